Context: an optimization exercise on an open-source flow, tuned for small area. The choices shown serve that exercise and are no tape-out recipe. RTL that was checked went through simulation tests only; none was proved equivalent to the original. The runs stand in the order in which they began. Some may have run side by side, so a run need not build on the results above it, and the first need not be the original design. Not every run is shown, and edits may drop behaviour that the tests do not exercise. Function not checked in runs 2 to 4: the RTL went through the layout flow alone. Power figures rest on the tool's default switching activity, not on a simulated workload.

==> design.v <==
module imu_frame_decoder (
    input  wire        clk,
    input  wire        rst,         
    input  wire        in_valid,
    input  wire [7:0]  in_byte,
    input  wire [31:0] now,
    output reg  [1:0]  fstate,
    output wire [31:0] acc_x,
    output wire [31:0] acc_y,
    output wire [31:0] acc_z,
    output wire [31:0] gyro_x,
    output wire [31:0] gyro_y,
    output wire [31:0] gyro_z,
    output wire [31:0] angle_x,
    output wire [31:0] angle_y,
    output wire [31:0] angle_z,
    output wire [31:0] mag_x,
    output wire [31:0] mag_y,
    output wire [31:0] mag_z,
    output wire [31:0] temp,
    output reg  [15:0] version,
    output reg  [31:0] ts,
    output reg         valid,
    output reg  [31:0] wd_last
);
    localparam [1:0] S_IDLE        = 2'd0;
    localparam [1:0] S_RECEIVING   = 2'd1;
    localparam [1:0] S_FRAME_READY = 2'd2;
    localparam [1:0] S_FRAME_ERROR = 2'd3;
    reg  [3:0] cnt;         
    reg  [7:0] csum;        
    reg  [7:0] lo, hi;      
    reg        t_known;     
    reg  [1:0] t_idx;       
    wire recv     = (fstate == S_RECEIVING);
    wire acc_byte = in_valid && !rst;
    wire at_tag   = recv && (cnt == 4'd1);
    wire at_end   = recv && (cnt == 4'd10);
    wire good     = acc_byte && at_end && (csum == in_byte);
    wire is_gyro  = (t_idx == 2'd1);
    wire is_ang   = (t_idx == 2'd2);
    wire        tmode = (cnt == 4'd10);
    wire [15:0] raw   = tmode ? {lo, hi} : {in_byte, lo};
    wire [16:0] v     = {raw[15], raw} + (tmode ? 17'd12325 : 17'd0);
    wire        sgn   = v[16];
    wire [15:0] m     = sgn ? (~v[15:0] + 16'd1) : v[15:0];
    wire        s3 = (m[15:8] == 8'd0);
    wire [15:0] m1 = s3 ? {m[7:0], 8'd0} : m;
    wire        s2 = (m1[15:12] == 4'd0);
    wire [15:0] m2 = s2 ? {m1[11:0], 4'd0} : m1;
    wire        s1 = (m2[15:14] == 2'd0);
    wire [15:0] m3 = s1 ? {m2[13:0], 2'd0} : m2;
    wire        s0 = !m3[15];
    wire [15:0] x  = s0 ? {m3[14:0], 1'b0} : m3;
    wire  [3:0] p  = ~{s3, s2, s1, s0};           
    wire        nz = x[15];
    wire [17:0] x3 = {2'd0, x} + {1'd0, x, 1'b0};
    wire [23:0] fa = is_ang  ? {x3, 6'd0} : {x, 8'd0};
    wire [23:0] fb = is_gyro ? {5'd0, x3, 1'b0} : is_ang ? {4'd0, x3, 2'd0} : 24'd0;
    wire [23:0] d  = fa - fb;
    wire [22:0] fmant = d[23] ? d[22:0] : {d[21:0], 1'b0};
    wire [17:0] qs = x3 + {10'd0, x3[17:8]} + 18'd4;
    wire  [9:0] q  = qs[17:8];
    wire  [7:0] r  = x3[7:0] + q[7:0];
    wire [22:0] tq = q[9] ? {q[8:0], r, r[7:2]} : {q[7:0], r, r[7:1]};
    wire        tg = q[9] ? r[1] : r[0];
    wire [22:0] tmant = tq + {22'd0, tg};
    wire        bb   = tmode ? q[9] : d[23];
    wire  [7:0] base = tmode   ? 8'd118 :
                       is_gyro ? 8'd122 :
                       is_ang  ? 8'd119 :
                       (t_idx == 2'd0) ? 8'd115 : 8'd126;
    wire  [7:0] e    = nz ? (base + {4'd0, p} + {7'd0, bb}) : 8'd0;
    wire [22:0] mant = tmode ? tmant : fmant;
    wire [29:0] cf = {sgn, e[7], e[6], e[3:0], mant};
    reg  [27:0] st0, st1, st2;
    reg  [20:0] acc_r  [0:2];
    reg  [27:0] gyro_r [0:2];
    reg  [26:0] ang_r  [0:2];
    reg  [20:0] mag_r  [0:2];
    reg  [29:0] temp_r;
    function [31:0] expand28;    
        input [27:0] c;
        expand28 = {c[27:26], c[25], c[25], c[25:21], c[20:0], 2'b00};
    endfunction
    assign acc_x   = expand28({acc_r[0],  7'd0});
    assign acc_y   = expand28({acc_r[1],  7'd0});
    assign acc_z   = expand28({acc_r[2],  7'd0});
    assign gyro_x  = expand28(gyro_r[0]);
    assign gyro_y  = expand28(gyro_r[1]);
    assign gyro_z  = expand28(gyro_r[2]);
    assign angle_x = expand28({ang_r[0], 1'b0});
    assign angle_y = expand28({ang_r[1], 1'b0});
    assign angle_z = expand28({ang_r[2], 1'b0});
    assign mag_x   = expand28({mag_r[0], 7'd0});
    assign mag_y   = expand28({mag_r[1], 7'd0});
    assign mag_z   = expand28({mag_r[2], 7'd0});
    assign temp    = {temp_r[29:28], temp_r[27], temp_r[27], temp_r[27:0]};
    wire ld_acc  = good && t_known && (t_idx == 2'd0);
    wire ld_gyro = good && t_known && (t_idx == 2'd1);
    wire ld_ang  = good && t_known && (t_idx == 2'd2);
    wire ld_mag  = good && t_known && (t_idx == 2'd3);
    always @(posedge clk) begin
        if (in_valid) begin
            lo <= in_byte;
            hi <= lo;
            csum <= (recv ? csum : 8'd0) + in_byte;
            if (recv)
                cnt <= cnt + 4'd1;
            else
                cnt <= 4'd1;
            if (at_tag) begin
                t_known <= (in_byte[7:3] == 5'b01010) &&
                           (in_byte[2:0] != 3'd0) && (in_byte[2:0] <= 3'd4);
                t_idx   <= in_byte[1:0] - 2'd1;
            end
            if (recv && cnt == 4'd3) st0 <= cf[29:2];
            if (recv && cnt == 4'd5) st1 <= cf[29:2];
            if (recv && cnt == 4'd7) st2 <= cf[29:2];
        end
    end
    always @(posedge clk) begin
        if (rst)
            fstate <= S_IDLE;
        else if (in_valid) begin
            if (recv) begin
                if (cnt == 4'd10)
                    fstate <= (csum == in_byte) ? S_FRAME_READY : S_FRAME_ERROR;
            end else
                fstate <= (in_byte == 8'h55) ? S_RECEIVING : S_IDLE;
        end
    end
    always @(posedge clk) begin
        if (rst) begin
            acc_r[0] <= 21'd0;  acc_r[1] <= 21'd0;  acc_r[2] <= 21'd0;
            gyro_r[0] <= 28'd0; gyro_r[1] <= 28'd0; gyro_r[2] <= 28'd0;
            ang_r[0] <= 27'd0;  ang_r[1] <= 27'd0;  ang_r[2] <= 27'd0;
            mag_r[0] <= 21'd0;  mag_r[1] <= 21'd0;  mag_r[2] <= 21'd0;
            temp_r  <= 30'd0;
            version <= 16'd0;
            ts      <= 32'd0;
            valid   <= 1'b0;
            wd_last <= 32'd0;
        end else begin
            if (good)
                wd_last <= now;
            if (good && t_known) begin
                ts    <= now;
                valid <= 1'b1;
            end
            if (ld_acc) begin
                acc_r[0] <= st0[27:7]; acc_r[1] <= st1[27:7]; acc_r[2] <= st2[27:7];
            end
            if (ld_gyro) begin
                gyro_r[0] <= st0; gyro_r[1] <= st1; gyro_r[2] <= st2;
            end
            if (ld_ang) begin
                ang_r[0] <= st0[27:1]; ang_r[1] <= st1[27:1]; ang_r[2] <= st2[27:1];
                version  <= {lo, hi};
            end
            if (ld_mag) begin
                mag_r[0] <= st0[27:7]; mag_r[1] <= st1[27:7]; mag_r[2] <= st2[27:7];
            end
            if (ld_acc || ld_mag)
                temp_r <= cf;
        end
    end
endmodule
==> run.sh <==
#!/bin/bash
# synth_recipe.tcl (not shown) runs the flow's synth.tcl, then flattens the netlist and writes it again
# the make line also repeats each setting of config.mk as NAME=value (left out here)
make -C /OpenROAD-flow-scripts/flow DESIGN_CONFIG=/design/flow/config.mk WORK_HOME=/design/flow/orfs CLKGATE_MAP_FILE= SYNTH_SCRIPT=/design/flow/synth_recipe.tcl finish
==> config.mk <==
export PLATFORM = sky130hd
export DESIGN_NAME = imu_frame_decoder
export DESIGN_NICKNAME = imu_frame_decoder
export VERILOG_FILES = /design/flow/design.v
export SDC_FILE = /design/flow/constraint.sdc
export NUM_CORES = 4
export LEC_CHECK = 0
export ABC_AREA = 1
export CAP_MARGIN = 20
export CORE_MARGIN = 2
export CORE_UTILIZATION = 30
export SLEW_MARGIN = 20
==> constraint.sdc <==
create_clock -name core_clock -period 70.0 [get_ports {clk}]
set_input_delay 14.0000 -clock core_clock [delete_from_list [all_inputs] [get_ports {clk}]]
set_output_delay 14.0000 -clock core_clock [all_outputs]
set_load 0.01 [all_outputs]
==> summary.txt, run 1 <==
ratio of cells with drive above 1 in the final layout=7.12%; Achievable Freq=40.1 MHz; number of enable flip-flop cells after synthesis=115; hold-fix buffers at CTS=0; Crit. End Element=flop; largest fanout on the critical path=19; final hold vios=0; number of global-route vias before repair=21500; unrepaired setup endpoints after global routing=no; Die H=294 um; vias per cell=4.80; area share of the largest cell type after synthesis=32.0%; Routed Antenna Nets=0; Netlist cell types=57; CORE AREA=0.0836 sq mm; Worst Setup Start Kind=input pin; cell-internal power=0.686 mW; Clock transition at path regs=0.06 ns; CTS tree=done; Final Max Slew Viols=0; drt wl/cell=19.4 um; Worst Path Arrival=25.27 ns; Die X=294 um; post-synthesis cell area=0.0253 sq mm; Switching Fraction=45.4%; Hold Crit Class=reg -> reg; vias=23100; H-tree Lvls=2; Least-Margin Pin Slew=1.10 ns; TritonCTS Buffers=55; Leak=13.4 nW; R2R setup slack=56.85 ns; Peak VDD IR=0.0480 mV; final net count=3813; DR pass1 iterations=6; most frequent cells in the layout=nor2_1, nand2_1, clkdlybuf4s50_1; clk_skew=0.0257 ns; max_slew headroom=26.8%; post-synth top area cell=dfxtp_1; setup violators final=0; clock network fraction of total power=24.0%; Mapped Cells=3326; Syn Area/Cell=7.61 sq um; WS Path Type=in -> reg; combinational share of power=50.0%; Synth area leaders=dfxtp_1, edfxtp_1, nor2_1; clock sinks=519; DRT Wirelength=93300 um; Seq pwr share=26.0%; Layout Area Growth over Synthesis=27.9%; commonest non-fill, non-tap cell in the layout=nor2_1; CP dominant cell by count=nand2_1; Total Power=1.26 mW; Antenna Cells=0; Setup Fix Bufs, Post-CTS=0; ys flop type=dfxtp_1; status=no timing/DRC/antenna violations; setup total negative slack=0 ns; Starting Density=30.3%; worst skew pair latency=0.62 ns; slowest cell on the critical path=clkdlybuf4s50_1; Async S/R FF share, synth=0%; Die ar.=0.0867 sq mm; Power Dens Cells=38.8 mW/mm^2; largest net degree at the start of global routing=106; max cap viols=0; initial antenna violation count=0; DRC=0; first-pass GRT wire length=138000 um; # IOs=542; Seq/Total Area, Yosys=45.6%; #FFs+latches synth=519; gr usage total=20.6%; gr ovfl total=0; GP Congestion=0.930; yosys warns=5; WP data required=70.32 ns; Tmin final=24.95 ns; NetSw=0.570 mW; DP HPWL=66500 um; CP peak stage delay=0.64 ns; crit share post-route=35.6%; DRT iter0 DRCs=1574; Port-buffer cells=472; CTS Buffer Depth=3; FILL cells=8665; Root Buffer=clkbuf_16; standard-cell row count=106; Resize count post-CTS=0
registers in the layout (all words and copies together), names as in the netlist, 8 cells and up:
name / count
gyro_r: 84
ang_r: 81
acc_r: 63
mag_r: 63
ts: 32
wd_last: 32
temp_r: 30
st0: 28
st1: 28
st2: 28
version: 16
csum: 8
hi: 8
lo: 8
cell families (layout without fill, tap and decap cells):
kind of cell    count (synthesis)  count (layout)  synth area share [%]
flops                         519             519                  45.6
other cells                     1              69                0.0148
xor+xnor                       56              56                  1.94
fa+ha+maj                      80              80                  4.10
simple gates                 1553            1553                  26.3
buf+inv                       506             849                  9.26
compound gates                611             611                  12.7
metal layers:
layer	global-route usage (%)	up-vias	routed length [um]
li1	-	11400	-
met2	34.9	741	44600
met1	26.7	10900	40100
met3	3.20	121	5680
met5	0	-	0
met4	6.56	0	2950
per-stage QoR:
stage	std cells	worst slack, ns	utilization (%)	hold WS [ns]	cell area, sq um
floorplan	3394	47.21	-	0.447	25600
global placement	4713	44.75	36.5	0.447	30500
detailed placement	4713	44.64	36.5	0.453	30500
CTS	4817	45.23	38.7	0.462	32400
global route	4817	43.89	38.7	0.476	32400
finish	4817	45.05	38.7	0.459	32400
worst max-delay path, delay by kind of cell:
kind                       cells  cell delay, ns
adders and majority gates      5            1.67
buffers and inverters          8            1.56
and+or+nand+nor               34            4.76
xor gates and xnor gates       3            0.87
AOI/OAI and AO/OA             11            2.35
final timing paths:
kind | start | end | cells after the start
max | in_byte[2] | st0[6]$_DFFE_PP_ | 61
min | ang_r[1][21]$_SDFFE_PP0P_ | ang_r[1][21]$_SDFFE_PP0P_ | 2
max reg2reg | cnt[0]$_SDFFCE_PN1P_ | st0[6]$_DFFE_PP_ | 65
min reg2reg | ang_r[1][21]$_SDFFE_PP0P_ | ang_r[1][21]$_SDFFE_PP0P_ | 2
final cells by class:
| cell class | count | area, sq um | share of cell area [%] |
|---|---|---|---|
| multi-input cells | 2369 | 11700 | 36.3 |
| flip-flops and latches | 519 | 11500 | 35.7 |
| repair buffers | 497 | 4910 | 15.2 |
| clock buffers | 87 | 1750 | 5.39 |
| well taps | 1080 | 1350 | 4.17 |
| inverters | 248 | 946 | 2.92 |
| clock inverters | 17 | 136 | 0.421 |
synth_stat cells (9+ instances only):
| master | count |
|---|---|
| nand4_1 | 18 |
| o21ai_1 | 32 |
| buf_4 | 97 |
| xnor2_1 | 18 |
| inv_1 | 222 |
| a21oi_1 | 202 |
| or2_2 | 9 |
| xor2_1 | 38 |
| nor2_1 | 621 |
| clkbuf_1 | 141 |
| nor2_2 | 19 |
| nand2_2 | 34 |
| nand2_1 | 557 |
| inv_2 | 20 |
| nand3_1 | 237 |
| edfxtp_1 | 115 |
| ha_1 | 75 |
| nand3_2 | 17 |
| dfxtp_1 | 404 |
| o21ai_0 | 336 |
power groups by stage:
stage	combinational, mW	sequential (mW)	clock [mW]
finish	0.628	0.326	0.301
global route	0.697	0.327	0.318
CTS	0.624	0.326	0.307
detailed placement	0.620	0.333	0
global placement	0.626	0.333	0
floorplan	0.457	0.331	0
==> inputs of run 2 (changes only) <==
==> design.v (replaced) <==
module imu_rca #(
    parameter integer W = 8
) (
    input  wire [W-1:0] a,
    input  wire [W-1:0] b,
    input  wire         ci,
    output wire [W-1:0] s,
    output wire         co
);
    wire [W:0] c;
    assign c[0] = ci;
    genvar i;
    generate
        for (i = 0; i < W; i = i + 1) begin : g_bit
            assign s[i]   = a[i] ^ b[i] ^ c[i];
            assign c[i+1] = (a[i] & b[i]) | (c[i] & (a[i] ^ b[i]));
        end
    endgenerate
    assign co = c[W];
endmodule
module imu_frame_decoder (
    input  wire        clk,
    input  wire        rst,         
    input  wire        in_valid,
    input  wire [7:0]  in_byte,
    input  wire [31:0] now,
    output reg  [1:0]  fstate,
    output wire [31:0] acc_x,
    output wire [31:0] acc_y,
    output wire [31:0] acc_z,
    output wire [31:0] gyro_x,
    output wire [31:0] gyro_y,
    output wire [31:0] gyro_z,
    output wire [31:0] angle_x,
    output wire [31:0] angle_y,
    output wire [31:0] angle_z,
    output wire [31:0] mag_x,
    output wire [31:0] mag_y,
    output wire [31:0] mag_z,
    output wire [31:0] temp,
    output reg  [15:0] version,
    output reg  [31:0] ts,
    output reg         valid,
    output reg  [31:0] wd_last
);
    localparam [1:0] S_IDLE        = 2'd0;
    localparam [1:0] S_RECEIVING   = 2'd1;
    localparam [1:0] S_FRAME_READY = 2'd2;
    localparam [1:0] S_FRAME_ERROR = 2'd3;
    reg  [3:0] cnt;         
    reg  [7:0] csum;        
    reg  [7:0] lo, hi;      
    reg        t_known;     
    reg  [1:0] t_idx;       
    wire recv     = (fstate == S_RECEIVING);
    wire acc_byte = in_valid && !rst;
    wire at_tag   = recv && (cnt == 4'd1);
    wire at_end   = recv && (cnt == 4'd10);
    wire good     = acc_byte && at_end && (csum == in_byte);
    wire is_gyro  = (t_idx == 2'd1);
    wire is_ang   = (t_idx == 2'd2);
    wire        tmode = (cnt == 4'd10);
    wire [15:0] raw   = tmode ? {lo, hi} : {in_byte, lo};
    wire [16:0] v;
    imu_rca #(.W(17)) u_off (.a({raw[15], raw}), .b(tmode ? 17'd12325 : 17'd0),
                             .ci(1'b0), .s(v), .co());
    wire        sgn   = v[16];
    wire [15:0] m;
    imu_rca #(.W(16)) u_abs (.a(v[15:0] ^ {16{sgn}}), .b(16'd0), .ci(sgn),
                             .s(m), .co());
    wire        s3 = (m[15:8] == 8'd0);
    wire [15:0] m1 = s3 ? {m[7:0], 8'd0} : m;
    wire        s2 = (m1[15:12] == 4'd0);
    wire [15:0] m2 = s2 ? {m1[11:0], 4'd0} : m1;
    wire        s1 = (m2[15:14] == 2'd0);
    wire [15:0] m3 = s1 ? {m2[13:0], 2'd0} : m2;
    wire        s0 = !m3[15];
    wire [15:0] x  = s0 ? {m3[14:0], 1'b0} : m3;
    wire  [3:0] p  = ~{s3, s2, s1, s0};           
    wire        nz = x[15];
    wire [17:0] x3;
    assign x3[0] = x[0];
    imu_rca #(.W(16)) u_x3 (.a({1'b0, x[15:1]}), .b(x), .ci(1'b0),
                            .s(x3[16:1]), .co(x3[17]));
    wire  [7:0] y4h;
    imu_rca #(.W(8)) u_y4 (.a(x3[17:10]), .b(8'd0), .ci(1'b1), .s(y4h), .co());
    wire [17:0] qs;
    imu_rca #(.W(18)) u_q (.a(x3), .b({8'd0, y4h, x3[9:8]}), .ci(1'b0),
                           .s(qs), .co());
    wire  [9:0] q  = qs[17:8];
    wire  [7:0] r;
    imu_rca #(.W(8)) u_r (.a(x3[7:0]), .b(q[7:0]), .ci(1'b0), .s(r), .co());
    wire [22:0] tq = q[9] ? {q[8:0], r, r[7:2]} : {q[7:0], r, r[7:1]};
    wire        tg = q[9] ? r[1] : r[0];
    wire [23:0] fa = tmode  ? {1'b1, tq} :
                     is_ang ? {x3, 6'd0} : {x, 8'd0};
    wire [23:0] fb = tmode   ? {24{tg}} :
                     is_gyro ? {5'd0, x3, 1'b0} :
                     is_ang  ? {4'd0, x3, 2'd0} : 24'd0;
    wire [23:0] d;
    imu_rca #(.W(24)) u_d (.a(fa), .b(~fb), .ci(1'b1), .s(d), .co());
    wire [22:0] mant = d[23] ? d[22:0] : {d[21:0], 1'b0};
    wire        bb   = tmode ? q[9] : d[23];
    wire  [7:0] base = tmode   ? 8'd118 :
                       is_gyro ? 8'd122 :
                       is_ang  ? 8'd119 :
                       (t_idx == 2'd0) ? 8'd115 : 8'd126;
    wire  [7:0] esum;
    imu_rca #(.W(8)) u_e (.a(base), .b({4'd0, p}), .ci(bb), .s(esum), .co());
    wire  [7:0] e    = nz ? esum : 8'd0;
    wire [29:0] cf = {sgn, e[7], e[6], e[3:0], mant};
    reg  [27:0] st0_n, st1_n, st2_n;
    reg  [20:0] acc_r0, acc_r1, acc_r2;
    reg  [27:0] gyro_r0, gyro_r1, gyro_r2;
    reg  [26:0] ang_r0, ang_r1, ang_r2;
    reg  [20:0] mag_r0, mag_r1, mag_r2;
    reg  [29:0] temp_r;
    function [31:0] expand28;    
        input [27:0] c;
        expand28 = {c[27:26], c[25], c[25], c[25:21], c[20:0], 2'b00};
    endfunction
    assign acc_x   = expand28({acc_r0, 7'd0});
    assign acc_y   = expand28({acc_r1, 7'd0});
    assign acc_z   = expand28({acc_r2, 7'd0});
    assign gyro_x  = expand28(gyro_r0);
    assign gyro_y  = expand28(gyro_r1);
    assign gyro_z  = expand28(gyro_r2);
    assign angle_x = expand28({ang_r0, 1'b0});
    assign angle_y = expand28({ang_r1, 1'b0});
    assign angle_z = expand28({ang_r2, 1'b0});
    assign mag_x   = expand28({mag_r0, 7'd0});
    assign mag_y   = expand28({mag_r1, 7'd0});
    assign mag_z   = expand28({mag_r2, 7'd0});
    assign temp    = {temp_r[29:28], temp_r[27], temp_r[27], temp_r[27:0]};
    wire ld_acc  = good && t_known && (t_idx == 2'd0);
    wire ld_gyro = good && t_known && (t_idx == 2'd1);
    wire ld_ang  = good && t_known && (t_idx == 2'd2);
    wire ld_mag  = good && t_known && (t_idx == 2'd3);
    wire        nr   = !rst;
    wire [27:0] g0   = ~(st0_n | {28{rst}});
    wire [27:0] g1   = ~(st1_n | {28{rst}});
    wire [27:0] g2   = ~(st2_n | {28{rst}});
    wire [29:0] gcf  = cf  & {30{nr}};
    wire [31:0] gnow = now & {32{nr}};
    wire [15:0] gver = {lo, hi} & {16{nr}};
    wire [3:0] cnt_inc;
    imu_rca #(.W(4)) u_cnt (.a(cnt), .b(4'd0), .ci(1'b1), .s(cnt_inc), .co());
    wire [7:0] csum_nx;
    imu_rca #(.W(8)) u_cs (.a(recv ? csum : 8'd0), .b(in_byte), .ci(1'b0),
                           .s(csum_nx), .co());
    always @(posedge clk) begin
        if (in_valid) begin
            lo   <= in_byte;
            hi   <= lo;
            csum <= csum_nx;
            cnt  <= recv ? cnt_inc : 4'd1;
            if (at_tag) begin
                t_known <= (in_byte[7:3] == 5'b01010) &&
                           (in_byte[2:0] != 3'd0) && (in_byte[2:0] <= 3'd4);
                t_idx   <= in_byte[1:0] - 2'd1;
            end
            if (recv && cnt == 4'd3) st0_n <= ~cf[29:2];
            if (recv && cnt == 4'd5) st1_n <= ~cf[29:2];
            if (recv && cnt == 4'd7) st2_n <= ~cf[29:2];
        end
    end
    always @(posedge clk) begin
        if (rst)
            fstate <= S_IDLE;
        else if (in_valid) begin
            if (recv) begin
                if (cnt == 4'd10)
                    fstate <= (csum == in_byte) ? S_FRAME_READY : S_FRAME_ERROR;
            end else
                fstate <= (in_byte == 8'h55) ? S_RECEIVING : S_IDLE;
        end
    end
    always @(posedge clk) begin
        if (good || rst)
            wd_last <= gnow;
        if ((good && t_known) || rst) begin
            ts    <= gnow;
            valid <= nr;
        end
        if (ld_acc || rst) begin
            acc_r0 <= g0[27:7]; acc_r1 <= g1[27:7]; acc_r2 <= g2[27:7];
        end
        if (ld_gyro || rst) begin
            gyro_r0 <= g0; gyro_r1 <= g1; gyro_r2 <= g2;
        end
        if (ld_ang || rst) begin
            ang_r0 <= g0[27:1]; ang_r1 <= g1[27:1]; ang_r2 <= g2[27:1];
            version <= gver;
        end
        if (ld_mag || rst) begin
            mag_r0 <= g0[27:7]; mag_r1 <= g1[27:7]; mag_r2 <= g2[27:7];
        end
        if (ld_acc || ld_mag || rst)
            temp_r <= gcf;
    end
endmodule
==> flow/run.sh (new file) <==
#!/bin/bash
# The standard layout (standard.sh: ORFS synth .. finish, unchanged synthesis),
# with two knobs: the input/output port buffers are buf_1 cells, and clock tree
# synthesis inserts no dummy loads.  Make's full output goes to flow_make.log.
set -euo pipefail
bash standard.sh \
  "BUFFER_PORTS_ARGS=-buffer_cell sky130_fd_sc_hd__buf_1" \
  "CTS_ARGS=-sink_clustering_enable -repair_clock_nets -dont_use_dummy_load" \
  finish > flow_make.log 2>&1
==> standard.sh (new file) <==
#!/bin/bash
# synth_recipe.tcl (not shown) runs the flow's synth.tcl, then flattens the netlist and writes it again
# the make line also repeats each setting of config.mk as NAME=value (left out here)
make -C /OpenROAD-flow-scripts/flow DESIGN_CONFIG=/design/flow/config.mk WORK_HOME=/design/flow/orfs CLKGATE_MAP_FILE= SYNTH_SCRIPT=/design/flow/synth_recipe.tcl "${@:-finish}"
removed: run.sh
==> summary.txt, run 2 <==
number of enable flip-flop cells after synthesis=517 (was 115); unrepaired setup endpoints after global routing=no (unchanged); slowest cell on the critical path=o21ai_0 (was clkdlybuf4s50_1); WS Path Type=in -> reg (unchanged); clk_skew=0.0605 ns (was 0.0257 ns); Hold Crit Class=reg -> reg (unchanged); GP Congestion=0.861 (was 0.930); Die ar.=0.0755 sq mm (was 0.0867 sq mm); routed wl met3=3330 um (was 5680 um); gr ovfl total=0 (unchanged); CTS Buffer Depth=3 (unchanged); commonest non-fill, non-tap cell in the layout=edfxtp_1 (was nor2_1); clock network fraction of total power=23.3% (was 24.0%); Layout Area Growth over Synthesis=17.6% (was 27.9%); #FFs+latches synth=519 (unchanged); # IOs=542 (unchanged); Switching Fraction=36.1% (was 45.4%); routed wl met2=25800 um (was 44600 um); Synth area leaders=edfxtp_1, fa_1, nor2_1 (was dfxtp_1, edfxtp_1, nor2_1); Peak VDD IR=0.0265 mV (was 0.0480 mV); Least-Margin Pin Slew=0.982 ns (was 1.10 ns); largest fanout on the critical path=23 (was 19); Die H=275 um (was 294 um); Async S/R FF share, synth=0% (unchanged); TritonCTS Buffers=54 (was 55); Antenna Cells=0 (unchanged); Mapped Cells=1574 (was 3326); DRT iter0 DRCs=880 (was 1574); Syn Area/Cell=14.0 sq um (was 7.61 sq um); final cell count without fillers=3007 (was 4817); Top Layer Used=met4 (unchanged); max_slew headroom=34.5% (was 26.8%); Tmin final=40.40 ns (was 24.95 ns); first-pass GRT wire length=77300 um (was 138000 um); initial antenna violation count=1 (was 0); final net count=2200 (was 3813); largest net degree at the start of global routing=65 (was 106); Clock transition at path regs=0.06 ns (about the same); combinational share of power=37.7% (was 50.0%); Final Max Slew Viols=0 (unchanged); post-synth top area cell=edfxtp_1 (was dfxtp_1); top flop regs=ts x32, wd_last x32, temp_r x30 (was gyro_r x84, ang_r x81); CORE AREA=0.0728 sq mm (was 0.0836 sq mm); WP data required=70.28 ns (was 70.32 ns); final worst setup slack=29.60 ns (was 45.05 ns); commonest cells in the synthesized netlist=edfxtp_1, nor2_1, inv_1 (was nor2_1, nand2_1, dfxtp_1); Seq/Total Area, Yosys=70.7% (was 45.6%); gr usage total=13.5% (was 20.6%); Root Buffer=clkbuf_16 (unchanged); standard-cell row count=99 (was 106); clock sinks=519 (unchanged); final hold vios=0 (unchanged); CTS tree=done (unchanged); cell-internal power=0.650 mW (was 0.686 mW); Die X=275 um (was 294 um); crit share post-route=57.7% (was 35.6%); Total Power=1.02 mW (was 1.26 mW); status=no timing/DRC/antenna violations (unchanged); most frequent cell after synthesis=edfxtp_1 (was nor2_1); dpl cells=2952 (was 4713); drt wl/cell=17.7 um (was 19.4 um); DP HPWL=38300 um (was 66500 um); ys flop type=edfxtp_1 (was dfxtp_1); Starting Density=30.2% (was 30.3%); number of global-route vias before repair=12800 (was 21500); DRT met1 WL=22900 um (was 40100 um); CP peak stage delay=0.52 ns (was 0.64 ns); Power Dens Cells=39.3 mW/mm^2 (was 38.8 mW/mm^2); post-synthesis cell area=0.0220 sq mm (was 0.0253 sq mm); H-tree Lvls=2 (unchanged); ratio of cells with drive above 1 in the final layout=7.71% (was 7.12%); pre-CTS WS=29.01 ns (was 44.64 ns); yosys warns=1 (was 5); CP dominant cell by count=fa_1 (was nand2_1); Resize count post-CTS=0 (unchanged); setup violators final=0 (unchanged); hold-fix buffers at CTS=0 (unchanged); Worst Path Arrival=40.69 ns (was 25.27 ns); Netlist cell types=52 (was 57); worst skew pair latency=0.59 ns (was 0.62 ns); vias per cell=4.32 (was 4.80); Port-buffer cells=472 (unchanged); DRT Wirelength=53300 um (was 93300 um); Routed Antenna Nets=0 (unchanged); Seq pwr share=38.9% (was 26.0%); Worst Setup Start Kind=input pin (unchanged); Setup Fix Bufs, Post-CTS=0 (unchanged); NetSw=0.367 mW (was 0.570 mW); Achievable Freq=24.8 MHz (was 40.1 MHz); max cap viols=0 (unchanged); most frequent cells in the layout=edfxtp_1, buf_1, nor2_1 (was nor2_1, nand2_1, clkdlybuf4s50_1); DRC=0 (unchanged); Leak=9.79 nW (was 13.4 nW); Crit. End Element=flop (unchanged); setup total negative slack=0 ns (unchanged); DR pass1 iterations=5 (was 6); area share of the largest cell type after synthesis=70.5% (was 32.0%); vias=13000 (was 23100)
run 2: power groups by stage:
stage	clock, mW	sequential [mW]	combinational (mW)
3_3_place_gp	0	0.402	0.388
2_1_floorplan	0	0.412	0.259
6_report	0.238	0.396	0.384
5_1_grt	0.256	0.398	0.440
4_1_cts	0.244	0.396	0.388
3_5_place_dp	0	0.402	0.387
run 2: final timing paths:
kind	from	endpoint	slack, ns	cells past startpoint
max	in_byte[0]	st1_n[25]$_DFFE_PP_	29.60	117
min	lo[0]$_DFFE_PP_	hi[0]$_DFFE_PP_	0.47	0
max reg2reg	cnt[0]$_SDFFCE_PN1P_	st1_n[25]$_DFFE_PP_	40.04	132
min reg2reg	lo[0]$_DFFE_PP_	hi[0]$_DFFE_PP_	0.47	0
run 2: cell families (layout without fill, tap and decap cells):
| group | Yosys count | count (layout) | share of synthesized area (%) |
|---|---|---|---|
| buffers and inverters | 342 | 748 | 7.74 |
| AOI/OAI and AO/OA | 147 | 147 | 4.01 |
| xor gates and xnor gates | 26 | 26 | 1.03 |
| DFF | 519 | 519 | 70.7 |
| muxes | 4 | 4 | 0.182 |
| adders and majority gates | 107 | 107 | 7.96 |
| other | 1 | 69 | 0.0170 |
| and+or+nand+nor | 428 | 428 | 8.33 |
run 2: critical path: cells and delay by family:
family | cells | cell delay (ns)
fa+ha+maj | 70 | 20.05
simple gates | 18 | 2.74
compound gates | 5 | 1.77
buf+inv | 22 | 1.65
xor+xnor | 1 | 0.24
mux | 1 | 0.18
run 2: final cells by class:
type,instances,area (sq um)
Inverter,204,771
Timing Repair Buffer,490,1930
Multi-Input combinational cell,781,5060
Tap cell,959,1200
Fill cell,7138,47000
Clock buffer,54,1350
Sequential cell,519,15600
run 2: metrics by stage:
step / hold slack (ns) / area [sq um] / util, %
5_1_grt: 0.491 / 25900 / 35.5
6_report: 0.470 / 25900 / 35.5
3_3_place_gp: 0.456 / 24500 / 33.6
4_1_cts: 0.480 / 25800 / 35.5
3_5_place_dp: 0.479 / 24500 / 33.6
2_1_floorplan: 0.426 / 22300 / -
run 2: routing by layer:
layer / vias up / GRT usage [%]
met5: - / 0
met4: 0 / 3.88
met3: 75 / 2.57
met2: 473 / 22.5
met1: 6359 / 17.8
li1: 6081 / -
==> inputs of run 3 (changes only) <==
--- a/design.v
+++ b/design.v
@@ -91,15 +91,13 @@
     wire  [7:0] r;
     imu_rca #(.W(8)) u_r (.a(x3[7:0]), .b(q[7:0]), .ci(1'b0), .s(r), .co());
-    wire [22:0] tq = q[9] ? {q[8:0], r, r[7:2]} : {q[7:0], r, r[7:1]};
-    wire        tg = q[9] ? r[1] : r[0];
-    wire [23:0] fa = tmode  ? {1'b1, tq} :
-                     is_ang ? {x3, 6'd0} : {x, 8'd0};
-    wire [23:0] fb = tmode   ? {24{tg}} :
-                     is_gyro ? {5'd0, x3, 1'b0} :
-                     is_ang  ? {4'd0, x3, 2'd0} : 24'd0;
-    wire [23:0] d;
-    imu_rca #(.W(24)) u_d (.a(fa), .b(~fb), .ci(1'b1), .s(d), .co());
-    wire [22:0] mant = d[23] ? d[22:0] : {d[21:0], 1'b0};
-    wire        bb   = tmode ? q[9] : d[23];
+    wire [25:0] fa = tmode  ? {q, r, r} :
+                     is_ang ? {x3, 8'd0} : {x, 10'd0};
+    wire [25:0] fb = tmode   ? {25'h1ffffff, ~q[9]} :
+                     is_gyro ? {5'd0, x3, 3'd0} :
+                     is_ang  ? {4'd0, x3, 4'd0} : 26'd0;
+    wire [25:0] d;
+    imu_rca #(.W(26)) u_d (.a(fa), .b(~fb), .ci(1'b1), .s(d), .co());
+    wire        bb   = d[25];
+    wire [22:0] mant = bb ? d[24:2] : d[23:1];
     wire  [7:0] base = tmode   ? 8'd118 :
                        is_gyro ? 8'd122 :
--- a/flow/run.sh
+++ b/flow/run.sh
@@ -6,4 +6,4 @@
 bash standard.sh \
   "BUFFER_PORTS_ARGS=-buffer_cell sky130_fd_sc_hd__buf_1" \
-  "CTS_ARGS=-sink_clustering_enable -repair_clock_nets -dont_use_dummy_load" \
+  "CTS_ARGS=-sink_clustering_enable -repair_clock_nets -dont_use_dummy_load -buf_list sky130_fd_sc_hd__clkbuf_4 -sink_clustering_size 10 -sink_clustering_max_diameter 60" \
   finish > flow_make.log 2>&1
==> summary.txt, run 3 <==
Die ar.=0.0752 sq mm (was 0.0755 sq mm); yosys warns=1 (unchanged); largest fanout on the critical path=24 (was 23); post-synthesis cell area=0.0219 sq mm (was 0.0220 sq mm); Setup Fix Bufs, Post-CTS=0 (unchanged); Resize count post-CTS=0 (unchanged); post-synthesis adder-cell area fraction=7.92% (was 7.96%); gr ovfl total=0 (unchanged); CP dominant cell by count=fa_1 (unchanged); clock network fraction of total power=15.7% (was 23.3%); CTS Buffer Depth=3 (unchanged); Root Buffer=clkbuf_4 (was clkbuf_16); number of global-route vias before repair=12400 (was 12800); FILL cells=7249 (was 7138); post-synthesis compound-gate area fraction=3.06% (was 4.01%); TritonCTS Buffers=66 (was 54); post-synth top area cell=edfxtp_1 (unchanged); Worst Path Arrival=40.11 ns (was 40.69 ns); combinational share of power=38.5% (was 37.7%); setup total negative slack=0 ns (unchanged); Port-buffer cells=472 (unchanged); Die X=274 um (was 275 um); Leak=9.47 nW (was 9.79 nW); first-pass GRT wire length=76500 um (was 77300 um); register area=0.0156 sq mm (unchanged); # IOs=542 (unchanged); number of enable flip-flop cells after synthesis=517 (unchanged); Power Dens Cells=34.5 mW/mm^2 (was 39.3 mW/mm^2); Seq pwr share=45.8% (was 38.9%); status=no timing/DRC/antenna violations (unchanged); DP HPWL=38500 um (was 38300 um); Crit. End Element=flop (unchanged); ratio of cells with drive above 1 in the final layout=8.16% (was 7.71%); Layout Area Growth over Synthesis=13.7% (was 17.6%); setup violators final=0 (unchanged); Mapped Cells=1564 (was 1574); dpl cells=2939 (was 2952); top flop regs=ts x32, wd_last x32, temp_r x30 (unchanged); standard-cell row count=99 (unchanged); WP data required=70.48 ns (was 70.28 ns); largest family of logic cells by synthesized area=simple AND/OR/NAND/NOR gates (unchanged); GP Congestion=0.861 (about the same); Synth area leaders=edfxtp_1, fa_1, buf_4 (was edfxtp_1, fa_1, nor2_1); Clock transition at path regs=0.10 ns (was 0.06 ns); Tmin final=39.64 ns (was 40.40 ns); ys flop type=edfxtp_1 (unchanged); DRT Wirelength=52800 um (was 53300 um); largest net degree at the start of global routing=66 (was 65); Starting Density=30.2% (about the same); area of the multi-input gates=0.00496 sq mm (was 0.00506 sq mm); Routed Antenna Nets=0 (unchanged); Netlist cell types=53 (was 52); most frequent cell after synthesis=edfxtp_1 (unchanged); slowest cell on the critical path=o21ai_0 (unchanged); unrepaired setup endpoints after global routing=no (unchanged); Hold Crit Class=reg -> reg (unchanged); DRT iter0 DRCs=767 (was 880); final net count=2199 (was 2200); gr usage total=13.5% (about the same); max cap viols=0 (unchanged); clock sinks=519 (unchanged); simple logic cell fraction of the synthesized area=8.94% (was 8.33%); DR pass1 iterations=5 (unchanged); Peak VDD IR=0.0192 mV (was 0.0265 mV); initial antenna violation count=4 (was 1); CP peak stage delay=0.49 ns (was 0.52 ns); worst skew pair latency=0.81 ns (was 0.59 ns); final hold vios=0 (unchanged); hold-fix buffers at CTS=0 (unchanged); area share of the largest cell type after synthesis=70.9% (was 70.5%); post-synthesis mux area share=0.0914% (was 0.182%); Switching Fraction=37.0% (was 36.1%); Seq/Total Area, Yosys=71.1% (was 70.7%); WS Path Type=in -> reg (unchanged); max_slew headroom=40.2% (was 34.5%); H-tree Lvls=3 (was 2); cell-internal power=0.542 mW (was 0.650 mW); Achievable Freq=25.2 MHz (was 24.8 MHz); Die H=274 um (was 275 um); Async S/R FF share, synth=0% (unchanged); commonest cells in the synthesized netlist=edfxtp_1, inv_1, nor2_1 (was edfxtp_1, nor2_1, inv_1); DRC=0 (unchanged); crit share post-route=56.6% (was 57.7%); Syn Area/Cell=14.0 sq um (about the same); vias per cell=4.25 (was 4.32); Worst Setup Start Kind=input pin (unchanged); xor/xnor cell area share of the yosys netlist=1.20% (was 1.03%); clk_skew=0.105 ns (was 0.0605 ns); Least-Margin Pin Slew=0.897 ns (was 0.982 ns); final cell count without fillers=3011 (was 3007); CTS tree=done (unchanged); #FFs+latches synth=519 (unchanged); NetSw=0.318 mW (was 0.367 mW); drt wl/cell=17.5 um (was 17.7 um); most frequent cells in the layout=edfxtp_1, buf_1, inv_1, nor2_1, nand2_1 (was edfxtp_1, buf_1, nor2_1); vias=12800 (was 13000); commonest non-fill, non-tap cell in the layout=edfxtp_1 (unchanged); Final Max Slew Viols=0 (unchanged); CORE AREA=0.0726 sq mm (was 0.0728 sq mm)
==> run 3: cell count changes in the layout (fill, tap and decap cells not counted), moves of 6 or more <==
cell	delta
nand2_2	+9
o21ai_0	-28
nor2_2	+7
diode_2	+6
nand2_1	+35
clkbuf_16	-54
nor2_1	-21
a21oi_1	+7
clkbuf_4	+66
o21ai_2	-16
==> run 3: final timing paths <==
check / startpoint / endpoint / slack [ns] / depth (start not counted)
max: in_byte[0] / st1_n[25]$_DFFE_PP_ / 30.36 / 111
min: lo[2]$_DFFE_PP_ / hi[2]$_DFFE_PP_ / 0.46 / 0
max reg2reg: cnt[0]$_SDFFCE_PN1P_ / st1_n[25]$_DFFE_PP_ / 41.12 / 123
min reg2reg: lo[2]$_DFFE_PP_ / hi[2]$_DFFE_PP_ / 0.46 / 0
==> run 3: per-layer routing <==
metal | part of all wire (%) | track usage [%] | wire [um] | vias up
met5 | 0.030 | 0 | 16 | -
met4 | 2.4 | 4.51 | 1280 | 2
met3 | 5.8 | 2.64 | 3040 | 93
met2 | 50 | 22.9 | 26200 | 483
met1 | 42 | 17.1 | 22300 | 6169
li1 | - | - | - | 6055
==> run 3: critical path, delay by kind of cell <==
kind / cells / cell delay [ns]
xor gates and xnor gates: 1 / 0.24
AOI/OAI and AO/OA: 4 / 1.14
adders and majority gates: 68 / 20.69
buffers and inverters: 22 / 1.70
and+or+nand+nor: 16 / 2.29
==> run 3: cell families after synthesis <==
group                      count (synthesis)
AOI/OAI and AO/OA                        108
xor gates and xnor gates                  30
adders and majority gates                108
buffers and inverters                    339
DFF                                      519
muxes                                      2
other                                      1
and+or+nand+nor                          457
==> run 3: cell type report <==
| class | instances | area share [%] |
|---|---|---|
| tap | 959 | 4.82 |
| timing repair buffer | 494 | 7.79 |
| sequential | 519 | 62.5 |
| clock buffer | 66 | 1.99 |
| antenna | 6 | 0.0603 |
| multi-input combinational | 774 | 19.9 |
| inverter | 193 | 2.91 |
==> run 3: power groups by stage <==
stage                     Combinational [mW]  Clock [mW]  Sequential, mW
after floorplan                        0.229           0           0.411
after global placement                 0.333           0           0.401
after detailed placement               0.335           0           0.401
after CTS                              0.337       0.143           0.394
after global routing                   0.381       0.154           0.396
final                                  0.331       0.135           0.394
==> run 3: metrics by stage <==
| stage | util (%) | instance area, sq um | hold WS (ns) | power, mW | worst slack (ns) |
|---|---|---|---|---|---|
| 2_1_floorplan | - | 22200 | 0.426 | 0.640 | 31.52 |
| 3_3_place_gp | 33.6 | 24400 | 0.433 | 0.734 | 30.09 |
| 3_5_place_dp | 33.6 | 24400 | 0.448 | 0.736 | 29.64 |
| 4_1_cts | 34.3 | 24900 | 0.474 | 0.874 | 30.48 |
| 5_1_grt | 34.3 | 24900 | 0.477 | 0.931 | 28.96 |
| 6_report | 34.3 | 24900 | 0.462 | 0.860 | 30.36 |
==> inputs of run 4 (changes only) <==
--- a/flow/run.sh
+++ b/flow/run.sh
@@ -6,4 +6,4 @@
 bash standard.sh \
   "BUFFER_PORTS_ARGS=-buffer_cell sky130_fd_sc_hd__buf_1" \
-  "CTS_ARGS=-sink_clustering_enable -repair_clock_nets -dont_use_dummy_load -buf_list sky130_fd_sc_hd__clkbuf_4 -sink_clustering_size 10 -sink_clustering_max_diameter 60" \
+  "CTS_ARGS=-sink_clustering_enable -repair_clock_nets -dont_use_dummy_load -buf_list sky130_fd_sc_hd__clkbuf_8" \
   finish > flow_make.log 2>&1
==> summary.txt, run 4 <==
post-synthesis compound-gate area fraction=3.06% (unchanged); CORE AREA=0.0726 sq mm (unchanged); worst skew pair latency=0.67 ns (was 0.81 ns); Total Power=0.932 mW (was 0.860 mW); Achievable Freq=25.1 MHz (was 25.2 MHz); gr usage total=13.5% (about the same); final hold vios=0 (unchanged); dpl cells=2939 (unchanged); Power Dens Cells=36.5 mW/mm^2 (was 34.5 mW/mm^2); ratio of cells with drive above 1 in the final layout=8.92% (was 8.16%); worst reg2reg path depth=123 (unchanged); most frequent cell after synthesis=edfxtp_1 (unchanged); number of global-route vias before repair=12500 (was 12400); most frequent cells in the layout=edfxtp_1, buf_1, inv_1, nor2_1, nand2_1 (unchanged); gr ovfl total=0 (unchanged); Mapped Cells=1564 (unchanged); H-tree Lvls=3 (unchanged); DRT iter0 DRCs=841 (was 767); Tmin final=39.79 ns (was 39.64 ns); Synth area leaders=edfxtp_1, fa_1, buf_4 (unchanged); area share of the largest cell type after synthesis=70.9% (unchanged); Die X=274 um (unchanged); vias=12800 (about the same); slowest cell on the critical path=o21ai_0 (unchanged); Syn Area/Cell=14.0 sq um (unchanged); Least-Margin Pin Slew=0.898 ns (was 0.897 ns); drt wl/cell=17.5 um (about the same); Netlist cell types=53 (unchanged); post-synth top area cell=edfxtp_1 (unchanged); clk_skew=0.0703 ns (was 0.105 ns); Final Max Slew Viols=0 (unchanged); # IOs=542 (unchanged); #FFs+latches synth=519 (unchanged); post-synthesis cell area=0.0219 sq mm (unchanged); Seq/Total Area, Yosys=71.1% (unchanged); number of enable flip-flop cells after synthesis=517 (unchanged); max cap viols=0 (unchanged); Starting Density=30.2% (unchanged); FILL cells=7171 (was 7249); WS Path Type=in -> reg (unchanged); Layout Area Growth over Synthesis=16.6% (was 13.7%); standard-cell row count=99 (unchanged); TritonCTS Buffers=83 (was 66); hold-fix buffers at CTS=0 (unchanged); DRC=0 (unchanged); register area=0.0156 sq mm (unchanged); largest family of logic cells by synthesized area=simple AND/OR/NAND/NOR gates (unchanged); area of the multi-input gates=0.00496 sq mm (unchanged); Clock transition at path regs=0.05 ns (was 0.10 ns); WP data required=70.37 ns (was 70.48 ns); setup violators final=0 (unchanged); final net count=2216 (was 2199); largest net degree at the start of global routing=66 (unchanged); clock sinks=519 (unchanged); post-synthesis mux area share=0.0914% (unchanged); Crit. End Element=flop (unchanged); Design Area, Final=0.0255 sq mm (was 0.0249 sq mm); Peak VDD IR=0.0193 mV (was 0.0192 mV); vias per cell=4.24 (was 4.25); DRT Wirelength=53000 um (was 52800 um); Port-buffer cells=472 (unchanged); Top Family by Delay on Critical Path=adder cells (unchanged); Setup Fix Bufs, Post-CTS=0 (unchanged); post-synthesis adder-cell area fraction=7.92% (unchanged); simple logic cell fraction of the synthesized area=8.94% (unchanged); initial antenna violation count=1 (was 4); CP dominant cell by count=fa_1 (unchanged); Stages on worst setup path=111 (unchanged); CP peak stage delay=0.49 ns (about the same); final cell count without fillers=3025 (was 3011); Async S/R FF share, synth=0% (unchanged); yosys warns=1 (unchanged); Root Buffer=clkbuf_8 (was clkbuf_4); commonest cells in the synthesized netlist=edfxtp_1, inv_1, nor2_1 (unchanged); DP HPWL=38500 um (unchanged); Leak=9.77 nW (was 9.47 nW); setup total negative slack=0 ns (unchanged); Worst Path Arrival=40.16 ns (was 40.11 ns); DR pass1 iterations=5 (unchanged); CTS Buffer Depth=3 (unchanged); Finished Core Util=35.2% (was 34.3%); top flop regs=ts x32, wd_last x32, temp_r x30 (unchanged); largest fanout on the critical path=24 (unchanged); Resize count post-CTS=0 (unchanged); first-pass GRT wire length=76400 um (was 76500 um); Worst Setup Start Kind=input pin (unchanged); Worst Hold Depth=0 (unchanged); Routed Antenna Nets=0 (unchanged); commonest non-fill, non-tap cell in the layout=edfxtp_1 (unchanged); cell area after placement=0.0244 sq mm (unchanged); Hold Crit Class=reg -> reg (unchanged); CTS tree=done (unchanged); Die ar.=0.0752 sq mm (unchanged); WP buf/inv=22 (unchanged); crit share post-route=56.8% (was 56.6%); xor/xnor cell area share of the yosys netlist=1.20% (unchanged); ys flop type=edfxtp_1 (unchanged); GP Congestion=0.861 (unchanged); Die H=274 um (unchanged); status=no timing/DRC/antenna violations (unchanged); max_slew headroom=40.1% (was 40.2%); unrepaired setup endpoints after global routing=no (unchanged)
==> run 4: cell counts after synthesis <==
Identical to the previous run, type by type.
==> run 4: cells by family (layout without fill, tap and decap cells) <==
family          after synthesis  in the layout
flops                       519            519
xor+xnor                     30             30
fa+ha+maj                   108            108
compound gates              108            108
buf+inv                     339            770
mux                           2              2
simple gates                457            457
other cells                   1             72
==> run 4: area by class of cell <==
cell class | count | share of cell area (%)
diodes | 3 | 0.0294
clock buffers | 83 | 4.47
inverters | 193 | 2.84
multi-input cells | 774 | 19.4
flip-flops and latches | 519 | 60.9
well taps | 959 | 4.70
repair buffers | 494 | 7.60
==> run 4: stage by stage <==
| step | setup slack, ns | hold WS (ns) |
|---|---|---|
| detailed placement | 29.64 | 0.448 |
| finish | 30.21 | 0.452 |
| global route | 28.77 | 0.493 |
| CTS | 30.30 | 0.462 |
| floorplan | 31.52 | 0.426 |
| global placement | 30.09 | 0.433 |
==> run 4: power by group <==
| part | internal, mW | total [mW] | switching (mW) |
|---|---|---|---|
| sequential | 0.388 | 0.395 | 0.00686 |
| clock | 0.104 | 0.205 | 0.101 |
| combinational | 0.112 | 0.332 | 0.220 |
| total | 0.603 | 0.932 | 0.328 |
==> run 4: metal layers <==
layer	wire (um)	track usage (%)	vias up	share of wire (%)
met5	0	0	-	0
met4	1560	5.08	0	3.0
met3	3090	2.81	101	5.8
met2	26300	23.0	492	50
met1	22000	16.9	6160	42
li1	-	-	6061	-
==> run 4: final timing paths <==
kind	start	end	slack (ns)
max	in_byte[0]	st1_n[25]$_DFFE_PP_	30.21
min	lo[2]$_DFFE_PP_	hi[2]$_DFFE_PP_	0.45
max reg2reg	cnt[0]$_SDFFCE_PN1P_	st1_n[25]$_DFFE_PP_	41.16
min reg2reg	lo[2]$_DFFE_PP_	hi[2]$_DFFE_PP_	0.45
==> run 4: worst register-to-register path, delay by kind of cell, from the launching register on <==
| family | cells | cell delay (ns) |
|---|---|---|
| AND/OR/NAND/NOR | 18 | 2.60 |
| AO/OA/AOI/OAI | 5 | 1.31 |
| buffers and inverters | 23 | 1.70 |
| flip-flops | 1 | 0.43 |
| XOR/XNOR | 1 | 0.25 |
| adder cells (fa/ha/maj) | 76 | 22.33 |
==> inputs of run 5 (changes only) <==
--- a/design.v
+++ b/design.v
@@ -61,5 +61,5 @@
     wire is_ang   = (t_idx == 2'd2);
     wire        tmode = (cnt == 4'd10);
-    wire [15:0] raw   = tmode ? {lo, hi} : {in_byte, lo};
+    wire [15:0] raw   = {lo, hi};
     wire [16:0] v;
     imu_rca #(.W(17)) u_off (.a({raw[15], raw}), .b(tmode ? 17'd12325 : 17'd0),
@@ -158,7 +158,7 @@
                 t_idx   <= in_byte[1:0] - 2'd1;
             end
-            if (recv && cnt == 4'd3) st0_n <= ~cf[29:2];
-            if (recv && cnt == 4'd5) st1_n <= ~cf[29:2];
-            if (recv && cnt == 4'd7) st2_n <= ~cf[29:2];
+            if (recv && cnt == 4'd4) st0_n <= ~cf[29:2];
+            if (recv && cnt == 4'd6) st1_n <= ~cf[29:2];
+            if (recv && cnt == 4'd8) st2_n <= ~cf[29:2];
         end
     end
--- a/flow/run.sh
+++ b/flow/run.sh
@@ -6,4 +6,4 @@
 bash standard.sh \
   "BUFFER_PORTS_ARGS=-buffer_cell sky130_fd_sc_hd__buf_1" \
-  "CTS_ARGS=-sink_clustering_enable -repair_clock_nets -dont_use_dummy_load -buf_list sky130_fd_sc_hd__clkbuf_8" \
+  "CTS_ARGS=-sink_clustering_enable -repair_clock_nets -dont_use_dummy_load -buf_list {sky130_fd_sc_hd__clkbuf_4 sky130_fd_sc_hd__clkbuf_8} -sink_clustering_size 10 -sink_clustering_max_diameter 50" \
   finish > flow_make.log 2>&1
==> summary.txt, run 5 <==
Antenna Cells=0 (was 3); H-tree Lvls=3 (unchanged); ys flop type=edfxtp_1 (unchanged); DP HPWL=37400 um (was 38500 um); gr ovfl total=0 (unchanged); unrepaired setup endpoints after global routing=no (unchanged); vias per cell=4.23 (was 4.24); max_slew headroom=27.9% (was 40.1%); Setup Fix Bufs, Post-CTS=0 (unchanged); Routed Antenna Nets=0 (unchanged); Layout Area Growth over Synthesis=15.9% (was 16.6%); post-synthesis cell area=0.0217 sq mm (was 0.0219 sq mm); Starting Density=30.3% (was 30.2%); Worst Hold Launch=lo[5]$_DFFE_PP_ (was lo[2]$_DFFE_PP_); Seq pwr share=40.6% (was 42.4%); top flop regs=ts x32, wd_last x32, temp_r x30 (unchanged); area of the multi-input gates=0.00479 sq mm (was 0.00496 sq mm); standard-cell row count=98 (was 99); commonest cells in the synthesized netlist=edfxtp_1, nor2_1, inv_1 (was edfxtp_1, inv_1, nor2_1); Netlist cell types=45 (was 53); crit share post-route=41.7% (was 56.8%); Achievable Freq=34.3 MHz (was 25.1 MHz); cell-internal power=0.614 mW (was 0.603 mW); Finished Core Util=35.2% (about the same); cell area after placement=0.0242 sq mm (was 0.0244 sq mm); first-pass GRT wire length=77000 um (was 76400 um); gr usage total=13.7% (was 13.5%); Final Max Slew Viols=0 (unchanged); Worst Path Arrival=29.62 ns (was 40.16 ns); yosys warns=1 (unchanged); pre-CTS WS=40.87 ns (was 29.64 ns); Switching Fraction=37.7% (was 35.2%); largest fanout on the critical path=25 (was 24); WP buf/inv=18 (was 22); Design Area, Final=0.0251 sq mm (was 0.0255 sq mm); CP peak stage delay=0.60 ns (was 0.49 ns); DRT iter0 DRCs=926 (was 841); Tmin final=29.18 ns (was 39.79 ns); commonest non-fill, non-tap cell in the layout=edfxtp_1 (unchanged); Async S/R FF share, synth=0% (unchanged); Synth area leaders=edfxtp_1, fa_1, nor2_1 (was edfxtp_1, fa_1, buf_4); DRC=0 (unchanged); Die ar.=0.0745 sq mm (was 0.0752 sq mm); Syn Area/Cell=14.0 sq um (about the same); CTS tree=done (unchanged); number of enable flip-flop cells after synthesis=517 (unchanged); Leak=9.60 nW (was 9.77 nW); combinational share of power=41.0% (was 35.6%); Die X=273 um (was 274 um); final hold vios=0 (unchanged); Root Buffer=clkbuf_8 (unchanged); Peak VDD IR=0.0264 mV (was 0.0193 mV); setup total negative slack=0 ns (unchanged); NetSw=0.372 mW (was 0.328 mW); drt wl/cell=17.7 um (was 17.5 um); status=no timing/DRC/antenna violations (unchanged); Seq/Total Area, Yosys=71.7% (was 71.1%); post-synth top area cell=edfxtp_1 (unchanged); hold-fix buffers at CTS=0 (unchanged); area share of the largest cell type after synthesis=71.6% (was 70.9%); # IOs=542 (unchanged); slowest cell on the critical path=nor2_4 (was o21ai_0); clock network fraction of total power=18.5% (was 22.0%); WP data required=70.44 ns (was 70.37 ns); Least-Margin Pin Slew=1.08 ns (was 0.898 ns); final worst setup slack=40.82 ns (was 30.21 ns); clock sinks=519 (unchanged); Top Family by Delay on Critical Path=adder cells (unchanged); FILL cells=7043 (was 7171); DRT Wirelength=52600 um (was 53000 um); reg2reg start=cnt[0]$_SDFFCE_PN1P_ (unchanged); final net count=2183 (was 2216); Port-buffer cells=472 (unchanged); Resize count post-CTS=0 (unchanged); GP Congestion=0.847 (was 0.861); max cap viols=0 (unchanged); CTS Buffer Depth=3 (unchanged); worst skew pair latency=0.65 ns (was 0.67 ns); initial antenna violation count=0 (was 1); Die H=273 um (was 274 um); Power Dens Cells=39.2 mW/mm^2 (was 36.5 mW/mm^2); largest net degree at the start of global routing=68 (was 66); Clock transition at path regs=0.07 ns (was 0.05 ns); register area=0.0156 sq mm (unchanged); Critical Path Source=cnt[0]$_SDFFCE_PN1P_ (was in_byte[0]); WS Path Type=reg -> reg (was in -> reg); TritonCTS Buffers=68 (was 83); Mapped Cells=1547 (was 1564); ratio of cells with drive above 1 in the final layout=6.55% (was 8.92%); most frequent cells in the layout=edfxtp_1, buf_1, nor2_1 (was edfxtp_1, buf_1, inv_1, nor2_1, nand2_1); DR pass1 iterations=5 (unchanged); most frequent cell after synthesis=edfxtp_1 (unchanged); number of global-route vias before repair=12600 (was 12500); setup violators final=0 (unchanged); CP dominant cell by count=fa_1 (unchanged); #FFs+latches synth=519 (unchanged); vias=12600 (was 12800); Hold Crit Class=reg -> reg (unchanged); clk_skew=0.0893 ns (was 0.0703 ns); CORE AREA=0.0715 sq mm (was 0.0726 sq mm); Worst Setup Start Kind=flop (was input pin); Crit. End Element=flop (unchanged)
==> run 5: cell count changes in the layout (fill, tap and decap cells not counted), sizes merged, moves of 5 or more <==
cell    delta
nand2     -41
nand3     +30
clkbuf    -15
o21ai     -12
nand4      -5
nor2       +5
o21bai     +5
==> run 5: path summary, 6_finish.rpt <==
check / to / slack (ns) / cells after the start
min: hi[5]$_DFFE_PP_ / 0.47 / 0
max reg2reg: temp_r[28]$_DFFE_PP_ / 40.82 / 117
max: temp_r[28]$_DFFE_PP_ / 40.82 / 117
min reg2reg: hi[5]$_DFFE_PP_ / 0.47 / 0
==> run 5: logic make-up (layout without fill, tap and decap cells) <==
kind of cell | after synthesis | in the layout | synth area share (%)
DFF | 519 | 519 | 71.7
buffers and inverters | 342 | 756 | 7.70
xor gates and xnor gates | 30 | 30 | 1.25
and+or+nand+nor | 448 | 448 | 8.51
muxes | 1 | 1 | 0.0461
AOI/OAI and AO/OA | 97 | 97 | 2.65
adders and majority gates | 109 | 109 | 8.09
other | 1 | 69 | 0.0173
==> run 5: final cells by class <==
cell class / instances / area share [%]
Timing Repair Buffer: 492 / 7.66
Tap cell: 950 / 4.73
Clock buffer: 68 / 3.72
Sequential cell: 519 / 61.9
Inverter: 196 / 2.93
Multi-Input combinational cell: 754 / 19.0
==> run 5: worst register-to-register path, delay by kind of cell, from the launching register on <==
kind | cells | cell delay, ns
fa+ha+maj | 75 | 22.04
compound gates | 5 | 1.20
flops | 1 | 0.44
xor+xnor | 2 | 0.41
simple gates | 17 | 3.71
buf+inv | 18 | 1.25
==> run 5: layer usage <==
layer / track usage, % / share of wire (%) / up-vias / routed length (um)
met5: 0 / 0 / - / 0
met4: 4.11 / 1.8 / 0 / 952
met3: 3.07 / 6.3 / 66 / 3300
met2: 23.0 / 49 / 432 / 25800
met1: 17.7 / 43 / 6142 / 22500
li1: - / - / 5966 / -
==> run 5: per-stage QoR <==
step                      power [mW]  hold WS [ns]  cells
after floorplan                0.687         0.426   1615
after detailed placement       0.817         0.436   2911
after global routing            1.07         0.487   2979
after CTS                       1.00         0.474   2979
final                          0.985         0.472   2979
after global placement         0.817         0.435   2911
==> run 5: power by group through the flow <==
stage / Combinational (mW) / Clock [mW] / Sequential [mW]
2_1_floorplan: 0.271 / 0 / 0.416
3_5_place_dp: 0.411 / 0 / 0.407
6_report: 0.404 / 0.182 / 0.400
5_1_grt: 0.469 / 0.202 / 0.402
3_3_place_gp: 0.410 / 0 / 0.407
4_1_cts: 0.413 / 0.192 / 0.400
==> inputs of run 6 (changes only) <==
--- a/flow/run.sh
+++ b/flow/run.sh
@@ -6,4 +6,4 @@
 bash standard.sh \
   "BUFFER_PORTS_ARGS=-buffer_cell sky130_fd_sc_hd__buf_1" \
-  "CTS_ARGS=-sink_clustering_enable -repair_clock_nets -dont_use_dummy_load -buf_list {sky130_fd_sc_hd__clkbuf_4 sky130_fd_sc_hd__clkbuf_8} -sink_clustering_size 10 -sink_clustering_max_diameter 50" \
+  "CTS_ARGS=-sink_clustering_enable -repair_clock_nets -dont_use_dummy_load -buf_list sky130_fd_sc_hd__clkbuf_4 -sink_clustering_size 8 -sink_clustering_max_diameter 40" \
   finish > flow_make.log 2>&1
==> summary.txt, run 6 <==
Port-buffer cells=472 (unchanged); top flop regs=ts x32, wd_last x32, temp_r x30 (unchanged); most frequent cell after synthesis=edfxtp_1 (unchanged); ratio of cells with drive above 1 in the final layout=7.38% (was 6.55%); # IOs=542 (unchanged); yosys warns=1 (unchanged); GP Congestion=0.847 (unchanged); Mapped Cells=1547 (unchanged); Die H=273 um (unchanged); DR pass1 iterations=7 (was 5); final worst setup slack=40.71 ns (was 40.82 ns); status=no timing/DRC/antenna violations (unchanged); area share of the largest cell type after synthesis=71.6% (unchanged); Root Buffer=clkbuf_4 (was clkbuf_8); Resize count post-CTS=0 (unchanged); CTS tree=done (unchanged); CTS Buffer Depth=3 (unchanged); Synth area leaders=edfxtp_1, fa_1, nor2_1 (unchanged); DP HPWL=37400 um (unchanged); crit share post-route=41.8% (was 41.7%); number of global-route vias before repair=12700 (was 12600); Fin Hold WS=0.424 ns (was 0.472 ns); Total Power=0.952 mW (was 0.985 mW); dpl cells=2911 (unchanged); final cell count without fillers=3000 (was 2979); first-pass GRT wire length=77400 um (was 77000 um); number of enable flip-flop cells after synthesis=517 (unchanged); unrepaired setup endpoints after global routing=no (unchanged); hold-fix buffers at CTS=0 (unchanged); Routed Antenna Nets=0 (unchanged); Crit. End Element=flop (unchanged); slowest cell on the critical path=nor2_4 (unchanged); Tmin final=29.29 ns (was 29.18 ns); Hold Crit Class=reg -> reg (unchanged); pre-CTS WS=40.87 ns (unchanged); gr usage total=13.8% (was 13.7%); max cap viols=0 (unchanged); #FFs+latches synth=519 (unchanged); max_slew headroom=27.8% (was 27.9%); largest fanout on the critical path=25 (unchanged); setup total negative slack=0 ns (unchanged); WP data required=70.57 ns (was 70.44 ns); TritonCTS Buffers=86 (was 68); clock sinks=519 (unchanged); Clock transition at path regs=0.09 ns (was 0.07 ns); Layout Area Growth over Synthesis=14.6% (was 15.9%); largest net degree at the start of global routing=68 (unchanged); standard-cell row count=98 (unchanged); Setup Fix Bufs, Post-CTS=0 (unchanged); setup violators final=0 (unchanged); Worst Path Arrival=29.85 ns (was 29.62 ns); gr ovfl total=0 (unchanged); worst skew pair latency=0.82 ns (was 0.65 ns); H-tree Lvls=3 (unchanged); Design Area, Final=0.0249 sq mm (was 0.0251 sq mm); CP peak stage delay=0.61 ns (was 0.60 ns); final net count=2201 (was 2183); Starting Density=30.3% (unchanged); final hold vios=0 (unchanged); initial antenna violation count=4 (was 0); Worst Setup Start Kind=flop (unchanged); Finished Core Util=34.8% (was 35.2%); CP dominant cell by count=fa_1 (unchanged); Syn Area/Cell=14.0 sq um (unchanged); Leak=9.51 nW (was 9.60 nW); commonest non-fill, non-tap cell in the layout=edfxtp_1 (unchanged); Power Dens Cells=38.3 mW/mm^2 (was 39.2 mW/mm^2); clk_skew=0.129 ns (was 0.0893 ns); commonest cells in the synthesized netlist=edfxtp_1, nor2_1, inv_1 (unchanged); post-synthesis cell area=0.0217 sq mm (unchanged); CORE AREA=0.0715 sq mm (unchanged); drt wl/cell=17.6 um (was 17.7 um); vias per cell=4.27 (was 4.23); vias=12800 (was 12600); Die X=273 um (unchanged); Final Max Slew Viols=0 (unchanged); Netlist cell types=45 (unchanged); DRT Wirelength=52900 um (was 52600 um); Peak VDD IR=0.0266 mV (was 0.0264 mV); cell area after placement=0.0242 sq mm (unchanged); DRT iter0 DRCs=893 (was 926); Die ar.=0.0745 sq mm (unchanged); most frequent cells in the layout=edfxtp_1, buf_1, nor2_1 (unchanged); Async S/R FF share, synth=0% (unchanged); ys flop type=edfxtp_1 (unchanged); WS Path Type=reg -> reg (unchanged); DRC=0 (unchanged); Achievable Freq=34.1 MHz (was 34.3 MHz); Least-Margin Pin Slew=1.08 ns (about the same); post-synth top area cell=edfxtp_1 (unchanged); Seq/Total Area, Yosys=71.7% (unchanged)
[run 6: cell counts after synthesis]
Identical to the previous run, type by type.
[run 6: where the power goes]
group	internal (mW)	switching, mW
Sequential	0.393	0.00628
Combinational	0.134	0.268
Clock	0.0560	0.0943
[run 6: kinds of logic after synthesis]
kind of cell | Yosys count | synth area share (%)
fa+ha+maj | 109 | 8.09
buf+inv | 342 | 7.70
other cells | 1 | 0.0173
mux | 1 | 0.0461
flops | 519 | 71.7
xor+xnor | 30 | 1.25
compound gates | 97 | 2.65
simple gates | 448 | 8.51
[run 6: layout make-up]
type / count / area, sq um
clock buffers: 86 / 646
multi-input cells: 754 / 4790
repair buffers: 492 / 1930
well taps: 950 / 1190
inverters: 196 / 736
flip-flops and latches: 519 / 15600
fillers: 7085 / 46600
diodes: 3 / 7.51
[run 6: per-layer routing]
| layer | wire length, um | global-route usage (%) | up-vias |
|---|---|---|---|
| met4 | 1190 | 4.40 | 4 |
| met1 | 22500 | 17.7 | 6200 |
| met3 | 3510 | 3.35 | 94 |
| met2 | 25700 | 23.0 | 475 |
| li1 | - | - | 6047 |
| met5 | 27 | 0 | - |
[run 6: worst max-delay path, delay by kind of cell (launching register included)]
| kind | cells | cell delay, ns |
|---|---|---|
| AO/OA/AOI/OAI | 5 | 1.22 |
| flip-flops | 1 | 0.45 |
| adder cells (fa/ha/maj) | 75 | 22.03 |
| buffers and inverters | 18 | 1.24 |
| AND/OR/NAND/NOR | 17 | 3.71 |
| XOR/XNOR | 2 | 0.39 |
[run 6: path summary, 6_finish.rpt]
path	start	to	slack, ns	cells past startpoint
max	cnt[0]$_SDFFCE_PN1P_	temp_r[28]$_DFFE_PP_	40.71	117
min	st1_n[22]$_DFFE_PP_	gyro_r1[22]$_DFFE_PP_	0.42	1
max reg2reg	cnt[0]$_SDFFCE_PN1P_	temp_r[28]$_DFFE_PP_	40.71	117
min reg2reg	st1_n[22]$_DFFE_PP_	gyro_r1[22]$_DFFE_PP_	0.42	1
==> inputs of run 7 (changes only) <==
--- a/flow/run.sh
+++ b/flow/run.sh
@@ -6,4 +6,4 @@
 bash standard.sh \
   "BUFFER_PORTS_ARGS=-buffer_cell sky130_fd_sc_hd__buf_1" \
-  "CTS_ARGS=-sink_clustering_enable -repair_clock_nets -dont_use_dummy_load -buf_list sky130_fd_sc_hd__clkbuf_4 -sink_clustering_size 8 -sink_clustering_max_diameter 40" \
+  "CTS_ARGS=-sink_clustering_enable -repair_clock_nets -dont_use_dummy_load -buf_list sky130_fd_sc_hd__clkbuf_4 -sink_clustering_size 10 -sink_clustering_max_diameter 35" \
   finish > flow_make.log 2>&1
==> summary.txt, run 7 <==
status=no timing/DRC/antenna violations (unchanged); clock sinks=519 (unchanged); Worst Setup Start Kind=flop (unchanged); Peak VDD IR=0.0265 mV (was 0.0266 mV); DP HPWL=37400 um (unchanged); final net count=2195 (was 2201); ratio of cells with drive above 1 in the final layout=7.10% (was 7.38%); first-pass GRT wire length=77200 um (was 77400 um); Worst Path Arrival=29.68 ns (was 29.85 ns); worst reg2reg path depth=116 (was 117); H-tree Lvls=3 (unchanged); setup total negative slack=0 ns (unchanged); number of enable flip-flop cells after synthesis=517 (unchanged); gr ovfl total=0 (unchanged); Async S/R FF share, synth=0% (unchanged); GP Congestion=0.847 (unchanged); commonest cells in the synthesized netlist=edfxtp_1, nor2_1, inv_1 (unchanged); most frequent cell after synthesis=edfxtp_1 (unchanged); Power Dens Cells=38.2 mW/mm^2 (was 38.3 mW/mm^2); CP dominant cell by count=fa_1 (unchanged); #FFs+latches synth=519 (unchanged); worst skew pair latency=0.87 ns (was 0.82 ns); Switching Fraction=38.9% (was 38.8%); Hold Crit Class=reg -> reg (unchanged); Root Buffer=clkbuf_4 (unchanged); clock network fraction of total power=15.4% (was 15.8%); CORE AREA=0.0715 sq mm (unchanged); max cap viols=0 (unchanged); Worst Hold Launch=st1_n[22]$_DFFE_PP_ (unchanged); DRC=0 (unchanged); dpl cells=2911 (unchanged); largest fanout on the critical path=25 (unchanged); Die H=273 um (unchanged); slowest cell on the critical path=nor2_4 (unchanged); Final Max Slew Viols=0 (unchanged); Critical Path Source=cnt[0]$_SDFFCE_PN1P_ (unchanged); area share of the largest cell type after synthesis=71.6% (unchanged); R2R setup slack=40.80 ns (was 40.71 ns); TritonCTS Buffers=80 (was 86); yosys warns=1 (unchanged); Achievable Freq=34.3 MHz (was 34.1 MHz); Mapped Cells=1547 (unchanged); ys flop type=edfxtp_1 (unchanged); post-synthesis cell area=0.0217 sq mm (unchanged); Die ar.=0.0745 sq mm (unchanged); Seq pwr share=42.2% (was 42.0%); register area=0.0156 sq mm (unchanged); Fin Hold WS=0.446 ns (was 0.424 ns); Starting Density=30.3% (unchanged); area of the multi-input gates=0.00479 sq mm (unchanged); Die X=273 um (unchanged); largest net degree at the start of global routing=68 (unchanged); Seq/Total Area, Yosys=71.7% (unchanged); initial antenna violation count=2 (was 4); most frequent cells in the layout=edfxtp_1, buf_1, nor2_1 (unchanged); Syn Area/Cell=14.0 sq um (unchanged); Leak=9.48 nW (was 9.51 nW); vias=12800 (about the same); commonest non-fill, non-tap cell in the layout=edfxtp_1 (unchanged); Least-Margin Pin Slew=1.09 ns (was 1.08 ns); Resize count post-CTS=0 (unchanged); setup violators final=0 (unchanged); combinational share of power=42.4% (was 42.2%); top flop regs=ts x32, wd_last x32, temp_r x30 (unchanged); Crit. End Element=flop (unchanged); drt wl/cell=17.7 um (was 17.6 um); reg2reg start=cnt[0]$_SDFFCE_PN1P_ (unchanged); CTS Buffer Depth=3 (unchanged); vias per cell=4.28 (was 4.27); crit share post-route=41.7% (was 41.8%); number of global-route vias before repair=12700 (about the same); Hold Path Sink=gyro_r1[22]$_DFFE_PP_ (unchanged); Setup Fix Bufs, Post-CTS=0 (unchanged); hold-fix buffers at CTS=0 (unchanged); Port-buffer cells=472 (unchanged); post-synth top area cell=edfxtp_1 (unchanged); Critical R2R Capture=st0_n[24]$_DFFE_PP_ (was temp_r[28]$_DFFE_PP_); gr usage total=13.8% (about the same); Worst Hold Depth=1 (unchanged); DRT iter0 DRCs=882 (was 893); Netlist cell types=45 (unchanged); final hold vios=0 (unchanged); CTS tree=done (unchanged); Clock transition at path regs=0.11 ns (was 0.09 ns); standard-cell row count=98 (unchanged); NetSw=0.368 mW (was 0.369 mW); WS Path Type=reg -> reg (unchanged); max_slew headroom=27.2% (was 27.8%); Tmin final=29.20 ns (was 29.29 ns); cell-internal power=0.579 mW (was 0.583 mW); DRT Wirelength=53000 um (was 52900 um); Total Power=0.947 mW (was 0.952 mW); DR pass1 iterations=5 (was 7); # IOs=542 (unchanged); clk_skew=0.119 ns (was 0.129 ns); Routed Antenna Nets=0 (unchanged); Layout Area Growth over Synthesis=14.3% (was 14.6%); WP data required=70.49 ns (was 70.57 ns); CP peak stage delay=0.59 ns (was 0.61 ns); FILL cells=7080 (was 7085); final cell count without fillers=2993 (was 3000); unrepaired setup endpoints after global routing=no (unchanged); Synth area leaders=edfxtp_1, fa_1, nor2_1 (unchanged)
[run 7: cell families after synthesis]
group           after synthesis  share of synthesized area [%]
flops                       519                           71.7
simple gates                448                           8.51
buf+inv                     342                           7.70
fa+ha+maj                   109                           8.09
compound gates               97                           2.65
xor+xnor                     30                           1.25
other cells                   1                         0.0173
mux                           1                         0.0461
[run 7: worst max path at each step]
| stage | endpoint | cells after the start |
|---|---|---|
| CTS | st0_n[24]$_DFFE_PP_ | 116 |
| floorplan | st0_n[24]$_DFFE_PP_ | 124 |
| global placement | st0_n[24]$_DFFE_PP_ | 116 |
| detailed placement | st1_n[24]$_DFFE_PP_ | 116 |
| finish | st0_n[24]$_DFFE_PP_ | 116 |
| global route | temp_r[28]$_DFFE_PP_ | 117 |
[run 7: power by group through the flow]
stage	Clock (mW)	Combinational [mW]	Sequential, mW
final	0.146	0.402	0.399
after global routing	0.165	0.469	0.401
after CTS	0.154	0.413	0.400
after detailed placement	0	0.411	0.407
after global placement	0	0.410	0.407
after floorplan	0	0.271	0.416
[run 7: worst max-delay path: cells and delay by family (launching register included)]
kind / cells / cell delay (ns)
adder cells (fa/ha/maj): 75 / 22.03
AO/OA/AOI/OAI: 5 / 1.19
AND/OR/NAND/NOR: 16 / 3.56
buffers and inverters: 18 / 1.24
flip-flops: 1 / 0.45
XOR/XNOR: 2 / 0.39
[run 7: area by class of cell]
class	count	share of cell area [%]
diodes	2	0.0202
clock buffers	80	2.42
inverters	196	2.97
multi-input cells	754	19.3
flip-flops and latches	519	62.7
well taps	950	4.79
repair buffers	492	7.76
[run 7: per-stage QoR]
stage | util (%) | worst slack [ns] | area (sq um)
after detailed placement | 33.8 | 40.87 | 24200
after floorplan | - | 42.49 | 21900
after CTS | 34.7 | 40.79 | 24800
after global placement | 33.8 | 41.34 | 24200
final | 34.7 | 40.80 | 24800
after global routing | 34.7 | 39.02 | 24800
[run 7: per-layer routing]
metal	global-route usage (%)	part of all wire, %	wire [um]
met4	5.25	2.3	1230
met2	22.9	49	25800
met3	3.03	6.6	3480
met5	0	0.025	13
met1	17.6	42	22400
==> inputs of run 8 (changes only) <==
==> flow/run.sh (replaced) <==
#!/bin/bash
# The standard layout (standard.sh), with:
#  - the standard synthesis unchanged, then its combinational logic re-mapped
#    by ABC with a stronger area script (flow/reabc.sh; registers, adders and
#    tie cells keep their instances, names and cell types);
#  - input/output port buffers made of buf_1 cells;
#  - a clock tree of clkbuf_4 cells without dummy loads.
# Each tool's full output goes to a log file in this folder.
set -euo pipefail
R=orfs/results/${FLOW_PLATFORM}/imu_frame_decoder/base
LIB=${FLOW_HOME}/platforms/${FLOW_PLATFORM}/lib/sky130_fd_sc_hd__tt_025C_1v80.lib
KNOBS=("BUFFER_PORTS_ARGS=-buffer_cell sky130_fd_sc_hd__buf_1"
       "CTS_ARGS=-sink_clustering_enable -repair_clock_nets -dont_use_dummy_load -buf_list sky130_fd_sc_hd__clkbuf_4 -sink_clustering_size 8 -sink_clustering_max_diameter 40")
bash standard.sh "${KNOBS[@]}" synth > log_synth_make.log 2>&1
cp "$R/1_2_yosys.v" "$R/1_2_yosys_standard.v"
bash flow/reabc.sh "$LIB" "$R/1_2_yosys_standard.v" "$R/1_2_yosys.v" "$FLOW_TOP" "$PWD/log_reabc_yosys.log"
rm -f "$R/1_synth.odb" "$R/1_synth.sdc"
bash standard.sh "${KNOBS[@]}" finish > log_flow_make.log 2>&1
==> flow/reabc.sh (new file) <==
#!/bin/bash
# Re-map the combinational logic of a mapped netlist with a stronger ABC area
# script.  Flip-flops, full/half adders and tie cells stay as they are (same
# instances, names and cell types); everything else is re-optimised.
# usage: reabc.sh LIB IN.v OUT.v TOP LOG
set -euo pipefail
LIB=$1; IN=$2; OUT=$3; TOP=$4; LOG=$5
KEEP=$(grep -o '^ *sky130_fd_sc_hd__[a-z0-9_]*' "$IN" | sed 's/ //g' | sort -u \
       | grep -E '__(e?dfx|dfr|dfs|dfb|sdf|sedf|dl|fa_|ha_|fah|conb)' | tr '\n' ' ')
DONT=$(grep -o 'cell *( *"\?sky130_fd_sc_hd__[a-z0-9_]*' "$LIB" | sed 's/.*\(sky130_fd_sc_hd__\)/\1/' \
       | grep -E '__(lpflow|probe)' | sort -u | sed 's/^/-dont_use /' | tr '\n' ' ')
cat > reabc.ys <<EOY
read_liberty -ignore_miss_func $LIB
read_verilog -sv $IN
hierarchy -top $TOP
blackbox $KEEP
flatten
opt -purge
abc -liberty $LIB $DONT -script +strash;dch;map,-a;mfs2;strash;dch;map,-a;topo;dnsize
opt_clean -purge
setundef -zero
hilomap -singleton -hicell sky130_fd_sc_hd__conb_1 HI -locell sky130_fd_sc_hd__conb_1 LO
insbuf -buf sky130_fd_sc_hd__buf_4 A X
splitnets
opt_clean -purge
check
stat -liberty $LIB
write_verilog -noexpr -nohex -nodec -noattr $OUT
EOY
yosys -l "$LOG" -q reabc.ys > /dev/null
--- a/config.mk
+++ b/config.mk
@@ -6,5 +6,4 @@
 export NUM_CORES = 4
 export LEC_CHECK = 0
-export ABC_AREA = 1
 export CAP_MARGIN = 20
 export CORE_MARGIN = 2
==> summary.txt, run 8 <==
worst skew pair latency=0.87 ns (about the same); Resize count post-CTS=0 (unchanged); commonest non-fill, non-tap cell in the layout=edfxtp_1 (unchanged); CORE AREA=0.0701 sq mm (was 0.0715 sq mm); clock sinks=519 (unchanged); Worst Setup Start Kind=flop (unchanged); top flop regs=ts x32, wd_last x32, temp_r x30 (unchanged); Starting Density=30.3% (about the same); vias=12700 (was 12800); Mapped Cells=1419 (was 1547); cell area after placement=0.0240 sq mm (was 0.0242 sq mm); unrepaired setup endpoints after global routing=no (unchanged); Layout Area Growth over Synthesis=15.7% (was 14.3%); DR pass1 iterations=5 (unchanged); yosys warns=1 (unchanged); dpl cells=2815 (was 2911); H-tree Lvls=3 (unchanged); Leak=8.60 nW (was 9.48 nW); hold-fix buffers at CTS=0 (unchanged); ratio of cells with drive above 1 in the final layout=6.87% (was 7.10%); crit share post-route=43.7% (was 41.7%); Peak VDD IR=0.0284 mV (was 0.0265 mV); final worst setup slack=39.41 ns (was 40.80 ns); number of global-route vias before repair=12800 (was 12700); Clock transition at path regs=0.08 ns (was 0.11 ns); CTS Buffer Depth=3 (unchanged); clk_skew=0.137 ns (was 0.119 ns); Tmin final=30.59 ns (was 29.20 ns); final hold vios=0 (unchanged); Finished Core Util=35.1% (was 34.7%); drt wl/cell=19.1 um (was 17.7 um); Crit. End Element=flop (unchanged); DRT iter0 DRCs=845 (was 882); Syn Area/Cell=15.0 sq um (was 14.0 sq um); status=no timing/DRC/antenna violations (unchanged); CP dominant cell by count=fa_1 (unchanged); Achievable Freq=32.7 MHz (was 34.3 MHz); Total Power=0.978 mW (was 0.947 mW); Final Max Slew Viols=0 (unchanged); WP data required=70.51 ns (was 70.49 ns); Setup Fix Bufs, Post-CTS=0 (unchanged); slowest cell on the critical path=fa_1 (was nor2_4); CTS tree=done (unchanged); max_slew headroom=36.0% (was 27.2%); Worst Path Arrival=31.10 ns (was 29.68 ns); largest net degree at the start of global routing=89 (was 68); Die H=270 um (was 273 um); most frequent cells in the layout=edfxtp_1, buf_1, nor2_1 (unchanged); Routed Antenna Nets=0 (unchanged); DRT Wirelength=55600 um (was 53000 um); DP HPWL=39700 um (was 37400 um); Root Buffer=clkbuf_4 (unchanged); post-synthesis cell area=0.0213 sq mm (was 0.0217 sq mm); pre-CTS WS=39.48 ns (was 40.87 ns); # IOs=542 (unchanged); Fin Hold WS=0.409 ns (was 0.446 ns); gr usage total=15.1% (was 13.8%); gr ovfl total=0 (unchanged); CP peak stage delay=0.51 ns (was 0.59 ns); final cell count without fillers=2907 (was 2993); max cap viols=0 (unchanged); setup total negative slack=0 ns (unchanged); DRC=0 (unchanged); Die ar.=0.0731 sq mm (was 0.0745 sq mm); Least-Margin Pin Slew=0.959 ns (was 1.09 ns); Port-buffer cells=472 (unchanged); final net count=2118 (was 2195); vias per cell=4.38 (was 4.28); Hold Crit Class=reg -> reg (unchanged); Design Area, Final=0.0246 sq mm (was 0.0248 sq mm); first-pass GRT wire length=82700 um (was 77200 um); TritonCTS Buffers=89 (was 80); initial antenna violation count=6 (was 2); largest fanout on the critical path=36 (was 25); Power Dens Cells=39.7 mW/mm^2 (was 38.2 mW/mm^2); WS Path Type=reg -> reg (unchanged); Die X=270 um (was 273 um); standard-cell row count=97 (was 98); R2R setup slack=39.41 ns (was 40.80 ns); GP Congestion=0.887 (was 0.847); setup violators final=0 (unchanged)
[run 8: changes by cell type in the layout (fill, tap and decap cells not counted), moves of 12 or more]
cell	previous run	this run
a21oi_1	20	41
clkinv_1	0	160
inv_1	188	0
mux2i_1	1	17
nand2_1	156	89
nand3_1	46	12
nor2_1	205	217
[run 8: cell type report]
type,instances,area (sq um)
diodes,3,7.51
clock buffers,89,668
fillers,6931,45500
inverters,160,601
multi-input cells,698,4640
flip-flops and latches,519,15600
well taps,940,1180
repair buffers,498,1970
[run 8: path summary, 6_finish.rpt]
check | from | depth (start not counted) | to
hold / removal | st1_n[1]$_DFFE_PP_ | 1 | ang_r1[0]$_DFFE_PP_
hold reg to reg | st1_n[1]$_DFFE_PP_ | 1 | ang_r1[0]$_DFFE_PP_
setup / recovery | cnt[0]$_SDFFCE_PN1P_ | 123 | st1_n[26]$_DFFE_PP_
setup reg to reg | cnt[0]$_SDFFCE_PN1P_ | 123 | st1_n[26]$_DFFE_PP_
[run 8: report_power, final]
part	switching [mW]	total, mW	internal (mW)
logic	0.280	0.420	0.140
clock network	0.0969	0.155	0.0579
registers	0.00679	0.403	0.396
total	0.384	0.978	0.594
[run 8: critical path: cells and delay by family, from the launching register on]
family	cells	cell delay, ns
and+or+nand+nor	13	3.02
xor gates and xnor gates	2	0.43
AOI/OAI and AO/OA	13	2.43
DFF	1	0.45
buffers and inverters	22	2.59
adders and majority gates	73	21.30
[run 8: metal layers]
metal	part of all wire [%]	GRT usage (%)
met5	0.099	0
met4	2.2	4.26
met3	7.1	4.17
met2	49	25.9
met1	41	18.5
==> inputs of run 9 (changes only) <==
--- a/flow/run.sh
+++ b/flow/run.sh
@@ -10,5 +10,5 @@
 R=orfs/results/${FLOW_PLATFORM}/imu_frame_decoder/base
 LIB=${FLOW_HOME}/platforms/${FLOW_PLATFORM}/lib/sky130_fd_sc_hd__tt_025C_1v80.lib
-KNOBS=("BUFFER_PORTS_ARGS=-buffer_cell sky130_fd_sc_hd__buf_1"
+KNOBS=("BUFFER_PORTS_ARGS=-buffer_cell sky130_fd_sc_hd__buf_1" "SKIP_REPAIR_TIE_FANOUT=1"
        "CTS_ARGS=-sink_clustering_enable -repair_clock_nets -dont_use_dummy_load -buf_list sky130_fd_sc_hd__clkbuf_4 -sink_clustering_size 8 -sink_clustering_max_diameter 40")
 bash standard.sh "${KNOBS[@]}" synth > log_synth_make.log 2>&1
==> summary.txt, run 9 <==
status=no timing/DRC/antenna violations (unchanged); WS Path Type=reg -> reg (unchanged); Port-buffer cells=472 (unchanged); number of global-route vias before repair=13000 (was 12800); cell area after placement=0.0237 sq mm (was 0.0240 sq mm); vias per cell=4.44 (was 4.38); Crit. End Element=flop (unchanged); Leak=8.37 nW (was 8.60 nW); DR pass1 iterations=5 (unchanged); max cap viols=0 (unchanged); setup total negative slack=0 ns (unchanged); max_slew headroom=35.8% (was 36.0%); Switching Fraction=39.3% (about the same); commonest non-fill, non-tap cell in the layout=edfxtp_1 (unchanged); Die ar.=0.0731 sq mm (unchanged); final worst setup slack=39.71 ns (was 39.41 ns); final hold vios=0 (unchanged); Final Max Slew Viols=0 (unchanged); most frequent cells in the layout=edfxtp_1, buf_1, nor2_1 (unchanged); Worst Setup Start Kind=flop (unchanged); pre-CTS WS=39.83 ns (was 39.48 ns); largest fanout on the critical path=36 (unchanged); Mapped Cells=1419 (unchanged); CORE AREA=0.0701 sq mm (unchanged); Seq pwr share=41.4% (was 41.2%); H-tree Lvls=3 (unchanged); Least-Margin Pin Slew=0.959 ns (about the same); largest net degree at the start of global routing=81 (was 89); CP dominant cell by count=fa_1 (unchanged); Die H=270 um (unchanged); vias=12600 (was 12700); Worst Path Arrival=30.79 ns (was 31.10 ns); slowest cell on the critical path=fa_1 (unchanged); Layout Area Growth over Synthesis=14.5% (was 15.7%); setup violators final=0 (unchanged); Root Buffer=clkbuf_4 (unchanged); standard-cell row count=97 (unchanged); CTS tree=done (unchanged); Achievable Freq=33.0 MHz (was 32.7 MHz); Setup Fix Bufs, Post-CTS=0 (unchanged); DRT Wirelength=54300 um (was 55600 um); ratio of cells with drive above 1 in the final layout=6.92% (was 6.87%); first-pass GRT wire length=80800 um (was 82700 um); unrepaired setup endpoints after global routing=no (unchanged); combinational share of power=42.9% (was 43.0%); Resize count post-CTS=0 (unchanged); Tmin final=30.29 ns (was 30.59 ns); worst reg2reg path depth=123 (unchanged); DRC=0 (unchanged); crit share post-route=43.3% (was 43.7%); clock network fraction of total power=15.7% (was 15.8%); DRT iter0 DRCs=916 (was 845); WP data required=70.50 ns (was 70.51 ns); clk_skew=0.137 ns (about the same); DP HPWL=38700 um (was 39700 um); Routed Antenna Nets=0 (unchanged); Clock transition at path regs=0.09 ns (was 0.08 ns); final net count=2047 (was 2118); cell-internal power=0.591 mW (was 0.594 mW); top flop regs=ts x32, wd_last x32, temp_r x30 (unchanged); # IOs=542 (unchanged); GP Congestion=0.863 (was 0.887); Die X=270 um (unchanged); Hold Crit Class=reg -> reg (unchanged); yosys warns=1 (unchanged); Peak VDD IR=0.0239 mV (was 0.0284 mV); clock sinks=519 (unchanged); Syn Area/Cell=15.0 sq um (unchanged); Worst Hold Depth=1 (unchanged); Starting Density=30.3% (unchanged); gr ovfl total=0 (unchanged); TritonCTS Buffers=86 (was 89); hold-fix buffers at CTS=0 (unchanged); Power Dens Cells=40.0 mW/mm^2 (was 39.7 mW/mm^2); Design Area, Final=0.0244 sq mm (was 0.0246 sq mm); CTS Buffer Depth=3 (unchanged); drt wl/cell=19.1 um (about the same); Finished Core Util=34.7% (was 35.1%); gr usage total=14.6% (was 15.1%); initial antenna violation count=7 (was 6); NetSw=0.383 mW (was 0.384 mW); CP peak stage delay=0.53 ns (was 0.51 ns); worst skew pair latency=0.86 ns (was 0.87 ns); post-synthesis cell area=0.0213 sq mm (unchanged)
-- run 9: cell count changes in the layout (fill, tap and decap cells not counted), sizes merged --
cell	before	now
conb	69	1
clkbuf	90	87
diode	3	6
-- run 9: layout make-up --
type | instances | area [sq um]
clock buffers | 86 | 646
diodes | 6 | 15.0
multi-input cells | 630 | 4380
repair buffers | 498 | 1990
fillers | 6954 | 45800
flip-flops and latches | 519 | 15600
inverters | 160 | 601
well taps | 940 | 1180
-- run 9: path summary, 6_finish.rpt --
path	from	endpoint	slack, ns
worst max-delay path	cnt[0]$_SDFFCE_PN1P_	st2_n[26]$_DFFE_PP_	39.71
worst min-delay path	st0_n[13]$_DFFE_PP_	mag_r0[6]$_DFFE_PP_	0.44
worst max register to register	cnt[0]$_SDFFCE_PN1P_	st2_n[26]$_DFFE_PP_	39.71
worst min register to register	st0_n[13]$_DFFE_PP_	mag_r0[6]$_DFFE_PP_	0.44
-- run 9: metrics by stage --
step / power [mW] / std cells / hold WS [ns]
after CTS: 0.994 / 2833 / 0.430
final: 0.974 / 2839 / 0.443
after global routing: 1.05 / 2835 / 0.436
after floorplan: 0.686 / 1419 / 0.448
after detailed placement: 0.837 / 2747 / 0.478
after global placement: 0.836 / 2746 / 0.476
-- run 9: critical path: cells and delay by family (launching register included) --
kind	cells	cell delay, ns
buf+inv	22	2.59
fa+ha+maj	73	21.32
xor+xnor	2	0.43
flops	1	0.44
simple gates	13	3.03
compound gates	13	2.20
-- run 9: power groups by stage --
stage | registers, mW | logic [mW] | clock network (mW)
3_3_place_gp | 0.410 | 0.426 | 0
4_1_cts | 0.404 | 0.428 | 0.162
2_1_floorplan | 0.421 | 0.265 | 0
5_1_grt | 0.405 | 0.473 | 0.174
3_5_place_dp | 0.411 | 0.426 | 0
6_report | 0.403 | 0.417 | 0.153
-- run 9: per-layer routing --
metal	up-vias	GRT usage, %	routed length (um)
li1	5825	-	-
met1	6152	17.5	21800
met2	514	25.0	27000
met3	113	4.27	4020
met4	6	5.18	1490
met5	-	0	33
==> inputs of run 10 (changes only) <==
--- a/config.mk
+++ b/config.mk
@@ -6,6 +6,7 @@
 export NUM_CORES = 4
 export LEC_CHECK = 0
+export ABC_AREA = 1
 export CAP_MARGIN = 20
 export CORE_MARGIN = 2
-export CORE_UTILIZATION = 30
+export CORE_UTILIZATION = 70
 export SLEW_MARGIN = 20
==> summary.txt, run 10 <==
WP buf/inv=24 (was 22); DRT iter0 DRCs=1230 (was 916); drt wl/cell=22.3 um (was 19.1 um); DRC=0 (unchanged); GP Congestion=0.950 (was 0.863); CTS tree=done (unchanged); standard-cell row count=63 (was 97); Die ar.=0.0317 sq mm (was 0.0731 sq mm); first-pass GRT wire length=73700 um (was 80800 um); Worst Setup Start Kind=flop (unchanged); CP dominant cell by count=fa_1 (unchanged); Mapped Cells=1399 (was 1419); Layout Area Growth over Synthesis=10.6% (was 14.5%); max_slew headroom=32.2% (was 35.8%); CP peak stage delay=0.68 ns (was 0.53 ns); setup violators final=0 (unchanged); H-tree Lvls=3 (unchanged); Hold Crit Class=reg -> reg (unchanged); Die H=178 um (was 270 um); TritonCTS Buffers=76 (was 86); largest fanout on the critical path=40 (was 36); Clock transition at path regs=0.08 ns (was 0.09 ns); Top Family by Delay on Critical Path=adder cells (unchanged); Resize count post-CTS=0 (unchanged); yosys warns=1 (unchanged); Port-buffer cells=472 (unchanged); clk_skew=0.118 ns (was 0.137 ns); final net count=2011 (was 2047); status=no timing/DRC/antenna violations (unchanged); Peak VDD IR=0.0369 mV (was 0.0239 mV); Power Dens Cells=41.3 mW/mm^2 (was 40.0 mW/mm^2); Die X=178 um (was 270 um); WP data required=70.43 ns (was 70.50 ns); DR pass1 iterations=5 (unchanged); final hold vios=0 (unchanged); top flop regs=ts x32, wd_last x32, temp_r x30 (unchanged); WS Path Type=reg -> reg (unchanged); DRT Wirelength=50200 um (was 54300 um); Leak=8.33 nW (was 8.37 nW); Setup Fix Bufs, Post-CTS=0 (unchanged); Final Max Slew Viols=0 (unchanged); # IOs=542 (unchanged); initial antenna violation count=1 (was 7); Crit. End Element=flop (unchanged); Tmin final=30.66 ns (was 30.29 ns); gr ovfl total=0 (unchanged); crit share post-route=43.8% (was 43.3%); Syn Area/Cell=15.2 sq um (was 15.0 sq um); CORE AREA=0.0297 sq mm (was 0.0701 sq mm); slowest cell on the critical path=nor4_4 (was fa_1); commonest non-fill, non-tap cell in the layout=edfxtp_1 (unchanged); cell area after placement=0.0229 sq mm (was 0.0237 sq mm); DP HPWL=36300 um (was 38700 um); max cap viols=0 (unchanged); Routed Antenna Nets=0 (unchanged); Worst Path Arrival=31.09 ns (was 30.79 ns); Least-Margin Pin Slew=1.02 ns (was 0.959 ns); setup total negative slack=0 ns (unchanged); Starting Density=71.4% (was 30.3%); unrepaired setup endpoints after global routing=no (unchanged); vias per cell=5.65 (was 4.44); gr usage total=32.0% (was 14.6%); largest net degree at the start of global routing=83 (was 81); ratio of cells with drive above 1 in the final layout=6.41% (was 6.92%); Root Buffer=clkbuf_4 (unchanged); final worst setup slack=39.34 ns (was 39.71 ns); clock sinks=519 (unchanged); CTS Buffer Depth=3 (unchanged); pre-CTS WS=38.97 ns (was 39.83 ns); hold-fix buffers at CTS=0 (unchanged); number of global-route vias before repair=12500 (was 13000); Design Area, Final=0.0235 sq mm (was 0.0244 sq mm); vias=12700 (was 12600); Achievable Freq=32.6 MHz (was 33.0 MHz); post-synthesis cell area=0.0212 sq mm (was 0.0213 sq mm); worst skew pair latency=0.76 ns (was 0.86 ns); most frequent cells in the layout=edfxtp_1, buf_1, nor2_1 (unchanged)
run 10: worst paths after layout:
kind                                            end            startpoint  slack [ns]  depth (start not counted)
worst min register to register      hi[0]$_DFFE_PP_       lo[0]$_DFFE_PP_        0.47                          0
worst max-delay path            st2_n[26]$_DFFE_PP_  cnt[0]$_SDFFCE_PN1P_       39.34                        122
worst min-delay path                hi[0]$_DFFE_PP_       lo[0]$_DFFE_PP_        0.47                          0
worst max register to register  st2_n[26]$_DFFE_PP_  cnt[0]$_SDFFCE_PN1P_       39.34                        122
run 10: layer usage:
metal,share of wire [%],up-vias,wire length [um],global-route usage (%)
met5,0,-,0,0
met4,3.5,0,1780,12.5
met3,7.7,129,3890,5.03
met2,53,725,26800,56.7
met1,35,6150,17800,39.8
li1,-,5690,-,-
run 10: final cells by class:
class,instances,area [sq um]
flip-flops and latches,519,15600
fillers,1698,6260
multi-input cells,606,4290
repair buffers,492,1930
inverters,164,616
clock buffers,76,571
well taps,390,488
diodes,1,2.50
run 10: per-stage QoR:
step	hold WS, ns	power [mW]	util (%)	std cells
2_1_floorplan	0.435	0.701	-	1399
3_3_place_gp	0.442	0.816	77.0	2171
3_5_place_dp	0.450	0.828	77.0	2171
4_1_cts	0.470	0.966	78.9	2247
5_1_grt	0.485	1.04	78.9	2248
6_report	0.467	0.968	78.9	2248
run 10: power breakdown:
group	internal, mW	switching (mW)
Sequential	0.400	0.00717
Combinational	0.144	0.276
Clock	0.0500	0.0900
Total	0.594	0.374
==> inputs of run 11 (changes only) <==
--- a/config.mk
+++ b/config.mk
@@ -7,6 +7,6 @@
 export LEC_CHECK = 0
 export ABC_AREA = 1
-export CAP_MARGIN = 20
+export CAP_MARGIN = 5
 export CORE_MARGIN = 2
-export CORE_UTILIZATION = 70
-export SLEW_MARGIN = 20
+export CORE_UTILIZATION = 55
+export SLEW_MARGIN = 5
==> summary.txt, run 11 <==
FILL cells=3045 (was 1698); max_slew headroom=30.1% (was 32.2%); Crit. End Element=flop (unchanged); clk_skew=0.0698 ns (was 0.118 ns); post-synthesis cell area=0.0212 sq mm (unchanged); first-pass GRT wire length=73700 um (unchanged); DRT Wirelength=48400 um (was 50200 um); CORE AREA=0.0378 sq mm (was 0.0297 sq mm); unrepaired setup endpoints after global routing=no (unchanged); gr usage total=24.4% (was 32.0%); Setup Fix Bufs, Post-CTS=0 (unchanged); Port-buffer cells=472 (unchanged); slowest cell on the critical path=fa_1 (was nor4_4); vias=12200 (was 12700); worst skew pair latency=0.77 ns (was 0.76 ns); most frequent cells in the layout=edfxtp_1, buf_1, nor2_1 (unchanged); Worst Path Arrival=30.09 ns (was 31.09 ns); DRC=0 (unchanged); Worst Setup Start Kind=flop (unchanged); number of global-route vias before repair=12300 (was 12500); Least-Margin Pin Slew=1.05 ns (was 1.02 ns); Resize count post-CTS=0 (unchanged); TritonCTS Buffers=77 (was 76); clock sinks=519 (unchanged); CP dominant cell by count=fa_1 (unchanged); commonest non-fill, non-tap cell in the layout=edfxtp_1 (unchanged); max cap viols=0 (unchanged); Root Buffer=clkbuf_4 (unchanged); Hold Crit Class=reg -> reg (unchanged); CTS tree=done (unchanged); Peak VDD IR=0.0312 mV (was 0.0369 mV); Routed Antenna Nets=0 (unchanged); Leak=8.34 nW (was 8.33 nW); Syn Area/Cell=15.2 sq um (unchanged); Starting Density=56.1% (was 71.4%); Mapped Cells=1399 (unchanged); final hold vios=0 (unchanged); GP Congestion=0.928 (was 0.950); CP peak stage delay=0.60 ns (was 0.68 ns); status=no timing/DRC/antenna violations (unchanged); vias per cell=5.14 (was 5.65); yosys warns=1 (unchanged); WP data required=70.50 ns (was 70.43 ns); top flop regs=ts x32, wd_last x32, temp_r x30 (unchanged); # IOs=542 (unchanged); drt wl/cell=20.4 um (was 22.3 um); setup violators final=0 (unchanged); Power Dens Cells=40.9 mW/mm^2 (was 41.3 mW/mm^2); DRT iter0 DRCs=668 (was 1230); final net count=2014 (was 2011); standard-cell row count=71 (was 63); hold-fix buffers at CTS=0 (unchanged); largest net degree at the start of global routing=72 (was 83); Die ar.=0.0402 sq mm (was 0.0317 sq mm); Achievable Freq=33.8 MHz (was 32.6 MHz); Final Max Slew Viols=0 (unchanged); initial antenna violation count=1 (unchanged); DP HPWL=34900 um (was 36300 um); gr ovfl total=0 (unchanged); Die H=200 um (was 178 um); WS Path Type=reg -> reg (unchanged); Tmin final=29.59 ns (was 30.66 ns); H-tree Lvls=3 (unchanged); final worst setup slack=40.41 ns (was 39.34 ns); pre-CTS WS=40.35 ns (was 38.97 ns); Fin Hold WS=0.473 ns (was 0.467 ns); Die X=200 um (was 178 um); Layout Area Growth over Synthesis=11.3% (was 10.6%); DR pass1 iterations=7 (was 5); largest fanout on the critical path=26 (was 40); Clock transition at path regs=0.10 ns (was 0.08 ns); crit share post-route=42.3% (was 43.8%); ratio of cells with drive above 1 in the final layout=6.56% (was 6.41%); CTS Buffer Depth=3 (unchanged); setup total negative slack=0 ns (unchanged)
[run 11: power breakdown]
| part | switching, mW | leakage [nW] | internal (mW) |
|---|---|---|---|
| Clock | 0.0904 | 0.354 | 0.0507 |
| Combinational | 0.272 | 2.86 | 0.146 |
| Sequential | 0.00715 | 5.13 | 0.400 |
[run 11: metal layers]
metal  part of all wire (%)  global-route usage [%]  up-vias
met5                      0                       0        -
met4                    3.1                    9.81        0
met3                    7.1                    6.02       84
met2                     48                    40.0      492
met1                     41                    31.6     5928
li1                       -                       -     5685
[run 11: stage by stage]
step           area, sq um  cells  utilization [%]  total power, mW
2_1_floorplan        21200   1399                -            0.701
3_3_place_gp         23000   2294             60.9            0.832
3_5_place_dp         23000   2294             60.9            0.832
4_1_cts              23600   2371             62.4            0.974
5_1_grt              23600   2372             62.4             1.04
6_report             23600   2372             62.4            0.966
[run 11: final timing paths]
| kind | from | endpoint | slack, ns | cells after the start |
|---|---|---|---|---|
| worst max-delay path | cnt[0]$_SDFFCE_PN1P_ | st0_n[24]$_DFFE_PP_ | 40.41 | 118 |
| worst min-delay path | lo[7]$_DFFE_PP_ | hi[7]$_DFFE_PP_ | 0.47 | 0 |
| worst max register to register | cnt[0]$_SDFFCE_PN1P_ | st0_n[24]$_DFFE_PP_ | 40.41 | 118 |
| worst min register to register | lo[7]$_DFFE_PP_ | hi[7]$_DFFE_PP_ | 0.47 | 0 |
[run 11: cell type report]
cell class | count | area (sq um) | area share, %
diodes | 1 | 2.50 | 0.0106
clock buffers | 77 | 578 | 2.45
inverters | 164 | 616 | 2.61
multi-input cells | 606 | 4280 | 18.1
flip-flops and latches | 519 | 15600 | 65.9
well taps | 511 | 639 | 2.71
repair buffers | 494 | 1940 | 8.22
[run 11: critical path, delay by kind of cell, from the launching register on]
| kind | cells | cell delay [ns] |
|---|---|---|
| XOR/XNOR | 2 | 0.33 |
| AO/OA/AOI/OAI | 9 | 1.71 |
| AND/OR/NAND/NOR | 14 | 3.41 |
| buffers and inverters | 20 | 2.05 |
| adder cells (fa/ha/maj) | 73 | 21.35 |
| flip-flops | 1 | 0.46 |
==> inputs of run 12 (changes only) <==
--- a/config.mk
+++ b/config.mk
@@ -7,6 +7,6 @@
 export LEC_CHECK = 0
 export ABC_AREA = 1
-export CAP_MARGIN = 5
+export CAP_MARGIN = 20
 export CORE_MARGIN = 2
 export CORE_UTILIZATION = 55
-export SLEW_MARGIN = 5
+export SLEW_MARGIN = 20
==> summary.txt, run 12 <==
slowest cell on the critical path=fa_1 (unchanged); worst skew pair latency=0.77 ns (about the same); H-tree Lvls=3 (unchanged); vias=12200 (unchanged); DR pass1 iterations=7 (unchanged); FILL cells=3045 (unchanged); Least-Margin Pin Slew=1.05 ns (unchanged); reg2reg start=cnt[0]$_SDFFCE_PN1P_ (unchanged); post-synthesis cell area=0.0212 sq mm (unchanged); GP Congestion=0.928 (unchanged); Die X=200 um (unchanged); CTS tree=done (unchanged); Die H=200 um (unchanged); first-pass GRT wire length=73700 um (unchanged); CTS Buffer Depth=3 (unchanged); DP HPWL=34900 um (unchanged); Leak=8.34 nW (unchanged); Syn Area/Cell=15.2 sq um (unchanged); Hold Path Sink=hi[7]$_DFFE_PP_ (unchanged); initial antenna violation count=1 (unchanged); NetSw=0.369 mW (unchanged); top flop regs=ts x32, wd_last x32, temp_r x30 (unchanged); cell area after placement=0.0230 sq mm (unchanged); Peak VDD IR=0.0312 mV (unchanged); standard-cell row count=71 (unchanged); DRT iter0 DRCs=668 (unchanged); register area=0.0156 sq mm (unchanged); WS Path Type=reg -> reg (unchanged); hold-fix buffers at CTS=0 (unchanged); largest fanout on the critical path=26 (unchanged); area of the multi-input gates=0.00428 sq mm (unchanged); combinational share of power=43.2% (about the same); WP data required=70.50 ns (about the same); Worst Path Arrival=30.09 ns (about the same); Port-buffer cells=472 (unchanged); gr usage total=24.4% (unchanged); vias per cell=5.14 (unchanged); max_slew headroom=30.1% (unchanged); clk_skew=0.0698 ns (unchanged); Root Buffer=clkbuf_4 (unchanged); Power Dens Cells=40.9 mW/mm^2 (unchanged); Tmin final=29.59 ns (unchanged); most frequent cells in the layout=edfxtp_1, buf_1, nor2_1 (unchanged); Seq pwr share=42.2% (about the same); setup total negative slack=0 ns (unchanged); worst reg2reg path depth=118 (unchanged); CP peak stage delay=0.60 ns (about the same); pre-CTS WS=40.35 ns (unchanged); final hold vios=0 (unchanged); Hold Crit Class=reg -> reg (unchanged); dpl cells=2294 (unchanged); unrepaired setup endpoints after global routing=no (unchanged); Finished Core Util=62.4% (unchanged); Resize count post-CTS=0 (unchanged); final worst setup slack=40.41 ns (unchanged); DRC=0 (unchanged); Critical R2R Capture=st0_n[24]$_DFFE_PP_ (unchanged); Worst Hold Depth=0 (unchanged); cell-internal power=0.596 mW (unchanged); Die ar.=0.0402 sq mm (unchanged); status=no timing/DRC/antenna violations (unchanged); number of global-route vias before repair=12300 (unchanged); commonest non-fill, non-tap cell in the layout=edfxtp_1 (unchanged); Final Max Slew Viols=0 (unchanged); final cell count without fillers=2372 (unchanged); Achievable Freq=33.8 MHz (unchanged); clock sinks=519 (unchanged); max cap viols=0 (unchanged); largest net degree at the start of global routing=72 (unchanged); Routed Antenna Nets=0 (unchanged); Crit. End Element=flop (unchanged); clock network fraction of total power=14.6% (about the same); CORE AREA=0.0378 sq mm (unchanged); Design Area, Final=0.0236 sq mm (unchanged); Starting Density=56.1% (unchanged); ratio of cells with drive above 1 in the final layout=6.56% (unchanged); drt wl/cell=20.4 um (unchanged); TritonCTS Buffers=77 (unchanged); Worst Hold Launch=lo[7]$_DFFE_PP_ (unchanged); Mapped Cells=1399 (unchanged); DRT Wirelength=48400 um (unchanged); Layout Area Growth over Synthesis=11.3% (unchanged); CP dominant cell by count=fa_1 (unchanged); Switching Fraction=38.2% (unchanged); Worst Setup Start Kind=flop (unchanged); crit share post-route=42.3% (unchanged); Setup Fix Bufs, Post-CTS=0 (unchanged); gr ovfl total=0 (unchanged); setup violators final=0 (unchanged); Clock transition at path regs=0.10 ns (about the same); R2R setup slack=40.41 ns (about the same); yosys warns=1 (unchanged); final net count=2014 (unchanged); # IOs=542 (unchanged)
==> run 12: worst max-delay path by stage <==
stage | from | slack (ns) | depth (start not counted) | to
floorplan | cnt[0]$_SDFFCE_PN1P_ | 37.57 | 119 | st0_n[24]$_DFFE_PP_
global route | cnt[0]$_SDFFCE_PN1P_ | 38.66 | 121 | st0_n[24]$_DFFE_PP_
global placement | cnt[0]$_SDFFCE_PN1P_ | 40.99 | 118 | st0_n[24]$_DFFE_PP_
finish | cnt[0]$_SDFFCE_PN1P_ | 40.41 | 118 | st0_n[24]$_DFFE_PP_
CTS | cnt[0]$_SDFFCE_PN1P_ | 40.38 | 119 | temp_r[26]$_DFFE_PP_
detailed placement | cnt[0]$_SDFFCE_PN1P_ | 40.35 | 118 | st0_n[24]$_DFFE_PP_
==> run 12: critical path: cells and delay by family (launching register included) <==
| kind | cells | cell delay, ns |
|---|---|---|
| adder cells (fa/ha/maj) | 73 | 21.35 |
| AND/OR/NAND/NOR | 14 | 3.41 |
| buffers and inverters | 20 | 2.05 |
| AO/OA/AOI/OAI | 9 | 1.71 |
| flip-flops | 1 | 0.46 |
| XOR/XNOR | 2 | 0.33 |
==> run 12: per-layer routing <==
| metal | track usage, % | wire length [um] | vias to the layer above |
|---|---|---|---|
| met5 | 0 | 0 | - |
| met3 | 6.02 | 3440 | 84 |
| li1 | - | - | 5685 |
| met4 | 9.81 | 1510 | 0 |
| met2 | 40.0 | 23500 | 492 |
| met1 | 31.6 | 20000 | 5928 |
==> run 12: layout make-up <==
type / count / area share [%]
diodes: 1 / 0.0106
clock buffers: 77 / 2.45
inverters: 164 / 2.61
multi-input cells: 606 / 18.1
flip-flops and latches: 519 / 65.9
well taps: 511 / 2.71
repair buffers: 494 / 8.22
==> run 12: stage by stage <==
stage	power (mW)	hold slack (ns)
2_1_floorplan	0.701	0.435
3_3_place_gp	0.832	0.447
3_5_place_dp	0.832	0.448
4_1_cts	0.974	0.477
5_1_grt	1.04	0.501
6_report	0.966	0.473
==> run 12: power groups by stage <==
stage / Combinational [mW] / Clock [mW] / Sequential [mW]
final: 0.417 / 0.141 / 0.407
after global routing: 0.472 / 0.158 / 0.410
after CTS: 0.420 / 0.146 / 0.408
after detailed placement: 0.417 / 0 / 0.415
after global placement: 0.418 / 0 / 0.414
after floorplan: 0.277 / 0 / 0.424
==> inputs of run 13 (changes only) <==
--- a/design.v
+++ b/design.v
@@ -25,5 +25,5 @@
     input  wire [7:0]  in_byte,
     input  wire [31:0] now,
-    output reg  [1:0]  fstate,
+    output wire [1:0]  fstate,
     output wire [31:0] acc_x,
     output wire [31:0] acc_y,
@@ -48,14 +48,18 @@
     localparam [1:0] S_FRAME_READY = 2'd2;
     localparam [1:0] S_FRAME_ERROR = 2'd3;
-    reg  [3:0] cnt;         
+    reg  [3:0] ps;
     reg  [7:0] csum;        
     reg  [7:0] lo, hi;      
     reg        t_known;     
     reg  [1:0] t_idx;       
-    wire recv     = (fstate == S_RECEIVING);
+    wire [3:0] cnt      = ps;
+    wire recv     = (ps != 4'd0) && (ps[3:2] != 2'b11);
     wire acc_byte = in_valid && !rst;
     wire at_tag   = recv && (cnt == 4'd1);
     wire at_end   = recv && (cnt == 4'd10);
     wire good     = acc_byte && at_end && (csum == in_byte);
+    assign fstate = (ps == 4'd0)      ? S_IDLE :
+                    recv              ? S_RECEIVING :
+                    ps[0]             ? S_FRAME_ERROR : S_FRAME_READY;
     wire is_gyro  = (t_idx == 2'd1);
     wire is_ang   = (t_idx == 2'd2);
@@ -152,5 +156,4 @@
             hi   <= lo;
             csum <= csum_nx;
-            cnt  <= recv ? cnt_inc : 4'd1;
             if (at_tag) begin
                 t_known <= (in_byte[7:3] == 5'b01010) &&
@@ -165,11 +168,13 @@
     always @(posedge clk) begin
         if (rst)
-            fstate <= S_IDLE;
+            ps <= 4'd0;
         else if (in_valid) begin
             if (recv) begin
                 if (cnt == 4'd10)
-                    fstate <= (csum == in_byte) ? S_FRAME_READY : S_FRAME_ERROR;
+                    ps <= (csum == in_byte) ? 4'd14 : 4'd15;
+                else
+                    ps <= cnt_inc;
             end else
-                fstate <= (in_byte == 8'h55) ? S_RECEIVING : S_IDLE;
+                ps <= (in_byte == 8'h55) ? 4'd1 : 4'd0;
         end
     end
--- a/flow/run.sh
+++ b/flow/run.sh
@@ -5,4 +5,5 @@
 #    tie cells keep their instances, names and cell types);
 #  - input/output port buffers made of buf_1 cells;
+#  - the constant outputs tied by one tie cell (no per-pin tie cells);
 #  - a clock tree of clkbuf_4 cells without dummy loads.
 # Each tool's full output goes to a log file in this folder.
==> summary.txt, run 13 <==
commonest non-fill, non-tap cell in the layout=edfxtp_1 (unchanged); CP dominant cell by count=fa_1 (unchanged); yosys warns=1 (unchanged); setup total negative slack=0 ns (unchanged); hold-fix buffers at CTS=0 (unchanged); Die ar.=0.0399 sq mm (was 0.0402 sq mm); Die X=200 um (about the same); Power Dens Cells=37.7 mW/mm^2 (was 40.9 mW/mm^2); Port-buffer cells=472 (unchanged); Mapped Cells=1382 (was 1399); CORE AREA=0.0378 sq mm (about the same); top flop regs=ts x32, wd_last x32, temp_r x30 (unchanged); ratio of cells with drive above 1 in the final layout=6.40% (was 6.56%); vias per cell=5.07 (was 5.14); final worst setup slack=38.59 ns (was 40.41 ns); crit share post-route=44.9% (was 42.3%); Syn Area/Cell=15.3 sq um (was 15.2 sq um); WS Path Type=reg -> reg (unchanged); drt wl/cell=20.4 um (about the same); WP buf/inv=27 (was 20); DP HPWL=34300 um (was 34900 um); number of global-route vias before repair=12000 (was 12300); Tmin final=31.41 ns (was 29.59 ns); clock sinks=517 (was 519); # IOs=542 (unchanged); TritonCTS Buffers=77 (unchanged); Top Family by Delay on Critical Path=adder cells (unchanged); H-tree Lvls=3 (unchanged); final hold vios=0 (unchanged); slowest cell on the critical path=o21ai_0 (was fa_1); Root Buffer=clkbuf_4 (unchanged); DRC=0 (unchanged); Worst Path Arrival=31.86 ns (was 30.09 ns); DRT Wirelength=48100 um (was 48400 um); most frequent cells in the layout=edfxtp_1, buf_1, nor2_1 (unchanged); standard-cell row count=71 (unchanged); CTS Buffer Depth=3 (unchanged); DR pass1 iterations=6 (was 7); Resize count post-CTS=0 (unchanged); final net count=2003 (was 2014); Layout Area Growth over Synthesis=11.4% (was 11.3%); Clock transition at path regs=0.09 ns (was 0.10 ns); gr usage total=24.1% (was 24.4%); Peak VDD IR=0.0354 mV (was 0.0312 mV); unrepaired setup endpoints after global routing=no (unchanged); DRT iter0 DRCs=705 (was 668); R2R setup slack=38.59 ns (was 40.41 ns); Routed Antenna Nets=0 (unchanged); Crit. End Element=flop (unchanged); max cap viols=0 (unchanged); largest fanout on the critical path=32 (was 26); pre-CTS WS=38.74 ns (was 40.35 ns); worst skew pair latency=0.76 ns (was 0.77 ns); Starting Density=55.9% (was 56.1%); vias=12000 (was 12200); first-pass GRT wire length=70600 um (was 73700 um); Fin Hold WS=0.456 ns (was 0.473 ns); GP Congestion=0.929 (was 0.928); CP peak stage delay=0.66 ns (was 0.60 ns); largest net degree at the start of global routing=85 (was 72); Hold Crit Class=reg -> reg (unchanged); Die H=200 um (about the same); Final Max Slew Viols=0 (unchanged); gr ovfl total=0 (unchanged); status=no timing/DRC/antenna violations (unchanged); initial antenna violation count=2 (was 1); post-synthesis cell area=0.0211 sq mm (was 0.0212 sq mm); Achievable Freq=31.8 MHz (was 33.8 MHz); Least-Margin Pin Slew=1.04 ns (was 1.05 ns); max_slew headroom=30.4% (was 30.1%); setup violators final=0 (unchanged); WP data required=70.45 ns (was 70.50 ns); Setup Fix Bufs, Post-CTS=0 (unchanged); Leak=8.27 nW (was 8.34 nW); CTS tree=done (unchanged); Worst Setup Start Kind=flop (unchanged); clk_skew=0.0631 ns (was 0.0698 ns)
[run 13: cell types whose count changed in the layout (fill, tap and decap cells not counted), moves of 3 or more]
| cell | delta |
|---|---|
| o21ai_0 | +16 |
| mux2i_1 | -5 |
| nand3_1 | +5 |
| xor2_1 | -5 |
| nor4_2 | -3 |
| clkinv_1 | -19 |
| a22oi_1 | -4 |
| nand2_1 | -11 |
| a31oi_1 | +5 |
| diode_2 | +3 |
| ha_1 | +6 |
| edfxtp_1 | -4 |
| a21oi_1 | -7 |
[run 13: through the flow]
stage | utilization [%] | total power, mW | cells | instance area, sq um
2_1_floorplan | - | 0.639 | 1382 | 21100
3_3_place_gp | 60.7 | 0.750 | 2277 | 22900
3_5_place_dp | 60.7 | 0.750 | 2277 | 22900
4_1_cts | 62.2 | 0.891 | 2354 | 23500
5_1_grt | 62.2 | 0.953 | 2358 | 23500
6_report | 62.2 | 0.886 | 2358 | 23500
[run 13: final timing paths]
check	from	to	cells after the start
setup / recovery	ps[0]$_SDFFE_PP0P_	temp_r[26]$_DFFE_PP_	126
hold / removal	lo[7]$_DFFE_PP_	hi[7]$_DFFE_PP_	0
setup reg to reg	ps[0]$_SDFFE_PP0P_	temp_r[26]$_DFFE_PP_	126
hold reg to reg	lo[7]$_DFFE_PP_	hi[7]$_DFFE_PP_	0
[run 13: metal layers]
layer / vias to the layer above / global-route usage (%) / share of wire (%) / routed length (um)
li1: 5673 / - / - / -
met2: 435 / 41.4 / 51 / 24700
met3: 58 / 5.70 / 6.5 / 3150
met1: 5787 / 31.0 / 40 / 19400
met4: 0 / 6.26 / 1.7 / 836
met5: - / 0 / 0 / 0
[run 13: power by group]
part / total (mW) / switching [mW] / internal, mW
clock: 0.141 / 0.0904 / 0.0506
combinational: 0.351 / 0.228 / 0.123
sequential: 0.394 / 0.00593 / 0.388
total: 0.886 / 0.324 / 0.562
[run 13: final cells by class]
type / count / area [sq um]
clock buffers: 77 / 578
multi-input cells: 611 / 4300
inverters: 146 / 548
repair buffers: 492 / 1930
well taps: 511 / 639
fillers: 3019 / 14300
flip-flops and latches: 517 / 15500
diodes: 4 / 10.0
==> inputs of run 14 (changes only) <==
--- a/config.mk
+++ b/config.mk
@@ -10,3 +10,4 @@
 export CORE_MARGIN = 2
 export CORE_UTILIZATION = 55
+export PLACE_DENSITY = 0.8
 export SLEW_MARGIN = 20
==> summary.txt, run 14 <==
initial antenna violation count=2 (unchanged); Die H=200 um (unchanged); vias per cell=5.18 (was 5.07); largest fanout on the critical path=32 (unchanged); FILL cells=2812 (was 3019); largest net degree at the start of global routing=80 (was 85); DP HPWL=34300 um (about the same); DRT iter0 DRCs=793 (was 705); TritonCTS Buffers=79 (was 77); CP dominant cell by count=fa_1 (unchanged); Syn Area/Cell=15.3 sq um (unchanged); Tmin final=30.66 ns (was 31.41 ns); Die ar.=0.0399 sq mm (unchanged); clock sinks=517 (unchanged); WP data required=70.45 ns (about the same); Achievable Freq=32.6 MHz (was 31.8 MHz); Switching Fraction=36.7% (was 36.6%); Root Buffer=clkbuf_4 (unchanged); Peak VDD IR=0.0307 mV (was 0.0354 mV); Critical Path Source=ps[0]$_SDFFE_PP0P_ (unchanged); slowest cell on the critical path=o21ai_0 (unchanged); # IOs=542 (unchanged); Die X=200 um (unchanged); CTS tree=done (unchanged); ratio of cells with drive above 1 in the final layout=6.50% (was 6.40%); DRT Wirelength=47500 um (was 48100 um); clock network fraction of total power=16.0% (was 15.9%); Port-buffer cells=472 (unchanged); R2R setup slack=39.34 ns (was 38.59 ns); WS Path Type=reg -> reg (unchanged); Mapped Cells=1382 (unchanged); standard-cell row count=71 (unchanged); Total Power=0.889 mW (was 0.886 mW); most frequent cells in the layout=edfxtp_1, buf_1, nor2_1 (unchanged); CORE AREA=0.0378 sq mm (unchanged); worst reg2reg path depth=124 (was 126); hold-fix buffers at CTS=0 (unchanged); DRC=0 (unchanged); Routed Antenna Nets=0 (unchanged); status=no timing/DRC/antenna violations (unchanged); vias=12200 (was 12000); Least-Margin Pin Slew=1.03 ns (was 1.04 ns); CP peak stage delay=0.66 ns (about the same); max cap viols=0 (unchanged); first-pass GRT wire length=69400 um (was 70600 um); Final Max Slew Viols=0 (unchanged); crit share post-route=43.8% (was 44.9%); final net count=2005 (was 2003); combinational share of power=39.6% (was 39.7%); Crit. End Element=flop (unchanged); Leak=8.29 nW (was 8.27 nW); number of global-route vias before repair=12200 (was 12000); Worst Path Arrival=31.12 ns (was 31.86 ns); Hold Crit Class=reg -> reg (unchanged); Layout Area Growth over Synthesis=11.6% (was 11.4%); setup violators final=0 (unchanged); Seq pwr share=44.4% (about the same); unrepaired setup endpoints after global routing=no (unchanged); gr usage total=23.8% (was 24.1%); top flop regs=ts x32, wd_last x32, temp_r x30 (unchanged); gr ovfl total=0 (unchanged); setup total negative slack=0 ns (unchanged); max_slew headroom=31.3% (was 30.4%); NetSw=0.326 mW (was 0.324 mW); Critical R2R Capture=temp_r[26]$_DFFE_PP_ (unchanged); Setup Fix Bufs, Post-CTS=0 (unchanged); drt wl/cell=20.1 um (was 20.4 um); yosys warns=1 (unchanged); post-synthesis cell area=0.0211 sq mm (unchanged); reg2reg start=ps[0]$_SDFFE_PP0P_ (unchanged); worst setup path end=temp_r[26]$_DFFE_PP_ (unchanged); Resize count post-CTS=0 (unchanged); CTS Buffer Depth=3 (unchanged); H-tree Lvls=3 (unchanged); GP Congestion=0.881 (was 0.929); clk_skew=0.0927 ns (was 0.0631 ns); commonest non-fill, non-tap cell in the layout=edfxtp_1 (unchanged); Starting Density=55.9% (unchanged); Clock transition at path regs=0.08 ns (was 0.09 ns); Power Dens Cells=37.8 mW/mm^2 (was 37.7 mW/mm^2); Worst Setup Start Kind=flop (unchanged); Worst Hold Launch=lo[7]$_DFFE_PP_ (unchanged); final hold vios=0 (unchanged); worst skew pair latency=0.78 ns (was 0.76 ns); DR pass1 iterations=5 (was 6); cell-internal power=0.563 mW (was 0.562 mW)
run 14: critical path, delay by kind of cell, from the launching register on:
kind,cells,cell delay (ns)
adder cells (fa/ha/maj),77,22.31
AND/OR/NAND/NOR,16,3.17
buffers and inverters,25,2.91
AO/OA/AOI/OAI,5,1.38
flip-flops,1,0.39
XOR/XNOR,1,0.20
run 14: per-layer routing:
layer | share of wire, % | track usage, %
met4 | 2.5 | 8.23
met3 | 7.1 | 5.36
met2 | 53 | 42.3
met1 | 38 | 28.6
met5 | 0 | 0
run 14: worst min path at each step:
stage,end,depth (start not counted)
after CTS,hi[7]$_DFFE_PP_,0
final,hi[7]$_DFFE_PP_,0
after global placement,hi[7]$_DFFE_PP_,0
after detailed placement,hi[7]$_DFFE_PP_,0
after global routing,hi[7]$_DFFE_PP_,0
after floorplan,hi[7]$_DFFE_PP_,0
run 14: area by class of cell:
type	count	area, sq um	share of cell area, %
Multi-Input combinational cell	611	4300	18.3
Antenna cell	4	10.0	0.0426
Inverter	146	548	2.33
Clock buffer	79	593	2.52
Tap cell	511	639	2.72
Sequential cell	517	15500	65.8
Timing Repair Buffer	492	1950	8.27
run 14: per-stage QoR:
| step | util, % | setup slack, ns | hold WS [ns] | area (sq um) | cells |
|---|---|---|---|---|---|
| after global placement | 60.6 | 39.96 | 0.439 | 22900 | 2276 |
| after detailed placement | 60.6 | 39.33 | 0.451 | 22900 | 2276 |
| final | 62.3 | 39.34 | 0.404 | 23500 | 2360 |
| after CTS | 62.2 | 39.40 | 0.392 | 23500 | 2355 |
| after global routing | 62.3 | 37.66 | 0.411 | 23500 | 2360 |
| after floorplan | - | 38.53 | 0.435 | 21100 | 1382 |
run 14: power by group through the flow:
stage                     combinational (mW)  sequential (mW)  clock [mW]
final                                  0.352            0.394       0.142
after global routing                   0.394            0.396       0.156
after CTS                              0.353            0.395       0.145
after detailed placement               0.351            0.402           0
after global placement                 0.352            0.401           0
after floorplan                        0.228            0.411           0

## separate check: timing with driven ports
No port has a modelled driver above. Below, the same layouts with a new extraction and two added sets of constraints.
Step 1 (the two cells are an assumption about what drives the block):
set clk [get_ports {clk}]
set_driving_cell -lib_cell sky130_fd_sc_hd__clkbuf_16 $clk
set_driving_cell -lib_cell sky130_fd_sc_hd__buf_2 [delete_from_list [all_inputs] $clk]
Step 2 times the ports against the registers' clock, not the clock port: input delays grow and output delays shrink by t, the midpoint of the rising clock arrivals with the driver on.
Three values: ideal ports, drivers, drivers and shift; two values: the first two.
run | shift t [ns] | slack for setup (ns) | worst setup path at the end
run 1 | 0.673 | 45.054 / 45.094 / 44.421 | input to register
run 2 | 0.621 | 29.596 / 29.633 / 29.011 | input to register
run 3 | 0.810 | 30.365 / 30.403 / 29.592 | input to register
run 4 | 0.698 | 30.212 / 30.252 / 29.554 | input to register
run 5 | 0.656 | 40.822 / 40.822 / 40.822 | register to register
run 6 | 0.804 | 40.711 / 40.711 / 40.711 | register to register
run 7 | 0.854 | 40.803 / 40.803 / 40.803 | register to register
run 8 | 0.858 | 39.412 / 39.412 / 39.412 | register to register
run 9 | 0.845 | 39.709 / 39.709 / 39.709 | register to register
run 10 | 0.747 | 39.340 / 39.340 / 39.340 | register to register
run 11 | 0.781 | 40.408 / 40.408 / 40.408 | register to register
run 12 | 0.781 | 40.408 / 40.408 / 40.408 | register to register
run 13 | 0.774 | 38.589 / 38.589 / 38.589 | register to register
run 14 | 0.792 | 39.336 / 39.336 / 39.336 | register to register
After both steps setup and hold are still met in every run listed. The setup slack of run 3, which loses most, moves by +0.038 ns with the drivers and by -0.773 ns with both steps.
